What follows belongs to an exercise in optimizing a design on an open flow for small area, a short achievable clock period and few clock cycles; a production flow would make more cautious choices. The RTL was checked by simulation tests, not by an equivalence proof against the original design. Order is by start time. A run may have started before the one above it ended, and the first run may already hold edits. Not every run is shown, and edits may drop behaviour that the tests do not exercise. No activity file was given, so power comes from the tool's default toggle rates.

==> design/flow/config.mk <==
export PLATFORM = sky130hd
export DESIGN_NAME = megacode_core
export DESIGN_NICKNAME = megacode_core
export VERILOG_FILES = /design/flow/design.v
export SDC_FILE = /design/flow/constraint.sdc
export NUM_CORES = 4
export LEC_CHECK = 0
export CAP_MARGIN = 20
export CORE_MARGIN = 2
export CORE_UTILIZATION = 40
export PLACE_DENSITY = 0.6
export SLEW_MARGIN = 20
==> design/flow/constraint.sdc <==
create_clock -name core_clock -period 17.0 [get_ports {clk}]
set_input_delay 3.4000 -clock core_clock [delete_from_list [all_inputs] [get_ports {clk}]]
set_output_delay 3.4000 -clock core_clock [all_outputs]
set_load 0.01 [all_outputs]
==> design/flow/design.v <==
module megacode_core (
    input  wire        clk,
    input  wire        rst,         
    input  wire [31:0] cmd_data,
    input  wire        cmd_valid,
    output wire        cmd_ready,
    output reg  [63:0] rec_data,
    output reg         rec_valid,
    input  wire        rec_ready
);
    localparam IW = 20;                        
    localparam [IW-1:0] IDX_MAX = {IW{1'b1}};  
    localparam TW = 40;                        
    localparam signed [16:0] THRESH = 17'sd16384;
    localparam [23:0] RATE_DEFAULT = 24'd24000;
    localparam [3:0] S_IDLE   = 4'd0,
                     S_PX     = 4'd1,    
                     S_TG     = 4'd2,    
                     S_GROUP  = 4'd3,    
                     S_BD     = 4'd4,    
                     S_FAIL   = 4'd5,    
                     S_VAL    = 4'd6,    
                     S_GDONE  = 4'd7,    
                     S_EOS_PX = 4'd8,    
                     S_EOS_TG = 4'd9,    
                     S_DIAG   = 4'd10,   
                     S_DONE   = 4'd11,   
                     S_FAULT  = 4'd12;   
    localparam [1:0] CTX_RUN  = 2'd0,    
                     CTX_EOSP = 2'd1,    
                     CTX_EOST = 2'd2;    
    reg [23:0]   rate;
    reg [IW-1:0] idx;
    reg          above;
    reg          px_bv;           
    reg [IW-1:0] px_b;            
    reg          px_ev;           
    reg [IW-1:0] tg_cnt;
    reg [IW-1:0] tg_prev;
    reg [IW-1:0] tg_buf [0:23];
    reg [IW-1:0] edge_cnt, pulse_cnt, group_cnt, cand_cnt, value_cnt;
    reg [2:0]    fault;
    reg [3:0]    state;
    reg [1:0]    ctx;
    reg          ev_rise;         
    reg [IW-1:0] ev_t;            
    reg [IW-1:0] pl_p;            
    reg          add_pend;        
    reg [IW-1:0] cand_q;          
    reg [4:0]    bd_i;
    reg signed [TW-1:0] bd_sync;
    reg [23:0]   bd_bits;
    reg [2:0]    diag_id;
    reg [1:0]    f_cause;         
    reg [31:0]   f_info;
    wire is_reset   = (cmd_data == 32'h1000_0000);
    wire is_setrate = (cmd_data[31:24] == 8'h20) && (cmd_data[23:0] != 24'd0);
    wire is_sample  = (cmd_data[31:16] == 16'h3000);
    wire is_end     = (cmd_data == 32'h4000_0000);
    wire signed [16:0] sample = {cmd_data[15], cmd_data[15:0]};
    assign cmd_ready = (state == S_IDLE);
    wire cmd_fire = cmd_valid && cmd_ready;
    wire out_free = !rec_valid || rec_ready;
    wire signed [TW-1:0] rate_s = {{(TW-24){1'b0}}, rate};
    wire [IW-1:0]        px_d      = ev_t - px_b;
    wire signed [TW-1:0] px_d_tu   = 10000 * $signed({{(TW-IW){1'b0}}, px_d});
    wire                 px_in_tol = (px_d_tu <= 11 * rate_s);
    wire [IW-1:0]        tg_d      = pl_p - tg_prev;
    wire signed [TW-1:0] tg_d_tu   = 10000 * $signed({{(TW-IW){1'b0}}, tg_d});
    wire                 tg_break  = (tg_d_tu >= 108 * rate_s);
    wire [IW-1:0]        bd_t      = tg_buf[bd_i];
    wire signed [TW-1:0] bd_t_tu   = 10000 * $signed({{(TW-IW){1'b0}}, bd_t});
    wire signed [TW-1:0] bd_sync_c = (bd_i == 5'd0) ? (bd_t_tu - 30 * rate_s) : bd_sync;
    wire signed [TW-1:0] bd_off    = bd_t_tu - bd_sync_c;
    wire bd_win0 = (bd_off > -15 * rate_s) && (bd_off <= 15 * rate_s);
    wire bd_win1 = (bd_off >  15 * rate_s) && (bd_off <= 45 * rate_s);
    reg [23:0] va_value;
    integer k;
    always @(*) begin
        for (k = 0; k < 24; k = k + 1)
            va_value[23-k] = bd_bits[k];
    end
    function [63:0] rec_value(input [23:0] v);
        rec_value = {4'h1, 13'd0, v[22:19], v[18:3], v[2:0], v};
    endfunction
    function [63:0] rec_fail(input [4:0] pulse, input [IW-1:0] cand);
        rec_fail = {4'h2, 23'd0, pulse, {(32-IW){1'b0}}, cand};
    endfunction
    function [63:0] rec_group(input [IW-1:0] size);
        rec_group = {4'h3, 28'd0, {(32-IW){1'b0}}, size};
    endfunction
    function [63:0] rec_diag(input [2:0] id, input [IW-1:0] count);
        rec_diag = {4'h4, 1'b0, id, 24'd0, {(32-IW){1'b0}}, count};
    endfunction
    reg [IW-1:0] diag_count;
    always @(*) begin
        case (diag_id)
            3'd0:    diag_count = edge_cnt;
            3'd1:    diag_count = pulse_cnt;
            3'd2:    diag_count = group_cnt;
            3'd3:    diag_count = cand_cnt;
            default: diag_count = value_cnt;
        endcase
    end
    reg        emit;
    reg [63:0] emit_rec;
    always @(*) begin
        emit     = 1'b0;
        emit_rec = 64'd0;
        if (out_free) begin
            case (state)
                S_GROUP: begin emit = 1'b1; emit_rec = rec_group(tg_cnt); end
                S_FAIL:  begin emit = 1'b1; emit_rec = rec_fail(bd_i, cand_q); end
                S_VAL:   begin emit = 1'b1; emit_rec = rec_value(va_value); end
                S_DIAG:  begin emit = 1'b1; emit_rec = rec_diag(diag_id, diag_count); end
                S_DONE:  begin emit = 1'b1; emit_rec = {61'd0, fault}; emit_rec[63:60] = 4'h5; end
                S_FAULT: begin emit = 1'b1; emit_rec = {4'hF, 2'b00, f_cause, 24'd0, f_info}; end
                default: ;
            endcase
        end
    end
    always @(posedge clk) begin
        if (rst) begin
            rec_valid <= 1'b0;
        end else if (emit) begin
            rec_valid <= 1'b1;
            rec_data  <= emit_rec;
        end else if (rec_ready) begin
            rec_valid <= 1'b0;
        end
    end
    function [3:0] after_pulse(input [1:0] c);
        case (c)
            CTX_RUN:  after_pulse = S_IDLE;
            CTX_EOSP: after_pulse = S_EOS_TG;
            default:  after_pulse = S_DIAG;
        endcase
    endfunction
    always @(posedge clk) begin
        if (rst || (cmd_fire && is_reset)) begin
            rate      <= RATE_DEFAULT;
            idx       <= {IW{1'b0}};
            above     <= 1'b0;
            px_bv     <= 1'b0;
            px_b      <= {IW{1'b0}};
            px_ev     <= 1'b0;
            tg_cnt    <= {IW{1'b0}};
            tg_prev   <= {IW{1'b0}};
            edge_cnt  <= {IW{1'b0}};
            pulse_cnt <= {IW{1'b0}};
            group_cnt <= {IW{1'b0}};
            cand_cnt  <= {IW{1'b0}};
            value_cnt <= {IW{1'b0}};
            fault     <= 3'd0;
            state     <= S_IDLE;
            ctx       <= CTX_RUN;
            add_pend  <= 1'b0;
            diag_id   <= 3'd0;
        end else begin
            case (state)
            S_IDLE: if (cmd_fire) begin
                if (fault != 3'd0) begin
                    if (is_end) state <= S_DONE;
                end else if (is_setrate) begin
                    if (idx != {IW{1'b0}}) begin
                        fault[2] <= 1'b1; f_cause <= 2'd3; f_info <= cmd_data;
                        state <= S_FAULT;
                    end else begin
                        rate <= cmd_data[23:0];
                    end
                end else if (is_sample) begin
                    if (idx == IDX_MAX) begin
                        fault[1] <= 1'b1; f_cause <= 2'd2;
                        f_info <= {{(32-IW){1'b0}}, IDX_MAX};
                        state <= S_FAULT;
                    end else begin
                        if (!above && sample > THRESH) begin
                            above    <= 1'b1;
                            edge_cnt <= edge_cnt + 1'b1;
                            ev_rise  <= 1'b1;
                            ev_t     <= idx;
                            state    <= S_PX;
                        end else if (above && sample < THRESH) begin
                            above    <= 1'b0;
                            edge_cnt <= edge_cnt + 1'b1;
                            ev_rise  <= 1'b0;
                            ev_t     <= idx;
                            state    <= S_PX;
                        end
                        idx <= idx + 1'b1;
                    end
                end else if (is_end) begin
                    diag_id <= 3'd0;
                    state   <= S_EOS_PX;
                end else begin
                    fault[2] <= 1'b1; f_cause <= 2'd3; f_info <= cmd_data;
                    state <= S_FAULT;
                end
            end
            S_PX: begin
                state <= S_IDLE;
                if (ev_rise) begin
                    if (!px_bv) begin
                        px_bv <= 1'b1;
                        px_b  <= ev_t;
                    end else if (!px_in_tol) begin
                        if (!px_ev) begin
                            fault[0] <= 1'b1; f_cause <= 2'd1;
                            f_info <= {{(32-IW){1'b0}}, ev_t};
                            state <= S_FAULT;
                        end else begin
                            pl_p      <= px_b;
                            pulse_cnt <= pulse_cnt + 1'b1;
                            px_b      <= ev_t;
                            px_ev     <= 1'b0;
                            ctx       <= CTX_RUN;
                            state     <= S_TG;
                        end
                    end
                end else begin
                    if (px_bv && px_in_tol) begin
                        px_ev <= 1'b1;
                    end else if (px_bv) begin
                        px_bv <= 1'b0;
                        px_ev <= 1'b0;
                    end
                end
            end
            S_TG: begin
                if (tg_cnt != {IW{1'b0}} && tg_break) begin
                    add_pend <= 1'b1;
                    state    <= S_GROUP;
                end else begin
                    if (tg_cnt < 24) tg_buf[tg_cnt[4:0]] <= pl_p;
                    tg_cnt  <= tg_cnt + 1'b1;
                    tg_prev <= pl_p;
                    state   <= after_pulse(ctx);
                end
            end
            S_GROUP: if (emit) begin
                group_cnt <= group_cnt + 1'b1;
                if (tg_cnt == 24) begin
                    cand_q   <= cand_cnt;
                    cand_cnt <= cand_cnt + 1'b1;
                    bd_i     <= 5'd0;
                    state    <= S_BD;
                end else begin
                    state <= S_GDONE;
                end
            end
            S_BD: begin
                if (bd_win0) begin
                    bd_bits[bd_i] <= 1'b0;
                    bd_sync       <= bd_t_tu + 60 * rate_s;
                end else if (bd_win1) begin
                    bd_bits[bd_i] <= 1'b1;
                    bd_sync       <= bd_t_tu + 30 * rate_s;
                end
                if (!bd_win0 && !bd_win1)
                    state <= S_FAIL;
                else if (bd_i == 5'd23)
                    state <= S_VAL;
                else
                    bd_i <= bd_i + 1'b1;
            end
            S_FAIL: if (emit) state <= S_GDONE;
            S_VAL: if (emit) begin
                value_cnt <= value_cnt + 1'b1;
                state     <= S_GDONE;
            end
            S_GDONE: begin
                if (add_pend) begin
                    tg_buf[0] <= pl_p;
                    tg_cnt    <= {{(IW-1){1'b0}}, 1'b1};
                    tg_prev   <= pl_p;
                    add_pend  <= 1'b0;
                end else begin
                    tg_cnt <= {IW{1'b0}};
                end
                state <= after_pulse(ctx);
            end
            S_EOS_PX: begin
                if (px_bv && px_ev) begin
                    pl_p      <= px_b;
                    pulse_cnt <= pulse_cnt + 1'b1;
                    ctx       <= CTX_EOSP;
                    state     <= S_TG;
                end else begin
                    state <= S_EOS_TG;
                end
            end
            S_EOS_TG: begin
                if (tg_cnt != {IW{1'b0}}) begin
                    ctx      <= CTX_EOST;
                    add_pend <= 1'b0;
                    state    <= S_GROUP;
                end else begin
                    state <= S_DIAG;
                end
            end
            S_DIAG: if (emit) begin
                if (diag_id == 3'd4) state <= S_DONE;
                else diag_id <= diag_id + 1'b1;
            end
            S_DONE: if (emit) begin
                if (fault == 3'd0) begin
                    idx       <= {IW{1'b0}};
                    above     <= 1'b0;
                    px_bv     <= 1'b0;
                    px_ev     <= 1'b0;
                    tg_cnt    <= {IW{1'b0}};
                    tg_prev   <= {IW{1'b0}};
                    edge_cnt  <= {IW{1'b0}};
                    pulse_cnt <= {IW{1'b0}};
                    group_cnt <= {IW{1'b0}};
                    cand_cnt  <= {IW{1'b0}};
                    value_cnt <= {IW{1'b0}};
                end
                ctx   <= CTX_RUN;
                state <= S_IDLE;
            end
            S_FAULT: if (emit) state <= S_IDLE;
            default: state <= S_IDLE;
            endcase
        end
    end
endmodule
==> design/flow/run.sh <==
#!/bin/bash
# synth_recipe.tcl (not shown) runs the flow's synth.tcl, then flattens the netlist and writes it again
# the make line also repeats each setting of config.mk as NAME=value (left out here)
make -C /OpenROAD-flow-scripts/flow DESIGN_CONFIG=/design/flow/config.mk WORK_HOME=/design/flow/orfs CLKGATE_MAP_FILE= SYNTH_SCRIPT=/design/flow/synth_recipe.tcl finish
==> results of run 1 <==
## registers in the layout (all words and copies together), names as in the netlist, 3 cells and up, named ones only
name and cells:
ev_t 20, cand_cnt 20, rate 24, tg_prev 20, px_b 20, group_cnt 20
bd_i 5, tg_buf 480, idx 20, value_cnt 20, bd_sync 34, tg_cnt 20
diag_id 3, f_info 32, fault 3, state 4, rec_data 54, cand_q 20
edge_cnt 20, pl_p 20, pulse_cnt 20
## path summary, 6_finish.rpt
path              start          end  slack [ps]
max            register  bd_sync[32]         720
min          tg_prev[4]   tg_prev[4]         460
max reg2reg    register  bd_sync[32]         720
min reg2reg  tg_prev[4]   tg_prev[4]         460
## stage by stage
stage          cells  area, um^2  util, %  setup slack [ps]
3_5_place_dp    8881       73300     43.8              -269
2_1_floorplan   6440       67600        -              22.3
4_1_cts         9062       76500     45.7              18.3
6_report        9096       77500     46.3               722
5_1_grt         9095       77500     46.3              -241
3_3_place_gp    8879       73200     43.7              -295
## cell families (layout without fill, tap and decap cells)
kind of cell | after synthesis | in the layout
DFF | 918 | 918
AOI/OAI and AO/OA | 1232 | 1232
xor gates and xnor gates | 396 | 396
adders and majority gates | 1039 | 1039
and+or+nand+nor | 1546 | 1546
other | 1 | 11
buffers and inverters | 1076 | 1527
muxes | 223 | 223
## cells in the final DEF, fill, tap and decap left out, drive strengths merged, types with 218 or more instances in the layout
cell / netlist / routed
inv: 889 / 892
ha: 746 / 746
edfxtp: 692 / 692
nor2: 470 / 470
a21oi: 405 / 405
nand2: 375 / 375
buf: 41 / 366
fa: 289 / 289
o21ai: 245 / 245
dfxtp: 226 / 226
xnor2: 218 / 218
## worst min-delay path, stage by stage, from the launching register on
cell     delay, ps
dfxtp_1        310
nand2_1         50
a21oi_1         50
## metal layers
metal	wire length (um)	part of all wire, %
met1	82600	45
met2	87200	47
met3	10000	5.4
met4	5180	2.8
met5	0	0
## repair_timing
action	4_1_cts	5_1_grt
cloned	0	2
endpoints found under the setup margin	7	16
resized for setup	12	130
endpoints found under the hold margin	0	0
pin swaps	8	64
setup buffers	3	26
## layout make-up
cell class / count / area (um^2) / share of cell area, %
Tap cell: 2204 / 2760 / 3.56
Timing Repair Buffer: 459 / 3960 / 5.10
Inverter: 890 / 3340 / 4.31
Multi-Input combinational cell: 4446 / 38900 / 50.2
Antenna cell: 1 / 2.50 / 0.00323
Sequential cell: 918 / 25300 / 32.7
Clock inverter: 53 / 587 / 0.757
Clock buffer: 125 / 2610 / 3.37
==> reports/metrics.yaml, run 1 <==
yosys:
  synth.cell_area_um2: 67500
  synth_edf_count: 692
  synthAdderAreaFrac_pct: 22.5
  synth_most_common_cell: "inv_1"
  synthMuxAreaShare_pct: 5.91
  synth-simple-area-share_pct: 11.1
  yosysSeqAreaShare_pct: 37.5
  yosysTopAreaCell: "edfxtp_1"
  synth.area.top_cells: "edfxtp_1 31%, ha_1 14%, fa_1 8.6%"
  ys_seq_elements: 918
  synth_xor_area_share_pct: 5.21
  syn_area_per_cell_um2: 10.5
  synth_top_area_share_pct: 30.8
  netlist_instances: 6431
  synth_comb_area_leader: "adder cells"
  synth_compound_area_share_pct: 11.8
  synth_cell_types: 115
  ys.flop_type: "edfxtp_1"
  ys_warn_count: 1
  yosys-top-cells-count: "886 x inv_1, 746 x ha_1, 692 x edfxtp_1, 470 x nor2_1, 401 x a21oi_1"
  async_flop_share_pct: 0
routing:
  dr.pass1.iters: 6
  drc: 0
  ant_nets: 0
  vias_per_cell: 5.42
  wl_per_cell_um: 20.3
  dr_total_vias: 49305
  drtIter0Drc: 3750
  wirelength_um: 185000
floorplan:
  start_util_pct: 40.3
  io_pins: 102
  die_w_um: 415
  die_h_um: 415
  rows: 150
  dieArea_um2: 172000
  coreArea_um2: 167000
clock_tree:
  clkTransAtPathRegs_ps: 60
  cts_hold_buffers: 0
  clock_path_buffers: 3
  clock-sinks: 918
  cts_buffers: 97
  clock_latency_ps: 730
  htreeDepth: 3
  root_buffer: "clkbuf_16"
  cts_tree: "done"
grt:
  grt_first_pass_wirelength_um: 286000
  overflow: 0
  grtUsageMet1_pct: 29.4
  antenna_found_initial: 2
  grt_usage_pct: 21.2
  use_met2_pct: 35.2
  busiest_layer: "met2"
  grt_pass1_vias: 49225
  grt_max_degree: 83
  globalRouteMet3Util_pct: 2.39
outcome:
  status: "no timing/DRC/antenna violations"
place:
  gp_congestion: 0.905
  numPortBuffers: 91
  dp.final_hpwl_um: 141000
timing:
  clock.fmax_ghz: 0.0614
  slew_headroom_pct: 20.0
  post-route-min-period_ps: 16280
  rsz0062_at_grt: "true"
  hold_ws_ps: 455
  skew_ps: 41.7
  final_hold_viol_count: 0
  setup_viol: 0
  finalCritPeriodShare_pct: 95.8
  finalMaxSlewViolations: 0
  tns_ps: 0
  tightest_slew_ps: 1190
finish:
  drive_gt1_share_pct: 12.6
  fillers: 15471
  syn_to_final_growth_pct: 14.8
  layout.nets: 7883
worst_setup_path:
  path_max_fanout: 7
  cpMaxStageDelayCell: "mux4_2"
  cpMostUsedCell: "a21oi_2"
  criticalPathCategory: "register to register"
  cp_top_family: "compound AO/OA/AOI/OAI gates"
  crit_path_start_kind: "register"
  cp-end-kind: "register"
  cp_num_buf_inv: 8
  cp.arrival_ps: 16710
  slowest_delay_ps: 540
  worstPathRequired_ps: 17430
  path_depth: 84
  reg2reg_depth: 84
run:
  cap_violations: 0
min_path:
  hold_depth: 2
  hold_path_class: "register to register"
Testbench counts, summed over its fixed seeds: cycles 1,090,283.
Power of run 1 is not shown: default switching activity piles up to over one toggle a cycle in this logic, so the estimate is an artifact.
==> run 2: changes to the inputs <==
==> design/flow/design.v (replaced) <==
module megacode_core (
    input  wire        clk,
    input  wire        rst,         
    input  wire [31:0] cmd_data,
    input  wire        cmd_valid,
    output wire        cmd_ready,
    output reg  [63:0] rec_data,
    output reg         rec_valid,
    input  wire        rec_ready
);
    localparam IW = 20;
    localparam [IW-1:0] IDX_MAX = {IW{1'b1}};
    localparam [2:0] S_IDLE  = 3'd0,
                     S_E1    = 3'd1,    
                     S_E2    = 3'd2,    
                     S_GROUP = 3'd3,    
                     S_BDREC = 3'd4,    
                     S_DIAG  = 3'd5,    
                     S_DONE  = 3'd6;    
    localparam [1:0] CTX_RUN = 2'd0, CTX_E1 = 2'd1, CTX_E2 = 2'd2;
    reg [14:0] t11, t15;
    reg [16:0] t45, t75;
    reg [17:0] t105, tgb;
    reg [23:0] rate;
    reg        cbusy;
    reg [2:0]  ck;
    reg [4:0]  cs;
    reg [31:0] acc;
    reg [IW-1:0] idx;
    reg          above;
    reg          bv, ev;
    reg [IW-1:0] b;
    reg [IW-1:0] prev;
    reg [18:0]   tg_cnt;
    reg [22:0]   vbits;       
    reg          failed;
    reg          add_pend;
    reg [19:0]   edge_cnt;
    reg [18:0]   pulse_cnt, group_cnt;
    reg [14:0]   cand_cnt, value_cnt;
    reg [1:0]    fault;       
    reg [2:0]    state;
    reg [1:0]    ctx;
    reg [2:0]    diag_id;
    wire is_reset   = (cmd_data == 32'h1000_0000);
    wire is_setrate = (cmd_data[31:24] == 8'h20) && (cmd_data[23:0] != 24'd0);
    wire is_sample  = (cmd_data[31:16] == 16'h3000);
    wire is_end     = (cmd_data == 32'h4000_0000);
    wire s_gt = !cmd_data[15] && cmd_data[14] && (cmd_data[13:0] != 14'd0);
    wire s_lt = cmd_data[15] || !cmd_data[14];
    assign cmd_ready = (state == S_IDLE) && !rec_valid && !(cbusy && bv);
    wire fire = cmd_valid && cmd_ready;
    wire out_free = !rec_valid || rec_ready;
    wire run_ok  = (fault == 2'd0);
    wire do_samp = fire && run_ok && is_sample && (idx != IDX_MAX);
    wire rise = do_samp && !above && s_gt;
    wire fall = do_samp && above && s_lt;
    wire [IW-1:0] px_d = idx - b;
    wire px_tol = (px_d <= {5'd0, t11});
    wire [IW-1:0] g = b - prev;
    wire g_brk = (g > {2'd0, tgb});
    wire g15  = (g > {5'd0, t15});
    wire g45  = (g > {3'd0, t45});
    wire g75  = (g > {3'd0, t75});
    wire g105 = (g > {2'd0, t105});
    wire pbit = vbits[0];
    wire bd_bit  = pbit ? g45 : g75;
    wire bd_fail = pbit ? (!g15 || g75) : (!g45 || g105);
    wire emit_run = rise && bv && !px_tol;
    wire emit_e1  = (state == S_E1) && bv && ev;
    wire emit_p   = emit_run || emit_e1;
    wire tg_close = emit_p && (tg_cnt != 19'd0) && g_brk;
    wire tg_add   = emit_p && !tg_close;
    wire in_group = (state == S_GROUP) && out_free;
    wire in_bdrec = (state == S_BDREC) && out_free;
    wire cand24   = (tg_cnt == 19'd24);
    wire gdone    = (in_group && !cand24) || in_bdrec;
    reg [19:0] diag_count;
    always @(*) begin
        case (diag_id)
            3'd0:    diag_count = edge_cnt;
            3'd1:    diag_count = {1'b0, pulse_cnt};
            3'd2:    diag_count = {1'b0, group_cnt};
            3'd3:    diag_count = {5'd0, cand_cnt};
            default: diag_count = {5'd0, value_cnt};
        endcase
    end
    function [2:0] after(input [1:0] c);
        case (c)
            CTX_RUN: after = S_IDLE;
            CTX_E1:  after = S_E2;
            default: after = S_DIAG;
        endcase
    endfunction
    reg [6:0] kval;
    always @(*) begin
        case (ck)
            3'd0:    kval = 7'd11;
            3'd1:    kval = 7'd108;
            3'd2:    kval = 7'd15;
            3'd3:    kval = 7'd45;
            3'd4:    kval = 7'd75;
            default: kval = 7'd105;
        endcase
    end
    wire        kbit   = kval[3'd6 - cs[2:0]];
    wire        horner = (cs < 5'd7);
    wire [31:0] hop    = kbit ? {8'd0, rate} :
                         ((ck == 3'd1 && cs == 5'd6) ? 32'hFFFF_FFFF : 32'd0);
    wire [31:0] hsum   = (cs == 5'd0 ? 32'd0 : {acc[30:0], 1'b0}) + hop;
    wire [14:0] dt     = {acc[31:18], acc[17]};
    wire        dge    = (dt >= 15'd10000);
    wire [14:0] dt2    = dge ? dt - 15'd10000 : dt;
    wire [17:0] quo    = {acc[16:0], dge};
    always @(posedge clk) begin
        if (rst || (fire && is_reset)) begin
            cbusy  <= 1'b0;
            t11    <= 15'd26;
            t15    <= 15'd36;
            t45    <= 17'd108;
            t75    <= 17'd180;
            t105   <= 18'd252;
            tgb    <= 18'd259;
        end else if (fire && run_ok && is_setrate && idx == {IW{1'b0}}) begin
            rate  <= cmd_data[23:0];
            cbusy <= 1'b1;
            ck    <= 3'd0;
            cs    <= 5'd0;
        end else if (cbusy) begin
            if (horner) begin
                acc <= hsum;
                cs  <= cs + 1'b1;
            end else begin
                acc <= {dt2[13:0], acc[16:0], dge};
                if (cs == 5'd24) begin
                    case (ck)
                        3'd0:    t11  <= quo[14:0];
                        3'd1:    tgb  <= quo;
                        3'd2:    t15  <= quo[14:0];
                        3'd3:    t45  <= quo[16:0];
                        3'd4:    t75  <= quo[16:0];
                        default: t105 <= quo;
                    endcase
                    cs <= 5'd0;
                    ck <= ck + 1'b1;
                    if (ck == 3'd5) cbusy <= 1'b0;
                end else begin
                    cs <= cs + 1'b1;
                end
            end
        end
    end
    always @(posedge clk) begin
        if (rst) begin
            rec_valid <= 1'b0;
        end else if (fire && !is_reset && !run_ok) begin
            if (is_end) begin
                rec_valid <= 1'b1;
                rec_data  <= {4'h5, 57'd0, fault, 1'b0};
            end
        end else if (fire && !is_reset &&
                     ((is_sample && idx == IDX_MAX) ||
                      (is_setrate && idx != {IW{1'b0}}) ||
                      !(is_sample || is_setrate || is_end))) begin
            rec_valid <= 1'b1;
            if (is_sample)
                rec_data <= {4'hF, 4'd2, 24'd0, 12'd0, IDX_MAX};
            else
                rec_data <= {4'hF, 4'd3, 24'd0, cmd_data};
        end else if (in_group) begin
            rec_valid <= 1'b1;
            rec_data  <= {4'h3, 28'd0, 13'd0, tg_cnt};
        end else if (in_bdrec) begin
            rec_valid <= 1'b1;
            if (failed)
                rec_data <= {4'h2, 23'd0, vbits[4:0], 17'd0, cand_cnt};
            else
                rec_data <= {4'h1, 13'd0, vbits[22:0], 1'b1, vbits[22:0]};
        end else if (state == S_DIAG && out_free) begin
            rec_valid <= 1'b1;
            rec_data  <= {4'h4, 1'b0, diag_id, 24'd0, 12'd0, diag_count};
        end else if (state == S_DONE && out_free) begin
            rec_valid <= 1'b1;
            rec_data  <= {4'h5, 60'd0};
        end else if (rec_ready) begin
            rec_valid <= 1'b0;
        end
    end
    always @(posedge clk) begin
        if (rst || (fire && is_reset)) begin
            idx       <= {IW{1'b0}};
            above     <= 1'b0;
            bv        <= 1'b0;
            ev        <= 1'b0;
            tg_cnt    <= 19'd0;
            add_pend  <= 1'b0;
            edge_cnt  <= 20'd0;
            pulse_cnt <= 19'd0;
            group_cnt <= 19'd0;
            cand_cnt  <= 15'd0;
            value_cnt <= 15'd0;
            fault     <= 2'd0;
            state     <= S_IDLE;
            ctx       <= CTX_RUN;
            diag_id   <= 3'd0;
        end else begin
            if (fire && run_ok) begin
                if (is_sample) begin
                    if (idx == IDX_MAX) fault[0] <= 1'b1;
                    else idx <= idx + 1'b1;
                end else if (is_setrate) begin
                    if (idx != {IW{1'b0}}) fault[1] <= 1'b1;
                end else if (is_end) begin
                    state <= S_E1;
                end else begin
                    fault[1] <= 1'b1;
                end
            end
            if (rise || fall) begin
                above    <= !above;
                edge_cnt <= edge_cnt + 1'b1;
            end
            if (rise) begin
                if (!bv) begin
                    bv <= 1'b1;
                    b  <= idx;
                end else if (!px_tol) begin
                    b  <= idx;
                    ev <= 1'b0;
                end
            end
            if (fall && bv) begin
                if (px_tol) ev <= 1'b1;
                else begin bv <= 1'b0; ev <= 1'b0; end
            end
            if (emit_p) begin
                pulse_cnt <= pulse_cnt + 1'b1;
                prev      <= b;
            end
            if (tg_add) begin
                tg_cnt <= tg_cnt + 1'b1;
                if (tg_cnt == 19'd0) begin
                    vbits  <= 23'd1;
                    failed <= 1'b0;
                end else if (!failed && tg_cnt < 19'd24) begin
                    if (bd_fail) begin
                        failed     <= 1'b1;
                        vbits[4:0] <= tg_cnt[4:0];
                    end else begin
                        vbits <= {vbits[21:0], bd_bit};
                    end
                end
            end
            if (emit_run) begin
                if (tg_close) begin
                    add_pend <= 1'b1;
                    ctx      <= CTX_RUN;
                    state    <= S_GROUP;
                end
            end else if (state == S_E1) begin
                if (tg_close) begin
                    add_pend <= 1'b1;
                    ctx      <= CTX_E1;
                    state    <= S_GROUP;
                end else begin
                    state <= S_E2;
                end
            end else if (state == S_E2) begin
                if (tg_cnt != 19'd0) begin
                    add_pend <= 1'b0;
                    ctx      <= CTX_E2;
                    state    <= S_GROUP;
                end else begin
                    state <= S_DIAG;
                end
            end
            if (in_group) begin
                group_cnt <= group_cnt + 1'b1;
                if (cand24) state <= S_BDREC;
            end
            if (in_bdrec) begin
                cand_cnt <= cand_cnt + 1'b1;
                if (!failed) value_cnt <= value_cnt + 1'b1;
            end
            if (gdone) begin
                if (add_pend) begin
                    tg_cnt <= 19'd1;
                    vbits  <= 23'd1;
                    failed <= 1'b0;
                end else begin
                    tg_cnt <= 19'd0;
                end
                add_pend <= 1'b0;
                state    <= after(ctx);
            end
            if (state == S_DIAG && out_free) begin
                if (diag_id == 3'd4) state <= S_DONE;
                diag_id <= diag_id + 1'b1;
            end
            if (state == S_DONE && out_free) begin
                idx       <= {IW{1'b0}};
                above     <= 1'b0;
                bv        <= 1'b0;
                ev        <= 1'b0;
                tg_cnt    <= 19'd0;
                edge_cnt  <= 20'd0;
                pulse_cnt <= 19'd0;
                group_cnt <= 19'd0;
                cand_cnt  <= 15'd0;
                value_cnt <= 15'd0;
                diag_id   <= 3'd0;
                state     <= S_IDLE;
            end
        end
    end
endmodule
==> run 2 against run 1 <==
Effect of this change:
- clock-buffer cell count down 51
- largest cell class unchanged
- cell area decreased by 63%
- critical path depth shrank 72
- non-clock buffer count decreased by 331
- still clean
- core utilization shrank 0.59 points
- setup slack better by 8900 ps
- critical endpoint is now rec_data[41]
==> reports/metrics.yaml, run 2 <==
outcome:
  status: "no timing/DRC/antenna violations"
yosys:
  yosys-top-cells-count: "397 x nand2_1, 243 x dfxtp_1, 227 x nor2_1, 219 x a21oi_1, 192 x ha_1"
  synth-simple-area-share_pct: 19.8
  synth.cell_area_um2: 25200
  synth_comb_area_leader: "simple AND/OR/NAND/NOR gates"
  netlist_instances: 2862
  synth_top_area_share_pct: 21.7
  synth_edf_count: 182
  synth_most_common_cell: "nand2_1"
  syn_area_per_cell_um2: 8.81
  synth_xor_area_share_pct: 5.39
  ys_warn_count: 1
  synth_cell_types: 91
  yosysTopAreaCell: "edfxtp_1"
  yosysSeqAreaShare_pct: 41.0
  synth_compound_area_share_pct: 16.8
  synthAdderAreaFrac_pct: 9.77
  ys.flop_type: "dfxtp_1"
  synthMuxAreaShare_pct: 2.16
  ys_seq_elements: 425
  synth.area.top_cells: "edfxtp_1 22%, dfxtp_1 19%, ha_1 9.5%"
  async_flop_share_pct: 0
timing:
  hold_ws_ps: 455
  finalCritPeriodShare_pct: 43.3
  tns_ps: 0
  skew_ps: 28.3
  slew_headroom_pct: 27.8
  rsz0062_at_grt: "false"
  clock.fmax_ghz: 0.136
  post-route-min-period_ps: 7360
  tightest_slew_ps: 1080
  final_hold_viol_count: 0
  setup_viol: 0
  finalMaxSlewViolations: 0
clock_tree:
  cts_setup_buffers: 0
  root_buffer: "clkbuf_16"
  cts_buffers: 50
  clock_path_buffers: 3
  clkTransAtPathRegs_ps: 60
  cts_tree: "done"
  htreeDepth: 2
  clock-sinks: 425
  cts_hold_buffers: 0
  cts_resized: 0
  clock_latency_ps: 640
worst_setup_path:
  r2r_slack_ps: 10790
  path_max_fanout: 50
  cp_top_family: "simple AND/OR/NAND/NOR gates"
  cp_num_buf_inv: 3
  crit_path_start_kind: "input pin"
  cpMostUsedCell: "nor4_1"
  reg2reg_depth: 16
  criticalPathCategory: "input pin to register"
  cpMaxStageDelayCell: "nor4_1"
  path_cells: "clkdlybuf4s50_1 -> nor4_1 -> nand4_1 -> nor4_1 -> nor4_2 -> nor3_1 -> o21a_1 -> nor2_1 -> a21oi_1 -> inv_1 -> nor2_4 -> buf_4"
  slowest_delay_ps: 820
  timing.rr.start: "b[1]"
  reg2reg_to: "vbits[10]"
  worstPathRequired_ps: 17270
  cp.arrival_ps: 7620
  cp-end-kind: "register"
min_path:
  hold_depth: 2
  hp-start: "t15[3]"
  hold_end: "t15[3]"
  hold_path_class: "register to register"
pwr:
  irDropWorstVdd_mv: 0.0701
  p_leak_nw: 10.9
  powerDensity_nw_per_um2: 80.3
grt:
  grt_pass1_vias: 20172
  antenna_found_initial: 2
  grt_first_pass_wirelength_um: 116000
  overflow: 0
  grt_usage_pct: 23.0
  grt_max_degree: 97
floorplan:
  io_pins: 102
  rows: 92
  dieArea_um2: 65000
  die_w_um: 255
  coreArea_um2: 62700
  die_h_um: 255
  start_util_pct: 40.2
finish:
  mostFrequentLayoutCells: "396 x nand2_1, 243 x dfxtp_1, 225 x nor2_1"
  final_common_cell: "nand2_1"
  fillers: 6052
  multiInputGateArea_um2: 13700
  regArea_um2: 10300
  top_register: "rec_data"
  drive_gt1_share_pct: 5.85
  reg.largest.list: "rec_data: 54 flops, acc: 32 flops, rate: 24 flops"
  layout.nets: 3144
  syn_to_final_growth_pct: 13.8
  largest_reg_flops: 54
place:
  dp.final_hpwl_um: 56000
  gp_congestion: 0.922
  numPortBuffers: 91
routing:
  vias_per_cell: 5.59
  drc: 0
  wl_per_cell_um: 19.8
  wirelength_um: 75300
  drtIter0Drc: 1952
  dr_total_vias: 21240
  ant_nets: 0
  dr.pass1.iters: 8
run:
  cap_violations: 0
[run 2: changes by cell type after synthesis, moves of 50 or more]
cell,before,now
xor2_1,175,80
fa_1,289,3
clkbuf_1,145,95
xnor2_1,216,75
a21oi_1,401,219
o21ai_0,233,133
a22oi_1,88,36
a21o_1,134,46
ha_1,746,192
nand3_1,156,84
nor2_1,470,227
mux4_2,140,0
inv_1,886,181
edfxtp_1,692,182
[run 2: power by group]
part            total, W  switching [W]  internal [W]
logic          0.0000865      0.0000520     0.0000344
clock network    0.00113       0.000468      0.000662
registers        0.00109      0.0000111       0.00108
[run 2: how the worst max path moves through the flow]
| stage | startpoint | to | slack [ps] | cells after the start |
|---|---|---|---|---|
| finish | cmd_data[0] | rec_data[41] | 9640 | 12 |
| CTS | cmd_data[0] | rec_data[8] | 9770 | 12 |
| global route | cmd_data[0] | rec_data[8] | 9420 | 12 |
| detailed placement | cmd_data[0] | rec_data[37] | 9110 | 12 |
| global placement | cmd_data[0] | rec_data[41] | 9280 | 12 |
| floorplan | cmd_data[25] | rec_data[0] | 9130 | 9 |
[run 2: kinds of logic (layout without fill, tap and decap cells)]
group                    count (synthesis)  count (layout)
AO/OA/AOI/OAI                          658             658
XOR/XNOR                               155             155
adder cells (fa/ha/maj)                195             195
buffers and inverters                  320             404
flip-flops                             425             425
multiplexers                            53              53
other                                    1              12
AND/OR/NAND/NOR                       1055            1055
[run 2: worst min-delay path, stage by stage (launching register included)]
cell and delay, ps:
dfxtp_1 310, nand2_1 50, a21oi_1 50
[run 2: layout make-up]
type	count	area share [%]
Antenna cell	2	0.0175
Clock buffer	74	5.22
Clock inverter	20	0.777
Timing Repair Buffer	128	4.15
Inverter	182	2.38
Sequential cell	425	36.0
Multi-Input combinational cell	2126	47.7
Tap cell	846	3.69
[run 2: stage by stage]
step	total power [W]	cells	setup slack, ps	area (um^2)	util (%)
floorplan	0.00115	2871	9130	25200	-
detailed placement	0.00119	3707	9110	26900	43.0
CTS	0.00232	3801	9770	28700	45.7
global placement	0.00119	3707	9280	26900	43.0
global route	0.00237	3802	9420	28700	45.7
finish	0.00230	3803	9640	28700	45.7
[run 2: layer usage]
layer / track usage [%] / wire, um / vias to the layer above
met2: 37.2 / 34300 / 638
li1: - / - / 10289
met5: 0 / 17 / -
met1: 31.2 / 33800 / 10161
met4: 8.79 / 2630 / 2
met3: 2.81 / 4530 / 150
Testbench counts for the RTL of run 2, summed over its fixed seeds: cycles 1,072,362.
==> run 3: changes to the inputs <==
==> design/flow/design.v (replaced) <==
module megacode_core (
    input  wire        clk,
    input  wire        rst,         
    input  wire [31:0] cmd_data,
    input  wire        cmd_valid,
    output wire        cmd_ready,
    output reg  [63:0] rec_data,
    output reg         rec_valid,
    input  wire        rec_ready
);
    localparam IW = 20;
    localparam [IW-1:0] IDX_MAX = {IW{1'b1}};
    localparam [2:0] S_IDLE  = 3'd0,
                     S_E1    = 3'd1,    
                     S_E2    = 3'd2,    
                     S_CALC  = 3'd3,    
                     S_GROUP = 3'd4,    
                     S_BDREC = 3'd5,    
                     S_DIAG  = 3'd6,    
                     S_DONE  = 3'd7;    
    localparam [1:0] CTX_RUN = 2'd0, CTX_E1 = 2'd1, CTX_E2 = 2'd2;
    reg [31:0] cw;
    reg        cv;
    reg        crdy;
    reg        d_sample, d_gt, d_lt;    
    reg        rst_r, rcmd_r;           
    assign cmd_ready = crdy;
    reg [14:0] t11, t15;
    reg [16:0] t45, t75;
    reg [17:0] t105, tgc;
    reg [2:0]  ck;
    reg [4:0]  cs;
    reg [13:0] cr;            
    reg [17:0] cq;            
    reg        crb;           
    reg [IW-1:0] idx;
    reg          above;
    reg          bv, ev;
    reg [IW-1:0] b;
    reg [IW-1:0] prev;
    reg [18:0]   tg_cnt;
    reg [22:0]   vbits;       
    reg          failed;
    reg          add_pend;
    reg [18:0]   fall_cnt;    
    reg [18:0]   pulse_cnt, group_cnt;
    reg [14:0]   cand_cnt, value_cnt;
    reg [1:0]    fault;       
    reg [2:0]    state;
    reg [1:0]    ctx;
    reg [2:0]    diag_id;
    reg          tol;         
    reg          f_brk, f15, f45, f75, f105;
    wire c_reset   = (cw == 32'h1000_0000);
    wire c_setrate = (cw[31:24] == 8'h20) && (cw[23:0] != 24'd0);
    wire c_sample  = d_sample;
    wire c_end     = (cw == 32'h4000_0000);
    wire s_gt = d_gt;
    wire s_lt = d_lt;
    wire run_ok   = (fault == 2'd0);
    reg  idx_max;                       
    wire plain    = c_sample && run_ok && !idx_max;
    wire idle     = (state == S_IDLE);
    wire rec_st   = state[2];
    wire proc     = cv && ((plain && (idle || state == S_GROUP || state == S_BDREC)) ||
                           (idle && !rec_valid));
    wire do_samp  = proc && plain;
    wire rise     = do_samp && !above && s_gt;
    wire fall     = do_samp && above && s_lt;
    wire other    = proc && !plain;     
    wire ld       = rec_st && !rec_valid && !rst_r;    
    wire reset_all = rst_r || rcmd_r;
    wire [IW-1:0] g   = b - prev;
    wire [IW-1:0] pxd = idx - b;
    wire [15:0]   tmd = {1'b0, t11} - pxd[15:0];
    wire pxd_le = (pxd[19:15] == 5'd0) && !tmd[15];                   
    wire pxd_lt = pxd_le && (tmd != 16'd0);                            
    wire pbit    = vbits[0];
    wire bd_bit  = pbit ? f45 : f75;
    wire bd_fail = pbit ? (!f15 || f75) : (!f45 || f105);
    wire emit_run = rise && bv && !tol;
    wire emit_e1  = (state == S_E1) && bv && ev;
    wire emit_p   = emit_run || emit_e1;
    wire tg_nz    = (tg_cnt != 19'd0);
    wire tg_close = emit_p && tg_nz && f_brk;
    wire tg_add   = emit_p && !tg_close;
    wire cand24   = (tg_cnt == 19'd24);
    wire gdone    = ld && ((state == S_GROUP && !cand24) || state == S_BDREC);
    reg [19:0] diag_count;
    always @(*) begin
        case (diag_id)
            3'd0:    diag_count = {fall_cnt, above};
            3'd1:    diag_count = {1'b0, pulse_cnt};
            3'd2:    diag_count = {1'b0, group_cnt};
            3'd3:    diag_count = {5'd0, cand_cnt};
            default: diag_count = {5'd0, value_cnt};
        endcase
    end
    function [2:0] after(input [1:0] c);
        case (c)
            CTX_RUN: after = S_IDLE;
            CTX_E1:  after = S_E2;
            default: after = S_DIAG;
        endcase
    endfunction
    reg [6:0] kval;
    always @(*) begin
        case (ck)
            3'd0:    kval = 7'd11;
            3'd1:    kval = 7'd108;
            3'd2:    kval = 7'd15;
            3'd3:    kval = 7'd45;
            3'd4:    kval = 7'd75;
            default: kval = 7'd105;
        endcase
    end
    reg         clast;    
    reg         ctgl;     
    wire [15:0] cadd  = ctgl ? (crb ? 16'd10107 : 16'd9999)
                             : (crb ? {9'd0, kval} : 16'd0);
    wire [15:0] cu    = {1'b0, cr, 1'b0} + cadd;
    wire [15:0] cu_1  = {1'b0, cr, 1'b0} + (cadd - 16'd10000);
    wire [15:0] cu_2  = {1'b0, cr, 1'b0} + (cadd - 16'd20000);
    wire [15:0] cu_3  = {1'b0, cr, 1'b0} + (cadd - 16'd30000);
    wire        cu1   = !cu_1[15];
    wire        cu2   = !cu_2[15];
    wire        cu3   = !cu_3[15];
    wire [15:0] cr2   = cu2 ? cu_2 : (cu1 ? cu_1 : cu);
    wire [17:0] cqi   = cq + 1'b1;
    wire [17:0] cqn   = {(cu2 ? cqi[16:0] : cq[16:0]), (cu1 && !cu2) || cu3};
    reg [2:0] nstate;
    wire      ld_direct;              
    wire      rv_next = ld || ld_direct || (rec_valid && !rec_ready);
    wire      maybe_sample = !cmd_data[31] && !cmd_data[30] && cmd_data[29] && cmd_data[28];
    always @(posedge clk) begin
        if (crdy) begin
            cw       <= cmd_data;
            d_sample <= (cmd_data[31:16] == 16'h3000);
            d_gt     <= !cmd_data[15] && cmd_data[14] && (cmd_data[13:0] != 14'd0);
            d_lt     <= cmd_data[15] || !cmd_data[14];
        end
        if (rst) cv <= 1'b0;
        else if (crdy) cv <= cmd_valid;
        else if (proc) cv <= 1'b0;
    end
    always @(posedge clk) begin
        rst_r  <= rst;
        rcmd_r <= !rst && other && c_reset;
    end
    always @(posedge clk) begin
        if (rst) crdy <= 1'b1;
        else crdy <= (nstate == S_IDLE) && !rv_next
                     && !(crdy && cmd_valid && !maybe_sample)
                     && !(cv && !proc);
    end
    always @(posedge clk) begin
        tol   <= (rise && !bv) || emit_run ? (t11 != 15'd0) :
                 (do_samp ? pxd_lt : pxd_le);
        f_brk <= (g >= {2'd0, tgc});
        f15   <= (g > {5'd0, t15});
        f45   <= (g > {3'd0, t45});
        f75   <= (g > {3'd0, t75});
        f105  <= (g > {2'd0, t105});
    end
    always @(*) begin
        nstate = state;
        case (state)
            S_IDLE: begin
                if (other && run_ok && !c_reset) begin
                    if (c_setrate && idx == {IW{1'b0}}) nstate = S_CALC;
                    else if (c_end) nstate = S_E1;
                end else if (emit_run && tg_close) begin
                    nstate = S_GROUP;
                end
            end
            S_E1:    nstate = tg_close ? S_GROUP : S_E2;
            S_E2:    nstate = tg_nz ? S_GROUP : S_DIAG;
            S_CALC:  if (ck == 3'd5 && clast) nstate = S_IDLE;
            S_GROUP: if (ld) nstate = cand24 ? S_BDREC : after(ctx);
            S_BDREC: if (ld) nstate = after(ctx);
            S_DIAG:  if (ld && diag_id == 3'd4) nstate = S_DONE;
            default: if (ld) nstate = S_IDLE;    
        endcase
    end
    wire f_ovf  = other && run_ok && c_sample;                      
    wire f_ill  = other && run_ok && !c_sample && !c_reset && !c_end &&
                  !(c_setrate && idx == {IW{1'b0}});
    wire f_done = other && !run_ok && c_end;
    assign ld_direct = f_ovf || f_ill || f_done;
    always @(posedge clk) begin
        if (rst || rst_r) rec_valid <= 1'b0;
        else              rec_valid <= rv_next;
    end
    always @(posedge clk) begin
        if (f_ovf)
            rec_data <= {4'hF, 4'd2, 24'd0, 12'd0, IDX_MAX};
        else if (f_ill)
            rec_data <= {4'hF, 4'd3, 24'd0, cw};
        else if (f_done)
            rec_data <= {4'h5, 57'd0, fault, 1'b0};
        else if (ld) begin
            case (state)
                S_GROUP: rec_data <= {4'h3, 28'd0, 13'd0, tg_cnt};
                S_BDREC: rec_data <= failed ? {4'h2, 23'd0, vbits[4:0], 17'd0, cand_cnt}
                                            : {4'h1, 13'd0, vbits, 1'b1, vbits};
                S_DIAG:  rec_data <= {4'h4, 1'b0, diag_id, 24'd0, 12'd0, diag_count};
                default: rec_data <= {4'h5, 60'd0};
            endcase
        end
    end
    always @(posedge clk) begin
        crb <= cw[5'd23 - (state == S_CALC ? (clast ? 5'd0 : cs + 1'b1) : 5'd0)];
        if (reset_all) begin
            t11   <= 15'd26;
            t15   <= 15'd36;
            t45   <= 17'd108;
            t75   <= 17'd180;
            t105  <= 18'd252;
            tgc   <= 18'd260;
        end else if (state == S_IDLE && nstate == S_CALC) begin
            ck <= 3'd0;
            cs <= 5'd0;
            clast <= 1'b0;
            ctgl  <= 1'b0;
            cr <= 14'd0;
            cq <= 18'd0;
        end else if (state == S_CALC) begin
            if (clast) begin
                case (ck)
                    3'd0:    t11  <= cqn[14:0];
                    3'd1:    tgc  <= cqn;
                    3'd2:    t15  <= cqn[14:0];
                    3'd3:    t45  <= cqn[16:0];
                    3'd4:    t75  <= cqn[16:0];
                    default: t105 <= cqn;
                endcase
                cs <= 5'd0;
                ck <= ck + 1'b1;
                cr <= 14'd0;
                cq <= 18'd0;
                clast <= 1'b0;
                ctgl  <= 1'b0;
            end else begin
                cs <= cs + 1'b1;
                clast <= (cs == 5'd22);
                ctgl  <= (cs == 5'd22) && (ck == 3'd1);
                cr <= cr2[13:0];
                cq <= cqn;
            end
        end
    end
    always @(posedge clk) begin
        if (reset_all) begin
            idx_max   <= 1'b0;
            idx       <= {IW{1'b0}};
            above     <= 1'b0;
            bv        <= 1'b0;
            ev        <= 1'b0;
            tg_cnt    <= 19'd0;
            add_pend  <= 1'b0;
            fall_cnt  <= 19'd0;
            pulse_cnt <= 19'd0;
            group_cnt <= 19'd0;
            cand_cnt  <= 15'd0;
            value_cnt <= 15'd0;
            fault     <= 2'd0;
            state     <= S_IDLE;
            ctx       <= CTX_RUN;
            diag_id   <= 3'd0;
        end else begin
            state <= nstate;
            if (f_ovf) fault[0] <= 1'b1;
            if (f_ill) fault[1] <= 1'b1;
            if (do_samp) begin
                idx     <= idx + 1'b1;
                idx_max <= (idx == IDX_MAX - 1'b1);
            end
            if (rise) above <= 1'b1;
            if (fall) begin
                above    <= 1'b0;
                fall_cnt <= fall_cnt + 1'b1;
            end
            if (rise) begin
                if (!bv) begin
                    bv <= 1'b1;
                    b  <= idx;
                end else if (!tol) begin
                    b  <= idx;
                    ev <= 1'b0;
                end
            end
            if (fall && bv) begin
                if (tol) ev <= 1'b1;
                else begin bv <= 1'b0; ev <= 1'b0; end
            end
            if (emit_p) begin
                pulse_cnt <= pulse_cnt + 1'b1;
                prev      <= b;
            end
            if (tg_add) begin
                tg_cnt <= tg_cnt + 1'b1;
                if (!tg_nz) begin
                    vbits  <= 23'd1;
                    failed <= 1'b0;
                end else if (!failed && tg_cnt < 19'd24) begin
                    if (bd_fail) begin
                        failed     <= 1'b1;
                        vbits[4:0] <= tg_cnt[4:0];
                    end else begin
                        vbits <= {vbits[21:0], bd_bit};
                    end
                end
            end
            if (tg_close) begin
                add_pend <= 1'b1;
                ctx      <= emit_run ? CTX_RUN : CTX_E1;
            end
            if (state == S_E2 && tg_nz) begin
                add_pend <= 1'b0;
                ctx      <= CTX_E2;
            end
            if (ld && state == S_GROUP) group_cnt <= group_cnt + 1'b1;
            if (ld && state == S_BDREC) begin
                cand_cnt <= cand_cnt + 1'b1;
                if (!failed) value_cnt <= value_cnt + 1'b1;
            end
            if (gdone) begin
                if (add_pend) begin
                    tg_cnt <= 19'd1;
                    vbits  <= 23'd1;
                    failed <= 1'b0;
                end else begin
                    tg_cnt <= 19'd0;
                end
                add_pend <= 1'b0;
            end
            if (ld && state == S_DIAG) diag_id <= diag_id + 1'b1;
            if (ld && state == S_DONE) begin
                idx       <= {IW{1'b0}};
                idx_max   <= 1'b0;
                above     <= 1'b0;
                bv        <= 1'b0;
                ev        <= 1'b0;
                tg_cnt    <= 19'd0;
                fall_cnt  <= 19'd0;
                pulse_cnt <= 19'd0;
                group_cnt <= 19'd0;
                cand_cnt  <= 15'd0;
                value_cnt <= 15'd0;
                diag_id   <= 3'd0;
            end
        end
    end
endmodule
==> run 3 against run 2 <==
Effect of this change:
- wire length grew 2.1%
- core utilization is 0.15 points lower
- still clean on timing, DRC and antenna
- worst hold slack worse by 7.0 ps
- sequential power up about 10%
- largest power group is now sequential cells
- register-to-register slack gained 650 ps
- maximum frequency increased by 32%
==> reports/metrics.yaml, run 3 <==
outcome:
  status: "no timing/DRC/antenna violations"
finish:
  post-route-util_pct: 45.6
  reg.largest.list: "rec_data: 54 flops, cw: 32 flops, vbits: 23 flops"
  final_common_cell: "nor2_1"
  syn_to_final_growth_pct: 12.9
  layout.nets: 3241
  top_register: "rec_data"
  largest_reg_flops: 54
  fillers: 6168
  drive_gt1_share_pct: 4.87
  insertedDiodeCount: 0
  mostFrequentLayoutCells: "348 x nor2_1, 307 x dfxtp_1, 219 x nand2_1"
yosys:
  yosysTopAreaCell: "dfxtp_1"
  async_flop_share_pct: 0
  synth_top_area_share_pct: 23.7
  yosys-top-cells-count: "349 x nor2_1, 307 x dfxtp_1, 219 x nand2_1, 212 x ha_1, 209 x inv_1"
  ys_seq_elements: 447
  synth_edf_count: 140
  synth_most_common_cell: "nor2_1"
  syn_area_per_cell_um2: 8.82
  synth.cell_area_um2: 25900
  yosysSeqAreaShare_pct: 39.9
  netlist_instances: 2940
  ys.flop_type: "dfxtp_1"
  synth.area.top_cells: "dfxtp_1 24%, edfxtp_1 16%, ha_1 10%"
  synth_cell_types: 82
  ys_warn_count: 1
floorplan:
  dieArea_um2: 66900
  rows: 93
  start_util_pct: 40.4
  die_w_um: 259
  die_h_um: 259
  io_pins: 102
  coreArea_um2: 64200
timing:
  finalMaxSlewViolations: 0
  clock.fmax_ghz: 0.180
  tns_ps: 0
  setup_viol: 0
  tightest_slew_ps: 1050
  post-route-min-period_ps: 5560
  skew_ps: 36.7
  hold_ws_ps: 448
  final_hold_viol_count: 0
  rsz0062_at_grt: "false"
  slew_headroom_pct: 29.9
  finalCritPeriodShare_pct: 32.7
place:
  dp.final_hpwl_um: 57100
  numPortBuffers: 91
  gp_congestion: 0.898
worst_setup_path:
  timing.rr.start: "ctgl"
  path_max_fanout: 11
  cp.arrival_ps: 5890
  r2r_slack_ps: 11440
  criticalPathCategory: "register to register"
  reg2reg_to: "cq[0]"
  reg2reg_depth: 15
  crit_path_start_kind: "register"
  cp-end-kind: "register"
  worstPathRequired_ps: 17330
clock_tree:
  htreeDepth: 2
  cts_resized: 0
  cts_hold_buffers: 0
  clock_latency_ps: 620
  root_buffer: "clkbuf_16"
  clock-sinks: 447
  clkTransAtPathRegs_ps: 60
  cts_tree: "done"
  clock_path_buffers: 3
  cts_buffers: 49
  cts_setup_buffers: 0
grt:
  grt_first_pass_wirelength_um: 120000
  grt_pass1_vias: 21278
  grt_max_degree: 111
  overflow: 0
  grt_usage_pct: 22.5
  antenna_found_initial: 3
pwr:
  irDropWorstVdd_mv: 0.0878
  powerDensity_nw_per_um2: 86.1
  p_leak_nw: 11.4
routing:
  dr.pass1.iters: 6
  drtIter0Drc: 1789
  vias_per_cell: 5.63
  wl_per_cell_um: 19.8
  drc: 0
  dr_total_vias: 21824
  ant_nets: 0
  wirelength_um: 76800
min_path:
  hold_end: "rec_data[63]"
  hold_path_class: "register to register"
  hp-start: "rec_data[63]"
  hold_depth: 2
run:
  cap_violations: 0
run 3: cell types whose count changed after synthesis, sizes merged, moves of 24 or more:
cell | previous run | this run
a211oi | 41 | 79
dfxtp | 243 | 307
edfxtp | 182 | 140
inv | 181 | 209
nand2 | 397 | 219
nor2 | 227 | 349
xor2 | 80 | 104
run 3: how the worst max path moves through the flow:
| stage | from | to | slack [ps] | depth (start not counted) |
|---|---|---|---|---|
| 2_1_floorplan | crdy | cmd_ready | 12470 | 0 |
| 3_3_place_gp | ck[1] | cq[7] | 11600 | 18 |
| 3_5_place_dp | ctgl | cq[7] | 11480 | 15 |
| 4_1_cts | ctgl | cq[7] | 11470 | 15 |
| 5_1_grt | ctgl | t75[0] | 10910 | 15 |
| 6_report | ctgl | cq[0] | 11440 | 15 |
run 3: layer usage:
layer	wire length (um)	global-route usage, %	up-vias
met5	0	0	-
met4	2540	7.92	0
met3	4100	2.60	141
met2	36300	38.1	671
met1	33900	29.7	10452
li1	-	-	10560
run 3: critical path, stage by stage, from the launching register on:
cell and delay, ps:
edfxtp_1 680, inv_1 290, nor2_1 500, a31o_2 230
ha_1 220, inv_1 70, fa_1 440, nand2b_1 160
a221oi_1 350, o21ai_0 250, o211ai_1 310, nand4_1 450
nand2_1 550, nor2_1 100, nor3_1 620, nor2_1 70
run 3: layout make-up:
| cell class | count | area, um^2 | share of cell area (%) |
|---|---|---|---|
| inverters | 210 | 788 | 2.69 |
| clock inverters | 22 | 246 | 0.842 |
| repair buffers | 112 | 1080 | 3.71 |
| multi-input cells | 2160 | 14300 | 48.9 |
| flip-flops and latches | 447 | 10300 | 35.4 |
| well taps | 855 | 1070 | 3.66 |
| clock buffers | 69 | 1420 | 4.86 |
run 3: cells by family after synthesis:
logic type	synth area share (%)
compound gates	17.3
xor+xnor	5.78
fa+ha+maj	11.2
buf+inv	5.19
flops	39.9
mux	1.80
other cells	0.0145
simple gates	18.8
run 3: report_power, final:
part           total [W]  switching, W  internal [W]
clock            0.00111      0.000472      0.000634
sequential       0.00120     0.0000468       0.00115
combinational   0.000217      0.000107      0.000110
total            0.00252      0.000625       0.00189
run 3: stage by stage:
step	area [um^2]	setup WS [ps]	total power (W)	instances
floorplan	26000	12470	0.00131	2949
global placement	27600	11600	0.00143	3783
detailed placement	27600	11480	0.00144	3784
CTS	29300	11470	0.00254	3875
global route	29300	10910	0.00260	3875
finish	29300	11440	0.00252	3875
Testbench counts for the RTL of run 3, summed over its fixed seeds: cycles 1,079,577.
==> run 4: changes to the inputs <==
--- a/design/flow/design.v
+++ b/design/flow/design.v
@@ -28,5 +28,7 @@
     reg [14:0] t11, t15;
     reg [16:0] t45, t75;
-    reg [17:0] t105, tgc;
+    reg [17:0] t105, t108;    
+    reg        tex;           
+    reg [6:0]  kq;            
     reg [2:0]  ck;
     reg [4:0]  cs;
@@ -37,6 +39,7 @@
     reg          above;
     reg          bv, ev;
-    reg [IW-1:0] b;
-    reg [IW-1:0] prev;
+    reg [IW-1:0] sb;          
+    reg [IW-1:0] sp;          
+    reg [IW-1:0] gl;          
     reg [18:0]   tg_cnt;
     reg [22:0]   vbits;       
@@ -71,8 +74,7 @@
     wire ld       = rec_st && !rec_valid && !rst_r;    
     wire reset_all = rst_r || rcmd_r;
-    wire [IW-1:0] g   = b - prev;
-    wire [IW-1:0] pxd = idx - b;
-    wire [15:0]   tmd = {1'b0, t11} - pxd[15:0];
-    wire pxd_le = (pxd[19:15] == 5'd0) && !tmd[15];                   
+    wire [IW-1:0] g   = gl;
+    wire [15:0]   tmd = {1'b0, t11} - sb[15:0];
+    wire pxd_le = (sb[19:15] == 5'd0) && !tmd[15];                    
     wire pxd_lt = pxd_le && (tmd != 16'd0);                            
     wire pbit    = vbits[0];
@@ -107,30 +109,25 @@
     always @(*) begin
         case (ck)
-            3'd0:    kval = 7'd11;
-            3'd1:    kval = 7'd108;
-            3'd2:    kval = 7'd15;
-            3'd3:    kval = 7'd45;
-            3'd4:    kval = 7'd75;
+            3'd0:    kval = 7'd108;
+            3'd1:    kval = 7'd15;
+            3'd2:    kval = 7'd45;
+            3'd3:    kval = 7'd75;
             default: kval = 7'd105;
         endcase
     end
     reg         clast;    
-    reg         ctgl;     
-    wire [15:0] cadd  = ctgl ? (crb ? 16'd10107 : 16'd9999)
-                             : (crb ? {9'd0, kval} : 16'd0);
+    wire [6:0]  cadd  = crb ? kq : 7'd0;
     wire [15:0] cu    = {1'b0, cr, 1'b0} + cadd;
-    wire [15:0] cu_1  = {1'b0, cr, 1'b0} + (cadd - 16'd10000);
-    wire [15:0] cu_2  = {1'b0, cr, 1'b0} + (cadd - 16'd20000);
-    wire [15:0] cu_3  = {1'b0, cr, 1'b0} + (cadd - 16'd30000);
+    wire [15:0] cu_1  = {1'b0, cr, 1'b0} + cadd - 16'd10000;
+    wire [15:0] cu_2  = {1'b0, cr, 1'b0} + cadd - 16'd20000;
     wire        cu1   = !cu_1[15];
     wire        cu2   = !cu_2[15];
-    wire        cu3   = !cu_3[15];
     wire [15:0] cr2   = cu2 ? cu_2 : (cu1 ? cu_1 : cu);
     wire [17:0] cqi   = cq + 1'b1;
-    wire [17:0] cqn   = {(cu2 ? cqi[16:0] : cq[16:0]), (cu1 && !cu2) || cu3};
+    wire [17:0] cqn   = {(cu2 ? cqi[16:0] : cq[16:0]), cu1 && !cu2};
     reg [2:0] nstate;
     wire      ld_direct;              
     wire      rv_next = ld || ld_direct || (rec_valid && !rec_ready);
-    wire      maybe_sample = !cmd_data[31] && !cmd_data[30] && cmd_data[29] && cmd_data[28];
+    wire      maybe_sample = cmd_data[29] && cmd_data[28];
     always @(posedge clk) begin
         if (crdy) begin
@@ -157,5 +154,5 @@
         tol   <= (rise && !bv) || emit_run ? (t11 != 15'd0) :
                  (do_samp ? pxd_lt : pxd_le);
-        f_brk <= (g >= {2'd0, tgc});
+        f_brk <= (g > {2'd0, t108}) || (tex && g == {2'd0, t108});
         f15   <= (g > {5'd0, t15});
         f45   <= (g > {3'd0, t45});
@@ -217,10 +214,11 @@
             t75   <= 17'd180;
             t105  <= 18'd252;
-            tgc   <= 18'd260;
+            t108  <= 18'd259;
+            tex   <= 1'b0;
         end else if (state == S_IDLE && nstate == S_CALC) begin
             ck <= 3'd0;
             cs <= 5'd0;
             clast <= 1'b0;
-            ctgl  <= 1'b0;
+            kq    <= 7'd11;
             cr <= 14'd0;
             cq <= 18'd0;
@@ -229,5 +227,5 @@
                 case (ck)
                     3'd0:    t11  <= cqn[14:0];
-                    3'd1:    tgc  <= cqn;
+                    3'd1:    begin t108 <= cqn; tex <= (cr2 == 16'd0); end
                     3'd2:    t15  <= cqn[14:0];
                     3'd3:    t45  <= cqn[16:0];
@@ -240,9 +238,8 @@
                 cq <= 18'd0;
                 clast <= 1'b0;
-                ctgl  <= 1'b0;
+                kq    <= kval;
             end else begin
                 cs <= cs + 1'b1;
                 clast <= (cs == 5'd22);
-                ctgl  <= (cs == 5'd22) && (ck == 3'd1);
                 cr <= cr2[13:0];
                 cq <= cqn;
@@ -281,10 +278,16 @@
                 fall_cnt <= fall_cnt + 1'b1;
             end
+            if (do_samp) begin
+                sb <= sb + 1'b1;
+                sp <= sp + 1'b1;
+            end
             if (rise) begin
                 if (!bv) begin
                     bv <= 1'b1;
-                    b  <= idx;
+                    sb <= {{(IW-1){1'b0}}, 1'b1};
+                    gl <= sp;
                 end else if (!tol) begin
-                    b  <= idx;
+                    sb <= {{(IW-1){1'b0}}, 1'b1};
+                    gl <= sb;
                     ev <= 1'b0;
                 end
@@ -294,8 +297,6 @@
                 else begin bv <= 1'b0; ev <= 1'b0; end
             end
-            if (emit_p) begin
-                pulse_cnt <= pulse_cnt + 1'b1;
-                prev      <= b;
-            end
+            if (emit_p) pulse_cnt <= pulse_cnt + 1'b1;
+            if (emit_run) sp <= sb + 1'b1;
             if (tg_add) begin
                 tg_cnt <= tg_cnt + 1'b1;
==> design/flow/flow/run.sh (new file) <==
#!/bin/bash
# Standard ORFS layout, with repair_timing aiming well below the 17 ns clock
# (the setup margin) and plain buf_2 cells as the port buffers.
set -euo pipefail
bash standard.sh SETUP_SLACK_MARGIN=12.5 "BUFFER_PORTS_ARGS=-buffer_cell sky130_fd_sc_hd__buf_2" finish > flow_make.log 2>&1
==> design/flow/standard.sh (new file) <==
#!/bin/bash
# synth_recipe.tcl (not shown) runs the flow's synth.tcl, then flattens the netlist and writes it again
# the make line also repeats each setting of config.mk as NAME=value (left out here)
make -C /OpenROAD-flow-scripts/flow DESIGN_CONFIG=/design/flow/config.mk WORK_HOME=/design/flow/orfs CLKGATE_MAP_FILE= SYNTH_SCRIPT=/design/flow/synth_recipe.tcl "${@:-finish}"
removed: design/flow/run.sh
==> run 4 against run 3 <==
Effect of this change:
- still clean on timing, DRC and antenna
- total power rose by 6.2%
- clock power barely moved
- maximum frequency increased by 22%
- area after synthesis decreased by 3.0%
- setup slack better by 1000 ps
- worst hold slack better by 19 ps
- critical endpoint is now rec_data[58]
- highest routed layer unchanged
==> reports/metrics.yaml, run 4 <==
outcome:
  status: "no timing/DRC/antenna violations"
routing:
  dr.pass1.iters: 6
  vias_per_cell: 5.71
  wl_per_cell_um: 20.2
  drtIter0Drc: 2143
  drc: 0
  dr_total_vias: 21306
  wirelength_um: 75400
  ant_nets: 0
finish:
  post-route-util_pct: 46.2
  multiInputGateArea_um2: 13100
  top_register: "rec_data"
  largest_reg_flops: 54
  syn_to_final_growth_pct: 13.9
  fin_cells: 3730
  layout.nets: 3021
  drive_gt1_share_pct: 12.2
  reg.largest.list: "rec_data: 54 flops, cw: 32 flops, vbits: 23 flops"
  mostFrequentLayoutCells: "376 x nor2_1, 251 x dfxtp_1, 233 x nand2_1"
  final_common_cell: "nor2_1"
  fillers: 5920
  regArea_um2: 11200
timing:
  setup_viol: 0
  tightest_slew_ps: 1110
  slew_headroom_pct: 26.2
  tns_ps: 0
  clock.fmax_ghz: 0.220
  post-route-min-period_ps: 4550
  hold_ws_ps: 467
  skew_ps: 31.7
  finalMaxSlewViolations: 0
  rsz0062_at_grt: "true"
  finalCritPeriodShare_pct: 26.8
  final_hold_viol_count: 0
yosys:
  synth.area.top_cells: "dfxtp_1 25%, edfxtp_1 20%, ha_1 6.7%"
  async_flop_share_pct: 0
  syn_area_per_cell_um2: 8.96
  synth.cell_area_um2: 25100
  synth_cell_types: 92
  ys_seq_elements: 472
  synth_xor_area_share_pct: 6.91
  synth_comb_area_leader: "simple AND/OR/NAND/NOR gates"
  synth_compound_area_share_pct: 15.3
  yosysTopAreaCell: "dfxtp_1"
  ys_warn_count: 1
  ys.flop_type: "dfxtp_1"
  synthAdderAreaFrac_pct: 6.83
  synthMuxAreaShare_pct: 2.40
  synth_most_common_cell: "nor2_1"
  netlist_instances: 2804
  synth_edf_count: 164
  synth-simple-area-share_pct: 19.9
  yosys-top-cells-count: "379 x nor2_1, 308 x dfxtp_1, 234 x nand2_1, 188 x a21oi_1, 164 x edfxtp_1"
  synth_top_area_share_pct: 24.5
  yosysSeqAreaShare_pct: 44.1
pwr:
  p_sw_share_pct: 25.6
  clkPwrFrac_pct: 41.6
  powerDensity_nw_per_um2: 93.5
  seq_power_share_pct: 48.7
  p_leak_nw: 10.9
  internal-power_w: 0.00199
  irDropWorstVdd_mv: 0.0780
  switchingPower_w: 0.000686
  combPwrFrac_pct: 9.7
worst_setup_path:
  slowest_delay_ps: 410
  cp_top_family: "flip-flops"
  reg2reg_to: "cq[14]"
  cp_num_buf_inv: 1
  criticalPathCategory: "register to output port"
  timing.rr.start: "crb"
  path_cells: "buf_6"
  path_depth: 1
  crit_end: "rec_data[58]"
  cp-end-kind: "output port"
  r2r_slack_ps: 12650
  cp.arrival_ps: 1150
  cpMaxStageDelayCell: "dfxtp_4"
  crit_path_start_kind: "register"
  worstPathRequired_ps: 13600
  reg2reg_depth: 18
  startpoint: "rec_data[58]"
  path_max_fanout: 2
clock_tree:
  clock-sinks: 472
  cts_tree: "done"
  root_buffer: "clkbuf_16"
  cts_hold_buffers: 0
  clock_path_buffers: 3
  clock_latency_ps: 630
  clkTransAtPathRegs_ps: 60
  cts_buffers: 52
  htreeDepth: 2
floorplan:
  die_w_um: 255
  coreArea_um2: 61900
  dieArea_um2: 64900
  start_util_pct: 40.6
  io_pins: 102
  rows: 91
  die_h_um: 255
grt:
  antenna_found_initial: 1
  grt_first_pass_wirelength_um: 116000
  grt_pass1_vias: 20300
  grt_usage_pct: 22.9
  overflow: 0
  grt_max_degree: 95
run:
  cap_violations: 0
min_path:
  hold_path_class: "register to register"
place:
  dp.final_hpwl_um: 53900
  numPortBuffers: 91
  place_inst: 3616
  gp_congestion: 0.898
[run 4: cell count changes after synthesis, moves of 16 or more]
cell	previous run	this run
ha_1	212	134
inv_1	209	142
nor2_1	349	379
and3_1	34	50
a211oi_1	78	45
edfxtp_1	140	164
[run 4: final cells by class]
class,count,area share (%)
inverter,143,1.88
clock inverter,28,0.721
clock buffer,69,5.13
timing repair buffer,125,3.71
tap,837,3.66
sequential,472,39.1
antenna,1,0.00874
multi-input combinational,2055,45.8
[run 4: power by group through the flow]
| stage | Clock [W] | Sequential (W) | Combinational (W) |
|---|---|---|---|
| floorplan | 0 | 0.00130 | 0.000106 |
| global placement | 0 | 0.00131 | 0.000197 |
| detailed placement | 0 | 0.00131 | 0.000200 |
| CTS | 0.00113 | 0.00130 | 0.000254 |
| global route | 0.00117 | 0.00131 | 0.000280 |
| finish | 0.00111 | 0.00130 | 0.000259 |
[run 4: kinds of logic after synthesis]
kind of cell             Yosys count
buffers and inverters            287
AND/OR/NAND/NOR                 1063
multiplexers                      50
AO/OA/AOI/OAI                    601
adder cells (fa/ha/maj)          136
other                              1
XOR/XNOR                         194
flip-flops                       472
[run 4: stage by stage]
stage                     area (um^2)  power (W)  setup WS (ps)
after floorplan                 25200    0.00140          12600
final                           28600    0.00268          12450
after CTS                       28500    0.00269          12430
after detailed placement        26300    0.00151          12060
after global placement          26300    0.00151          12090
after global routing            28600    0.00276          12430
[run 4: metal layers]
layer / share of wire [%] / up-vias / GRT usage (%)
li1: - / 10061 / -
met1: 45 / 10335 / 32.2
met2: 45 / 791 / 35.7
met3: 7.7 / 119 / 4.10
met4: 2.6 / 0 / 6.85
met5: 0 / - / 0
[run 4: timing repair]
action	in CTS	in global routing
setup buffers	8	7
setup endpoints to repair	141	151
hold endpoints to repair	0	0
cloned	1	0
pin swaps	1	7
gates resized for setup	124	26
[run 4: worst min path at each step]
stage	slack [ps]	depth (start not counted)	endpoint	from
6_report	470	2	rec_data[17]	rec_data[17]
3_5_place_dp	460	2	rec_data[17]	rec_data[17]
4_1_cts	460	2	rec_data[17]	rec_data[17]
5_1_grt	480	1	rec_data[42]	rec_data[42]
2_1_floorplan	430	1	rec_valid	rst_r
3_3_place_gp	450	2	rec_data[18]	rec_data[18]
Testbench counts for the RTL of run 4, summed over its fixed seeds: cycles 1,079,577.
==> run 5: changes to the inputs <==
--- a/design/flow/design.v
+++ b/design/flow/design.v
@@ -23,5 +23,5 @@
     reg        cv;
     reg        crdy;
-    reg        d_sample, d_gt, d_lt;    
+    reg        d_sample, d_nz;          
     reg        rst_r, rcmd_r;           
     assign cmd_ready = crdy;
@@ -30,9 +30,7 @@
     reg [17:0] t105, t108;    
     reg        tex;           
-    reg [6:0]  kq;            
     reg [2:0]  ck;
     reg [4:0]  cs;
-    reg [13:0] cr;            
-    reg [17:0] cq;            
+    reg        cfirst;        
     reg        crb;           
     reg [IW-1:0] idx;
@@ -59,6 +57,6 @@
     wire c_sample  = d_sample;
     wire c_end     = (cw == 32'h4000_0000);
-    wire s_gt = d_gt;
-    wire s_lt = d_lt;
+    wire s_gt = !cw[15] && cw[14] && d_nz;      
+    wire s_lt = cw[15] || !cw[14];              
     wire run_ok   = (fault == 2'd0);
     reg  idx_max;                       
@@ -117,4 +115,7 @@
     end
     reg         clast;    
+    wire [13:0] cr = cfirst ? 14'd0 : sp[13:0];    
+    wire [17:0] cq = gl[17:0];                     
+    wire [6:0]  kq = sb[6:0];                      
     wire [6:0]  cadd  = crb ? kq : 7'd0;
     wire [15:0] cu    = {1'b0, cr, 1'b0} + cadd;
@@ -134,6 +135,5 @@
             cw       <= cmd_data;
             d_sample <= (cmd_data[31:16] == 16'h3000);
-            d_gt     <= !cmd_data[15] && cmd_data[14] && (cmd_data[13:0] != 14'd0);
-            d_lt     <= cmd_data[15] || !cmd_data[14];
+            d_nz     <= (cmd_data[13:0] != 14'd0);
         end
         if (rst) cv <= 1'b0;
@@ -220,12 +220,12 @@
             cs <= 5'd0;
             clast <= 1'b0;
-            kq    <= 7'd11;
-            cr <= 14'd0;
-            cq <= 18'd0;
+            cfirst <= 1'b1;
         end else if (state == S_CALC) begin
+            cfirst <= clast;
+            if (cfirst && ck == 3'd2) tex <= (sp[13:0] == 14'd0);
             if (clast) begin
                 case (ck)
                     3'd0:    t11  <= cqn[14:0];
-                    3'd1:    begin t108 <= cqn; tex <= (cr2 == 16'd0); end
+                    3'd1:    t108 <= cqn;
                     3'd2:    t15  <= cqn[14:0];
                     3'd3:    t45  <= cqn[16:0];
@@ -235,13 +235,8 @@
                 cs <= 5'd0;
                 ck <= ck + 1'b1;
-                cr <= 14'd0;
-                cq <= 18'd0;
                 clast <= 1'b0;
-                kq    <= kval;
             end else begin
                 cs <= cs + 1'b1;
                 clast <= (cs == 5'd22);
-                cr <= cr2[13:0];
-                cq <= cqn;
             end
         end
@@ -273,4 +268,16 @@
                 idx_max <= (idx == IDX_MAX - 1'b1);
             end
+            if (state == S_IDLE && nstate == S_CALC) begin
+                gl       <= {IW{1'b0}};
+                sb[6:0]  <= 7'd11;
+            end else if (state == S_CALC) begin
+                sp[13:0] <= cr2[13:0];
+                if (clast) begin
+                    gl      <= {IW{1'b0}};
+                    sb[6:0] <= kval;
+                end else begin
+                    gl[17:0] <= cqn;
+                end
+            end
             if (rise) above <= 1'b1;
             if (fall) begin
==> run 5 against run 4 <==
Effect of this change:
- maximum frequency is 0.74% lower
- worst hold slack worse by 23 ps
- still clean on timing, DRC and antenna
- clock-buffer cell count grew 4
- register-to-register slack improved by 110 ps
- sequential share of layout area shrank 3.1 points
- largest power group unchanged
==> reports/metrics.yaml, run 5 <==
floorplan:
  io_pins: 102
  rows: 91
  start_util_pct: 40.3
  dieArea_um2: 63800
  die_w_um: 253
  die_h_um: 253
  coreArea_um2: 61400
timing:
  final_hold_viol_count: 0
  slew_headroom_pct: 32.0
  rsz0062_at_grt: "true"
  setup_viol: 0
  hold_ws_ps: 444
  post-route-min-period_ps: 4590
  tightest_slew_ps: 1020
  clock.fmax_ghz: 0.218
  finalCritPeriodShare_pct: 27.0
  finalMaxSlewViolations: 0
  skew_ps: 31.0
  tns_ps: 0
routing:
  drc: 0
  vias_per_cell: 5.91
  wl_per_cell_um: 21.3
  ant_nets: 0
  wirelength_um: 79300
  dr_total_vias: 21988
  dr.pass1.iters: 9
  drtIter0Drc: 2230
worst_setup_path:
  path_max_fanout: 2
  timing.rr.start: "cfirst"
  reg2reg_to: "gl[17]"
  crit_path_start_kind: "register"
  cp.arrival_ps: 1190
  cp_num_buf_inv: 2
  r2r_slack_ps: 12760
  cpMaxStageDelayCell: "dfxtp_4"
  worstPathRequired_ps: 13600
  slowest_delay_ps: 350
  cp_top_family: "flip-flops"
  startpoint: "crdy"
  cp-end-kind: "output port"
  path_cells: "buf_12 -> buf_6"
  reg2reg_depth: 18
  criticalPathCategory: "register to output port"
place:
  dp.final_hpwl_um: 57000
  gp_congestion: 0.943
  numPortBuffers: 91
  place_area_um2: 25800
yosys:
  synth_xor_area_share_pct: 6.32
  yosys-top-cells-count: "323 x nor2_1, 308 x dfxtp_1, 227 x o21ai_0, 200 x a21oi_1, 194 x nand2_1"
  synth_top_area_share_pct: 24.9
  synth_cell_types: 100
  synthAdderAreaFrac_pct: 6.99
  ys.flop_type: "dfxtp_1"
  yosysSeqAreaShare_pct: 40.5
  netlist_instances: 2853
  synth_compound_area_share_pct: 18.3
  synth.cell_area_um2: 24700
  synth-simple-area-share_pct: 21.3
  synthMuxAreaShare_pct: 1.66
  synth_comb_area_leader: "simple AND/OR/NAND/NOR gates"
  synth.area.top_cells: "dfxtp_1 25%, edfxtp_1 16%, ha_1 6.8%"
  synth_edf_count: 128
  async_flop_share_pct: 0
  synth_most_common_cell: "nor2_1"
  ys_seq_elements: 436
  yosysTopAreaCell: "dfxtp_1"
  ys_warn_count: 1
  syn_area_per_cell_um2: 8.67
finish:
  syn_to_final_growth_pct: 13.2
  insertedDiodeCount: 0
  final_common_cell: "nor2_1"
  drive_gt1_share_pct: 11.7
  layout.nets: 3062
  reg.largest.list: "rec_data: 54 flops, cw: 32 flops, vbits: 23 flops"
  top_register: "rec_data"
  post-route-cell-area_um2: 28000
  mostFrequentLayoutCells: "319 x nor2_1, 253 x dfxtp_1, 227 x o21ai_0"
  largest_reg_flops: 54
clock_tree:
  clock-sinks: 436
  clkTransAtPathRegs_ps: 60
  cts_tree: "done"
  cts_hold_buffers: 0
  cts_buffers: 49
  clock_latency_ps: 610
  htreeDepth: 2
  clock_path_buffers: 3
  root_buffer: "clkbuf_16"
grt:
  grt_usage_pct: 24.3
  grt_first_pass_wirelength_um: 122000
  antenna_found_initial: 0
  overflow: 0
  grt_max_degree: 91
  grt_pass1_vias: 20968
min_path:
  hp-start: "rec_data[36]"
  hold_path_class: "register to register"
  hold_end: "rec_data[36]"
  hold_depth: 2
run:
  cap_violations: 0
pwr:
  p_leak_nw: 10.5
  powerDensity_nw_per_um2: 93.0
  irDropWorstVdd_mv: 0.0706
outcome:
  status: "no timing/DRC/antenna violations"
run 5: worst max path at each step:
stage                           end  depth (start not counted)
after global routing      cmd_ready                          2
after floorplan           cmd_ready                          0
after global placement       gl[10]                         15
final                     cmd_ready                          2
after CTS                 cmd_ready                          2
after detailed placement     gl[10]                         15
run 5: area by class of cell:
| type | count | area (um^2) |
|---|---|---|
| well taps | 790 | 988 |
| clock inverters | 19 | 201 |
| flip-flops and latches | 436 | 10100 |
| fillers | 5951 | 33400 |
| repair buffers | 134 | 1020 |
| multi-input cells | 2119 | 13700 |
| clock buffers | 73 | 1460 |
| inverters | 149 | 562 |
run 5: repair_timing:
item                                    in CTS  in global routing
endpoints found under the setup margin     136                146
resized for setup                           61                 47
pin swaps                                    0                  2
gates cloned                                 1                  0
setup buffers                                6                  7
run 5: per-stage QoR:
step                util (%)  worst slack, ps  instances  total power [W]
finish                  45.6            12410       3720          0.00260
detailed placement      42.1            12130       3614          0.00147
CTS                     45.2            12380       3713          0.00260
floorplan                  -            12860       2862          0.00135
global placement        42.1            12300       3614          0.00146
global route            45.6            12370       3720          0.00270
run 5: power breakdown:
group / total, W / leakage, nW / switching (W) / internal (W)
clock: 0.00110 / 0.814 / 0.000457 / 0.000643
sequential: 0.00121 / 3.75 / 0.0000669 / 0.00114
combinational: 0.000297 / 5.97 / 0.000159 / 0.000138
total: 0.00260 / 10.5 / 0.000683 / 0.00192
run 5: worst min-delay path: stages, from the launching register on:
cell,delay (ps)
dfxtp_2,320
nand2_1,40
o21ai_0,50
run 5: kinds of logic (layout without fill, tap and decap cells):
group	after synthesis	count (layout)
other	1	10
and+or+nand+nor	1042	1042
AOI/OAI and AO/OA	721	721
xor gates and xnor gates	176	176
DFF	436	436
adders and majority gates	137	137
muxes	33	33
buffers and inverters	307	375
run 5: routing by layer:
layer / GRT usage, % / wire (um) / vias up
met5: 0 / 0 / -
met4: 7.44 / 2310 / 0
met3: 3.84 / 5810 / 143
met2: 38.4 / 36200 / 794
met1: 34.1 / 35100 / 10676
li1: - / - / 10375
Testbench counts for the RTL of run 5, summed over its fixed seeds: cycles 1,079,577.
==> run 6: changes to the inputs <==
--- a/design/flow/design.v
+++ b/design/flow/design.v
@@ -33,4 +33,6 @@
     reg [4:0]  cs;
     reg        cfirst;        
+    reg        dflt;          
+    localparam [23:0] RATE_DEFAULT = 24'd24000;
     reg        crb;           
     reg [IW-1:0] idx;
@@ -147,5 +149,5 @@
     always @(posedge clk) begin
         if (rst) crdy <= 1'b1;
-        else crdy <= (nstate == S_IDLE) && !rv_next
+        else crdy <= (nstate == S_IDLE) && !rv_next && !reset_all
                      && !(crdy && cmd_valid && !maybe_sample)
                      && !(cv && !proc);
@@ -206,15 +208,12 @@
         end
     end
+    wire [23:0] rsrc = (dflt && state == S_CALC) ? RATE_DEFAULT : cw[23:0];
     always @(posedge clk) begin
-        crb <= cw[5'd23 - (state == S_CALC ? (clast ? 5'd0 : cs + 1'b1) : 5'd0)];
-        if (reset_all) begin
-            t11   <= 15'd26;
-            t15   <= 15'd36;
-            t45   <= 17'd108;
-            t75   <= 17'd180;
-            t105  <= 18'd252;
-            t108  <= 18'd259;
-            tex   <= 1'b0;
-        end else if (state == S_IDLE && nstate == S_CALC) begin
+        if (reset_all)
+            crb <= RATE_DEFAULT[23];
+        else
+            crb <= rsrc[5'd23 - (state == S_CALC ? (clast ? 5'd0 : cs + 1'b1) : 5'd0)];
+        if (reset_all || (state == S_IDLE && nstate == S_CALC)) begin
+            dflt <= reset_all;
             ck <= 3'd0;
             cs <= 5'd0;
@@ -257,5 +256,7 @@
             value_cnt <= 15'd0;
             fault     <= 2'd0;
-            state     <= S_IDLE;
+            state     <= S_CALC;
+            gl        <= {IW{1'b0}};
+            sb[6:0]   <= 7'd11;
             ctx       <= CTX_RUN;
             diag_id   <= 3'd0;
==> run 6 against run 5 <==
Effect of this change:
- clock-buffer cell count shrank 11
- maximum frequency is essentially flat
- still clean on timing, DRC and antenna
- cell area shrank 2.5%
- total power grew 18%
- critical path depth is the same
==> reports/metrics.yaml, run 6 <==
yosys:
  synth_xor_area_share_pct: 7.33
  synth.cell_area_um2: 24000
  synth_most_common_cell: "nor2_1"
  yosysSeqAreaShare_pct: 44.4
  syn_area_per_cell_um2: 9.29
  ys_seq_elements: 437
  synthMuxAreaShare_pct: 1.43
  synth-simple-area-share_pct: 19.2
  yosysTopAreaCell: "edfxtp_1"
  synth_cell_types: 99
  async_flop_share_pct: 0
  yosys-top-cells-count: "300 x nor2_1, 244 x dfxtp_1, 193 x edfxtp_1, 173 x nand2_1, 155 x o21ai_0"
  synth_top_area_share_pct: 24.1
  synthAdderAreaFrac_pct: 7.20
  netlist_instances: 2587
  synth_compound_area_share_pct: 16.0
  ys.flop_type: "dfxtp_1"
  synth_comb_area_leader: "simple AND/OR/NAND/NOR gates"
  synth.area.top_cells: "edfxtp_1 24%, dfxtp_1 20%, ha_1 7.0%"
  ys_warn_count: 1
  synth_edf_count: 193
routing:
  vias_per_cell: 5.79
  wl_per_cell_um: 21.6
  ant_nets: 0
  drc: 0
  drtIter0Drc: 1758
  wirelength_um: 74900
  dr_total_vias: 20090
  dr.pass1.iters: 7
floorplan:
  rows: 89
  die_w_um: 249
  start_util_pct: 40.6
  dieArea_um2: 62100
  coreArea_um2: 59200
  io_pins: 102
  die_h_um: 249
finish:
  post-route-util_pct: 46.1
  reg.largest.list: "rec_data: 54 flops, cw: 32 flops, vbits: 23 flops"
  post-route-cell-area_um2: 27300
  largest_reg_flops: 54
  top_register: "rec_data"
  drive_gt1_share_pct: 12.1
  final_common_cell: "nor2_1"
  mostFrequentLayoutCells: "298 x nor2_1, 193 x edfxtp_1, 192 x dfxtp_1"
  layout.nets: 2826
  syn_to_final_growth_pct: 13.5
clock_tree:
  clock_latency_ps: 610
  cts_tree: "done"
  cts_hold_buffers: 0
  clkTransAtPathRegs_ps: 60
  root_buffer: "clkbuf_16"
  clock-sinks: 437
  clock_path_buffers: 3
  htreeDepth: 2
  cts_buffers: 49
timing:
  post-route-min-period_ps: 4580
  skew_ps: 38.4
  final_hold_viol_count: 0
  setup_viol: 0
  finalMaxSlewViolations: 0
  slew_headroom_pct: 32.8
  clock.fmax_ghz: 0.218
  finalCritPeriodShare_pct: 27.0
  rsz0062_at_grt: "true"
  tns_ps: 0
  hold_ws_ps: 440
  tightest_slew_ps: 999
worst_setup_path:
  path_max_fanout: 2
  timing.rr.start: "sp[0]"
  r2r_slack_ps: 12700
  reg2reg_to: "gl[10]"
  cp.arrival_ps: 1180
  reg2reg_depth: 17
  criticalPathCategory: "register to output port"
  worstPathRequired_ps: 13600
  cp-end-kind: "output port"
  startpoint: "crdy"
  crit_path_start_kind: "register"
grt:
  grt_usage_pct: 23.5
  grt_max_degree: 92
  grt_first_pass_wirelength_um: 114000
  grt_pass1_vias: 18933
  antenna_found_initial: 2
  overflow: 0
pwr:
  powerDensity_nw_per_um2: 113
  irDropWorstVdd_mv: 0.0754
  p_leak_nw: 10.9
  seq_power_share_pct: 42.7
  internal-power_w: 0.00209
  combPwrFrac_pct: 21.9
  switchingPower_w: 0.000995
  clkPwrFrac_pct: 35.4
  p_sw_share_pct: 32.3
outcome:
  status: "no timing/DRC/antenna violations"
min_path:
  hold_end: "rec_data[63]"
  hold_depth: 2
  hp-start: "rec_data[63]"
  hold_path_class: "register to register"
place:
  gp_congestion: 0.925
  dp.final_hpwl_um: 55400
  place_area_um2: 25200
  numPortBuffers: 91
run:
  cap_violations: 0
run 6: cell types whose count changed after synthesis, sizes merged, moves of 19 or more:
cell / delta
o22ai: +21
o21ai: -76
nor3: -43
nor2: -24
nand2: -23
edfxtp: +65
a22oi: +49
or3: -19
clkbuf: -36
a21oi: -68
dfxtp: -64
run 6: area by class of cell:
class,instances,area (um^2)
Sequential cell,437,10800
Inverter,143,537
Tap cell,773,967
Clock inverter,30,342
Clock buffer,62,1320
Fill cell,5631,32000
Antenna cell,1,2.50
Multi-Input combinational cell,1893,12400
Timing Repair Buffer,129,928
run 6: kinds of logic (layout without fill, tap and decap cells):
| logic type | after synthesis | after routing |
|---|---|---|
| AO/OA/AOI/OAI | 591 | 591 |
| XOR/XNOR | 196 | 196 |
| adder cells (fa/ha/maj) | 137 | 137 |
| buffers and inverters | 266 | 364 |
| flip-flops | 437 | 437 |
| multiplexers | 32 | 32 |
| other | 1 | 11 |
| AND/OR/NAND/NOR | 927 | 927 |
run 6: metal layers:
layer | share of wire, % | track usage (%) | vias up
li1 | - | - | 9459
met1 | 45 | 33.0 | 9728
met2 | 44 | 36.0 | 759
met3 | 7.0 | 4.14 | 142
met4 | 3.8 | 8.86 | 2
met5 | 0.017 | 0 | -
run 6: how the worst max path moves through the flow:
| stage | endpoint | slack, ps | cells after the start |
|---|---|---|---|
| 6_report | cmd_ready | 12420 | 2 |
| 5_1_grt | cmd_ready | 12370 | 2 |
| 4_1_cts | cmd_ready | 12390 | 2 |
| 3_5_place_dp | gl[5] | 11930 | 17 |
| 3_3_place_gp | gl[7] | 11970 | 17 |
| 2_1_floorplan | cmd_ready | 12860 | 0 |
run 6: metrics by stage:
step	instances	setup slack, ps	total power, W
global route	3468	12370	0.00321
finish	3468	12420	0.00308
CTS	3465	12390	0.00308
detailed placement	3369	11930	0.00196
floorplan	2596	12860	0.00173
global placement	3369	11970	0.00196
run 6: worst max-delay path, cell delays in order (launching register included):
cell     delay [ps]
dfxtp_4         350
buf_12          130
buf_6           110
run 6: what timing repair did:
action / in CTS / in global routing
cloned: 1 / 0
setup endpoints to repair: 131 / 146
pin swaps: 0 / 0
gates resized for setup: 65 / 32
setup buffers: 3 / 2
run 6: power by group through the flow:
stage / logic [W] / clock network (W) / registers [W]
floorplan: 0.000456 / 0 / 0.00128
global placement: 0.000633 / 0 / 0.00132
detailed placement: 0.000640 / 0 / 0.00132
CTS: 0.000663 / 0.00111 / 0.00131
global route: 0.000742 / 0.00115 / 0.00132
finish: 0.000675 / 0.00109 / 0.00132
Testbench counts for the RTL of run 6, summed over its fixed seeds: cycles 1,080,729.
==> run 7: changes to the inputs <==
--- a/design/flow/design.v
+++ b/design/flow/design.v
@@ -55,4 +55,5 @@
     reg          tol;         
     reg          f_brk, f15, f45, f75, f105;
+    reg  [2:0]   fstep;       
     wire c_reset   = (cw == 32'h1000_0000);
     wire c_setrate = (cw[31:24] == 8'h20) && (cw[23:0] != 24'd0);
@@ -82,5 +83,5 @@
     wire bd_fail = pbit ? (!f15 || f75) : (!f45 || f105);
     wire emit_run = rise && bv && !tol;
-    wire emit_e1  = (state == S_E1) && bv && ev;
+    wire emit_e1  = (state == S_E1) && (fstep == 3'd0) && bv && ev;
     wire emit_p   = emit_run || emit_e1;
     wire tg_nz    = (tg_cnt != 19'd0);
@@ -150,4 +151,5 @@
         if (rst) crdy <= 1'b1;
         else crdy <= (nstate == S_IDLE) && !rv_next && !reset_all
+                     && !(t11_small && fstep_next != 3'd0)
                      && !(crdy && cmd_valid && !maybe_sample)
                      && !(cv && !proc);
@@ -156,10 +158,29 @@
         tol   <= (rise && !bv) || emit_run ? (t11 != 15'd0) :
                  (do_samp ? pxd_lt : pxd_le);
-        f_brk <= (g > {2'd0, t108}) || (tex && g == {2'd0, t108});
-        f15   <= (g > {5'd0, t15});
-        f45   <= (g > {3'd0, t45});
-        f75   <= (g > {3'd0, t75});
-        f105  <= (g > {2'd0, t105});
+        fstep <= reset_all ? 3'd0 : fstep_next;
+        case (fstep)
+            3'd1: f_brk <= fcmp;
+            3'd2: f15   <= fcmp;
+            3'd3: f45   <= fcmp;
+            3'd4: f75   <= fcmp;
+            3'd5: f105  <= fcmp;
+            default: ;
+        endcase
+    end
+    wire       b_set      = rise && (!bv || !tol);
+    wire [2:0] fstep_next = b_set ? 3'd1 : ((fstep == 3'd0 || fstep == 3'd5) ? 3'd0 : fstep + 1'b1);
+    wire       t11_small  = (t11 < 15'd6);
+    reg [17:0] fthr;
+    always @(*) begin
+        case (fstep)
+            3'd1:    fthr = t108;
+            3'd2:    fthr = {3'd0, t15};
+            3'd3:    fthr = {1'b0, t45};
+            3'd4:    fthr = {1'b0, t75};
+            default: fthr = t105;
+        endcase
     end
+    wire [20:0] fdif = {1'b0, g} - {3'b0, fthr} - ((fstep == 3'd1 && tex) ? 21'd0 : 21'd1);
+    wire        fcmp = !fdif[20];
     always @(*) begin
         nstate = state;
@@ -173,5 +194,5 @@
                 end
             end
-            S_E1:    nstate = tg_close ? S_GROUP : S_E2;
+            S_E1:    if (fstep == 3'd0) nstate = tg_close ? S_GROUP : S_E2;
             S_E2:    nstate = tg_nz ? S_GROUP : S_DIAG;
             S_CALC:  if (ck == 3'd5 && clast) nstate = S_IDLE;
==> run 7 against run 6 <==
Effect of this change:
- still clean
- maximum frequency grew 2.4%
- total power grew 4.4%
- synthesized cell count fell by 1.1%
- critical endpoint is now rec_data[57]
- largest power group unchanged
==> reports/metrics.yaml, run 7 <==
outcome:
  status: "no timing/DRC/antenna violations"
timing:
  hold_ws_ps: 449
  finalCritPeriodShare_pct: 26.3
  tightest_slew_ps: 1140
  finalMaxSlewViolations: 0
  skew_ps: 36.5
  post-route-min-period_ps: 4480
  rsz0062_at_grt: "true"
  slew_headroom_pct: 24.0
  tns_ps: 0
  final_hold_viol_count: 0
  clock.fmax_ghz: 0.223
  setup_viol: 0
yosys:
  ys_seq_elements: 440
  yosysSeqAreaShare_pct: 46.4
  ys.flop_type: "dfxtp_1"
  synth.area.top_cells: "edfxtp_1 26%, dfxtp_1 21%, ha_1 4.8%"
  synth_cell_types: 88
  ys_warn_count: 1
  synth_top_area_share_pct: 25.5
  synth.cell_area_um2: 23300
  netlist_instances: 2558
  syn_area_per_cell_um2: 9.10
  yosysTopAreaCell: "edfxtp_1"
  synth_edf_count: 198
  synth_most_common_cell: "nor2_1"
  async_flop_share_pct: 0
  yosys-top-cells-count: "287 x nor2_1, 280 x nand2_1, 242 x dfxtp_1, 198 x edfxtp_1, 183 x a21oi_1"
grt:
  grtUsageMet1_pct: 31.5
  grt_usage_pct: 23.7
  busiest_layer: "met2"
  grt_pass1_vias: 19133
  use_met2_pct: 38.3
  grt_first_pass_wirelength_um: 112000
  grt_max_degree: 92
  overflow: 0
  globalRouteMet3Util_pct: 4.11
  antenna_found_initial: 3
finish:
  syn_to_final_growth_pct: 14.4
  mostFrequentLayoutCells: "285 x nor2_1, 277 x nand2_1, 198 x edfxtp_1"
  multiInputGateArea_um2: 11700
  reg.largest.list: "rec_data: 54 flops, cw: 32 flops, vbits: 23 flops"
  final_common_cell: "nor2_1"
  insertedDiodeCount: 0
  post-route-util_pct: 46.2
  layout.nets: 2736
  regArea_um2: 10900
  largest_reg_flops: 54
  top_register: "rec_data"
  drive_gt1_share_pct: 13.2
  fin_cells: 3415
  fillers: 5437
floorplan:
  coreArea_um2: 57600
  die_h_um: 245
  io_pins: 102
  rows: 88
  die_w_um: 245
  dieArea_um2: 60100
  start_util_pct: 40.4
clock_tree:
  cts_buffers: 49
  clock-sinks: 440
  clock_path_buffers: 3
  htreeDepth: 2
  cts_hold_buffers: 0
  root_buffer: "clkbuf_16"
  cts_tree: "done"
  clock_latency_ps: 610
  clkTransAtPathRegs_ps: 60
pwr:
  irDropWorstVdd_mv: 0.0872
  powerDensity_nw_per_um2: 121
  p_leak_nw: 9.84
worst_setup_path:
  worstPathRequired_ps: 13600
  reg2reg_to: "t108[12]"
  cp-end-kind: "output port"
  path_max_fanout: 2
  cp_top_family: "flip-flops"
  r2r_slack_ps: 12670
  path_cells: "buf_6"
  path_depth: 1
  slowest_delay_ps: 350
  criticalPathCategory: "register to output port"
  cp_num_buf_inv: 1
  reg2reg_depth: 21
  crit_path_start_kind: "register"
  timing.rr.start: "cfirst"
  cpMaxStageDelayCell: "dfxtp_2"
  cp.arrival_ps: 1080
place:
  place_inst: 3307
  dp.final_hpwl_um: 50800
  numPortBuffers: 91
  gp_congestion: 0.932
routing:
  drtIter0Drc: 1724
  ant_nets: 0
  dr_total_vias: 19898
  dr.pass1.iters: 6
  wl_per_cell_um: 21.1
  drc: 0
  wirelength_um: 72100
  vias_per_cell: 5.83
run:
  cap_violations: 0
min_path:
  hold_end: "rec_data[63]"
  hold_depth: 2
  hold_path_class: "register to register"
  hp-start: "rec_data[63]"
-- run 7: what timing repair did --
item | 4_1_cts | 5_1_grt
pin swaps | 3 | 4
resized for setup | 83 | 26
setup endpoints to repair | 163 | 143
setup buffers | 10 | 5
-- run 7: area by class of cell --
class	instances	share of cell area, %
multi-input cells	1873	43.9
flip-flops and latches	440	40.8
clock buffers	76	5.65
repair buffers	138	3.70
well taps	765	3.60
inverters	107	1.52
clock inverters	16	0.822
-- run 7: metrics by stage --
step                      setup slack [ps]  power [W]  cell area [um^2]
after floorplan                      12790    0.00178             23300
after global placement               12030    0.00203             24400
after detailed placement             11810    0.00204             24400
after CTS                            12470    0.00320             26500
after global routing                 12440    0.00335             26600
final                                12520    0.00322             26600
-- run 7: kinds of logic after synthesis --
group | Yosys count | synth area share (%)
XOR/XNOR | 183 | 6.92
adder cells (fa/ha/maj) | 91 | 4.96
other | 1 | 0.0161
flip-flops | 440 | 46.4
AND/OR/NAND/NOR | 969 | 19.6
multiplexers | 23 | 1.11
AO/OA/AOI/OAI | 597 | 16.7
buffers and inverters | 254 | 4.36
-- run 7: tightest hold or removal path, cell delays in order (launching register included) --
cell and delay [ps]:
dfxtp_1 310, nand2_1 50, nand2_1 40
-- run 7: layer usage --
layer	wire length (um)	share of wire [%]
met5	46	0.064
met4	2540	3.5
met3	5390	7.5
met2	33000	46
met1	31000	43
-- run 7: worst max path at each step --
stage,startpoint,to,slack (ps)
6_report,rec_data[57],rec_data[57],12520
5_1_grt,sp[0],gl[10],12440
4_1_cts,sb[1],gl[2],12470
3_5_place_dp,cfirst,gl[12],11810
3_3_place_gp,cfirst,gl[12],12030
2_1_floorplan,cmd_data[29],crdy,12790
-- run 7: power breakdown --
part	internal, W	leakage [nW]	switching [W]
clock	0.000674	0.836	0.000450
sequential	0.00123	3.83	0.000124
combinational	0.000278	5.17	0.000463
total	0.00218	9.84	0.00104
Testbench counts for the RTL of run 7, summed over its fixed seeds: cycles 1,080,735.
==> run 8: changes to the inputs <==
--- a/design/flow/design.v
+++ b/design/flow/design.v
@@ -135,5 +135,5 @@
     wire      maybe_sample = cmd_data[29] && cmd_data[28];
     always @(posedge clk) begin
-        if (crdy) begin
+        if (!(state == S_CALC || (cv && (!proc || c_setrate)))) begin
             cw       <= cmd_data;
             d_sample <= (cmd_data[31:16] == 16'h3000);
@@ -149,5 +149,5 @@
     end
     always @(posedge clk) begin
-        if (rst) crdy <= 1'b1;
+        if (rst) crdy <= 1'b0;
         else crdy <= (nstate == S_IDLE) && !rv_next && !reset_all
                      && !(t11_small && fstep_next != 3'd0)
==> run 8 against run 7 <==
Effect of this change:
- critical endpoint is now rec_data[26]
- area after synthesis up 0.69%
- sequential power up 8%
- highest routed layer is now met4
- largest power group unchanged
- via count about the same
- still clean on timing, DRC and antenna
==> reports/metrics.yaml, run 8 <==
routing:
  ant_nets: 0
  drc: 0
  drtIter0Drc: 1914
  wl_per_cell_um: 21.2
  wirelength_um: 72400
  vias_per_cell: 5.83
  dr.pass1.iters: 11
  dr_total_vias: 19891
floorplan:
  dieArea_um2: 60600
  die_w_um: 246
  start_util_pct: 40.5
  io_pins: 102
  coreArea_um2: 57800
  die_h_um: 246
  rows: 88
clock_tree:
  cts_buffers: 48
  cts_hold_buffers: 0
  root_buffer: "clkbuf_16"
  htreeDepth: 2
  clock_latency_ps: 600
  clock-sinks: 440
  cts_tree: "done"
  clock_path_buffers: 3
  clkTransAtPathRegs_ps: 60
finish:
  top_register: "rec_data"
  final_common_cell: "nor2_1"
  largest_reg_flops: 54
  mostFrequentLayoutCells: "302 x nor2_1, 252 x nand2_1, 207 x dfxtp_1"
  reg.largest.list: "rec_data: 54 flops, cw: 32 flops, vbits: 23 flops"
  insertedDiodeCount: 0
  drive_gt1_share_pct: 11.7
  layout.nets: 2736
  syn_to_final_growth_pct: 13.3
  fillers: 5620
grt:
  antenna_found_initial: 3
  grt_pass1_vias: 18980
  overflow: 0
  grt_usage_pct: 23.6
  grt_first_pass_wirelength_um: 111000
  grt_max_degree: 95
timing:
  tightest_slew_ps: 1040
  finalCritPeriodShare_pct: 26.4
  skew_ps: 18.3
  tns_ps: 0
  rsz0062_at_grt: "true"
  slew_headroom_pct: 30.6
  clock.fmax_ghz: 0.223
  setup_viol: 0
  final_hold_viol_count: 0
  post-route-min-period_ps: 4490
  finalMaxSlewViolations: 0
pwr:
  clkPwrFrac_pct: 33.1
  internal-power_w: 0.00219
  power_w: 0.00329
  combPwrFrac_pct: 22.7
  p_sw_share_pct: 33.4
  powerDensity_nw_per_um2: 124
  irDropWorstVdd_mv: 0.0918
  p_leak_nw: 9.75
  switchingPower_w: 0.00110
  seq_power_share_pct: 44.2
yosys:
  netlist_instances: 2557
  synth_cell_types: 86
  yosys-top-cells-count: "304 x nor2_1, 252 x nand2_1, 242 x dfxtp_1, 198 x edfxtp_1, 141 x o21ai_0"
  yosysTopAreaCell: "edfxtp_1"
  synth.area.top_cells: "edfxtp_1 25%, dfxtp_1 21%, nor2_1 4.9%"
  syn_area_per_cell_um2: 9.17
  ys_seq_elements: 440
  synth_edf_count: 198
  synth_most_common_cell: "nor2_1"
  yosysSeqAreaShare_pct: 46.0
  ys.flop_type: "dfxtp_1"
  async_flop_share_pct: 0
  ys_warn_count: 1
  synth_top_area_share_pct: 25.4
  synth.cell_area_um2: 23400
worst_setup_path:
  path_max_fanout: 2
  path_depth: 1
  cpMaxStageDelayCell: "dfxtp_2"
  reg2reg_depth: 21
  crit_path_start_kind: "register"
  path_cells: "buf_6"
  cp_top_family: "flip-flops"
  criticalPathCategory: "register to output port"
  cp.arrival_ps: 1090
  cp-end-kind: "output port"
  cp_num_buf_inv: 1
  slowest_delay_ps: 380
  worstPathRequired_ps: 13600
min_path:
  hold_depth: 2
  hold_path_class: "register to register"
outcome:
  status: "no timing/DRC/antenna violations"
place:
  dp.final_hpwl_um: 52900
  gp_congestion: 0.941
  numPortBuffers: 91
run:
  cap_violations: 0
## run 8: changes by cell type after synthesis, sizes merged, moves of 9 or more
cell	previous run	this run
a21oi	187	131
a221oi	5	17
a222oi	22	32
a22oi	100	84
a31oi	28	38
nand2	280	252
nand3	97	107
nor2	291	304
nor3	40	52
o21a	9	18
o21ai	131	149
or2	9	19
## run 8: worst paths after layout
kind	start	to	slack, ps
max	rec_data[26]	rec_data[26]	12510
min	rec_data[63]	rec_data[63]	450
max reg2reg	fstep[0]	f45	12760
min reg2reg	rec_data[63]	rec_data[63]	450
## run 8: layer usage
layer  vias up  part of all wire [%]  global-route usage, %
met5         -                     0                      0
met4         0                   3.6                   8.75
met3       147                   6.4                   3.68
met2       653                    49                   40.5
met1      9725                    41                   29.8
li1       9366                     -                      -
## run 8: kinds of logic after synthesis
family / share of synthesized area (%)
AND/OR/NAND/NOR: 20.3
XOR/XNOR: 6.91
other: 0.0160
buffers and inverters: 4.36
AO/OA/AOI/OAI: 16.6
multiplexers: 0.897
flip-flops: 46.0
adder cells (fa/ha/maj): 4.92
## run 8: power by group through the flow
stage / combinational [W] / sequential, W / clock [W]
finish: 0.000748 / 0.00146 / 0.00109
global route: 0.000823 / 0.00147 / 0.00114
CTS: 0.000739 / 0.00145 / 0.00111
detailed placement: 0.000709 / 0.00146 / 0
global placement: 0.000698 / 0.00146 / 0
floorplan: 0.000501 / 0.00136 / 0
## run 8: repair_timing
action	CTS	global route
endpoints found under the hold margin	0	0
pin swaps	3	2
gates resized for setup	48	23
setup buffers	11	0
setup endpoints to repair	138	140
## run 8: final cells by class
type,instances,area [um^2],area share [%]
clock buffer,71,1410,5.32
clock inverter,18,220,0.829
inverter,113,424,1.60
multi-input combinational,1873,11800,44.4
sequential,440,10900,40.9
tap,765,957,3.60
timing repair buffer,133,898,3.38
## run 8: per-stage QoR
stage / util [%] / setup slack [ps] / hold slack, ps / cells / cell area [um^2]
5_1_grt: 45.9 / 12460 / 467 / 3413 / 26600
3_3_place_gp: 42.5 / 12240 / 430 / 3312 / 24600
3_5_place_dp: 42.6 / 12170 / 441 / 3313 / 24600
6_report: 45.9 / 12510 / 446 / 3413 / 26600
2_1_floorplan: - / 12600 / 424 / 2566 / 23500
4_1_cts: 45.8 / 12490 / 449 / 3413 / 26500
Testbench counts for the RTL of run 8, summed over its fixed seeds: cycles 1,080,735.
==> run 9: changes to the inputs <==
==> design/flow/flow/run.sh (replaced) <==
#!/bin/bash
# Standard ORFS layout, with repair_timing aiming well below the 17 ns clock
# (the setup margin), plain buf_2 cells as the port buffers, and a clock tree
# of clkbuf_16 cells over clusters of up to 20 flip-flops.
set -euo pipefail
bash standard.sh SETUP_SLACK_MARGIN=12.5 \
  "BUFFER_PORTS_ARGS=-buffer_cell sky130_fd_sc_hd__buf_2" \
  CTS_CLUSTER_SIZE=20 CTS_CLUSTER_DIAMETER=400 CTS_BUF_LIST=sky130_fd_sc_hd__clkbuf_16 \
  finish > flow_make.log 2>&1
==> run 9 against run 8 <==
Effect of this change:
- area after synthesis stayed put
- clock power is 42% lower
- sequential cell count unchanged
- wire length fell by 1.4%
- critical endpoint is now rec_data[2]
- global-route usage fell by 0.39 points
- core utilization decreased by 1.6 points
- die area did not move
- clock skew increased by 4.4 ps
- final cell count shrank 1.4%
- critical path depth is the same
- first-iteration DRC count down 11%
==> reports/metrics.yaml, run 9 <==
place:
  numPortBuffers: 91
  gp_congestion: 0.941
  place_area_um2: 24600
  dp.final_hpwl_um: 52900
timing:
  tns_ps: 0
  skew_ps: 22.6
  tightest_slew_ps: 1130
  final_hold_viol_count: 0
  rsz0062_at_grt: "true"
  post-route-min-period_ps: 4480
  setup_viol: 0
  slew_headroom_pct: 24.1
  finalCritPeriodShare_pct: 26.4
  clock.fmax_ghz: 0.223
  finalMaxSlewViolations: 0
pwr:
  combPwrFrac_pct: 26.4
  powerDensity_nw_per_um2: 110
  clkPwrFrac_pct: 22.2
  p_sw_share_pct: 35.7
  irDropWorstVdd_mv: 0.0898
  seq_power_share_pct: 51.4
  internal-power_w: 0.00182
  switchingPower_w: 0.00101
  p_leak_nw: 9.37
grt:
  grt_first_pass_wirelength_um: 109000
  grt_pass1_vias: 18788
  antenna_found_initial: 1
  grt_usage_pct: 23.2
  overflow: 0
  grt_max_degree: 95
yosys:
  ys_seq_elements: 440
  syn_area_per_cell_um2: 9.17
  yosysTopAreaCell: "edfxtp_1"
  ys_warn_count: 1
  ys.flop_type: "dfxtp_1"
  yosysSeqAreaShare_pct: 46.0
  synth_cell_types: 86
  synth_edf_count: 198
  yosys-top-cells-count: "304 x nor2_1, 252 x nand2_1, 242 x dfxtp_1, 198 x edfxtp_1, 141 x o21ai_0"
  synth_most_common_cell: "nor2_1"
  netlist_instances: 2557
  synth.cell_area_um2: 23400
  async_flop_share_pct: 0
  synth.area.top_cells: "edfxtp_1 25%, dfxtp_1 21%, nor2_1 4.9%"
  synth_top_area_share_pct: 25.4
routing:
  dr.pass1.iters: 13
  drc: 0
  vias_per_cell: 5.84
  wl_per_cell_um: 21.2
  ant_nets: 0
  dr_total_vias: 19640
  wirelength_um: 71400
  drtIter0Drc: 1709
worst_setup_path:
  criticalPathCategory: "register to output port"
  crit_path_start_kind: "register"
  worstPathRequired_ps: 13600
  path_max_fanout: 2
  cpMaxStageDelayCell: "dfxtp_4"
  cp_num_buf_inv: 1
  cp_top_family: "flip-flops"
  path_cells: "buf_6"
  slowest_delay_ps: 370
  cp.arrival_ps: 1080
  cp-end-kind: "output port"
finish:
  layout.nets: 2710
  fillers: 5696
  insertedDiodeCount: 0
  top_register: "rec_data"
  reg.largest.list: "rec_data: 54 flops, cw: 32 flops, vbits: 23 flops"
  drive_gt1_share_pct: 10.3
  syn_to_final_growth_pct: 9.40
  mostFrequentLayoutCells: "302 x nor2_1, 252 x nand2_1, 203 x dfxtp_1"
  largest_reg_flops: 54
  post-route-cell-area_um2: 25600
  final_common_cell: "nor2_1"
floorplan:
  io_pins: 102
  start_util_pct: 40.5
  die_w_um: 246
  rows: 88
  die_h_um: 246
  dieArea_um2: 60600
  coreArea_um2: 57800
clock_tree:
  clock-sinks: 440
  htreeDepth: 1
  clkTransAtPathRegs_ps: 90
  root_buffer: "clkbuf_16"
  clock_latency_ps: 590
  cts_buffers: 25
  clock_path_buffers: 3
  cts_tree: "done"
min_path:
  hold_path_class: "register to register"
outcome:
  status: "no timing/DRC/antenna violations"
run:
  cap_violations: 0
run 9: power by group through the flow:
stage / logic (W) / registers [W] / clock network [W]
final: 0.000748 / 0.00145 / 0.000627
after global routing: 0.000821 / 0.00147 / 0.000677
after CTS: 0.000737 / 0.00144 / 0.000643
after detailed placement: 0.000709 / 0.00146 / 0
after global placement: 0.000698 / 0.00146 / 0
after floorplan: 0.000501 / 0.00136 / 0
run 9: metrics by stage:
step | setup slack [ps] | util, % | power (W) | hold slack [ps] | std cells
after floorplan | 12600 | - | 0.00186 | 424 | 2566
after global placement | 12240 | 42.5 | 0.00216 | 430 | 3312
after detailed placement | 12170 | 42.6 | 0.00217 | 441 | 3313
after CTS | 12490 | 44.2 | 0.00282 | 453 | 3365
after global routing | 12490 | 44.4 | 0.00297 | 467 | 3365
final | 12520 | 44.4 | 0.00283 | 453 | 3365
run 9: metal layers:
metal,global-route usage (%),vias up,wire length (um)
li1,-,9277,-
met1,29.2,9527,29500
met2,39.2,670,33900
met3,3.69,166,4600
met4,9.98,0,3330
met5,0,-,0
run 9: cell type report:
cell class	instances	area, um^2	area share [%]
sequential	440	10900	42.4
tap	765	957	3.73
clock inverter	19	76.3	0.298
clock buffer	25	626	2.44
inverter	113	424	1.65
multi-input combinational	1873	11800	46.0
timing repair buffer	130	893	3.48
run 9: kinds of logic (layout without fill, tap and decap cells):
family,after synthesis,in the layout,share of synthesized area [%]
other,1,10,0.0160
muxes,18,18,0.897
and+or+nand+nor,991,991,20.3
xor gates and xnor gates,185,185,6.91
DFF,440,440,46.0
AOI/OAI and AO/OA,578,578,16.6
buffers and inverters,253,287,4.36
adders and majority gates,91,91,4.92
run 9: worst paths after layout:
| check | cells past startpoint | start | end | slack (ps) |
|---|---|---|---|---|
| worst min-delay path | 2 | rec_data[32] | rec_data[32] | 450 |
| worst max register to register | 21 | fstep[1] | f105 | 12740 |
| worst min register to register | 2 | rec_data[32] | rec_data[32] | 450 |
| worst max-delay path | 1 | rec_data[2] | rec_data[2] | 12520 |
run 9: timing repair:
item | CTS | global route
setup buffers | 8 | 0
pin swaps | 3 | 2
endpoints found under the setup margin | 146 | 117
resized for setup | 51 | 31
hold buffers | 0 | 0
endpoints found under the hold margin | 0 | 0
==> run 10: changes to the inputs <==
==> design/flow/flow/run.sh (replaced) <==
#!/bin/bash
# Standard ORFS layout, with repair_timing aiming well below the 17 ns clock
# (the setup margin), plain buf_2 cells as the port buffers, and a clock tree
# of clkbuf_16 cells over clusters of up to 25 flip-flops.
set -euo pipefail
bash standard.sh SETUP_SLACK_MARGIN=12.5 \
  "BUFFER_PORTS_ARGS=-buffer_cell sky130_fd_sc_hd__buf_2" \
  CTS_CLUSTER_SIZE=25 CTS_CLUSTER_DIAMETER=100 CTS_BUF_LIST=sky130_fd_sc_hd__clkbuf_16 \
  finish > flow_make.log 2>&1
==> run 10 against run 9 <==
Effect of this change:
- critical endpoint is now rec_data[28]
- area after synthesis unchanged
- maximum frequency is 0.12% higher
- still clean on timing, DRC and antenna
- clock power is 2% lower
- final cell count about the same
- setup slack better by 5.4 ps
- largest cell class unchanged
- sequential share of layout area is 0.11 points higher
- largest power group unchanged
==> reports/metrics.yaml, run 10 <==
yosys:
  synth-simple-area-share_pct: 20.3
  syn_area_per_cell_um2: 9.17
  synth_cell_types: 86
  netlist_instances: 2557
  yosysTopAreaCell: "edfxtp_1"
  synth_xor_area_share_pct: 6.91
  ys_warn_count: 1
  synth_comb_area_leader: "simple AND/OR/NAND/NOR gates"
  synth.cell_area_um2: 23400
  ys_seq_elements: 440
  synthAdderAreaFrac_pct: 4.92
  yosys-top-cells-count: "304 x nor2_1, 252 x nand2_1, 242 x dfxtp_1, 198 x edfxtp_1, 141 x o21ai_0"
  ys.flop_type: "dfxtp_1"
  synth_edf_count: 198
  yosysSeqAreaShare_pct: 46.0
  synth.area.top_cells: "edfxtp_1 25%, dfxtp_1 21%, nor2_1 4.9%"
  synth_compound_area_share_pct: 16.6
  synth_most_common_cell: "nor2_1"
  synth_top_area_share_pct: 25.4
  synthMuxAreaShare_pct: 0.897
  async_flop_share_pct: 0
timing:
  skew_ps: 35.8
  finalMaxSlewViolations: 0
  rsz0062_at_grt: "false"
  slew_headroom_pct: 25.6
  tightest_slew_ps: 1110
  finalCritPeriodShare_pct: 26.3
  setup_viol: 0
  post-route-min-period_ps: 4480
  hold_ws_ps: 455
  tns_ps: 0
  clock.fmax_ghz: 0.223
  final_hold_viol_count: 0
finish:
  post-route-util_pct: 44.2
  syn_to_final_growth_pct: 8.97
  largest_reg_flops: 54
  top_register: "rec_data"
  final_common_cell: "nor2_1"
  insertedDiodeCount: 0
  reg.largest.list: "rec_data: 54 flops, cw: 32 flops, vbits: 23 flops"
  drive_gt1_share_pct: 10.2
  fin_cells: 3362
  post-route-cell-area_um2: 25500
  layout.nets: 2708
  mostFrequentLayoutCells: "302 x nor2_1, 252 x nand2_1, 210 x dfxtp_1"
  fillers: 5694
clock_tree:
  htreeDepth: 1
  cts_buffers: 22
  clock-sinks: 440
  clock_path_buffers: 3
  cts_tree: "done"
  clock_latency_ps: 590
  cts_hold_buffers: 0
  clkTransAtPathRegs_ps: 100
  root_buffer: "clkbuf_16"
floorplan:
  io_pins: 102
  die_h_um: 246
  coreArea_um2: 57800
  start_util_pct: 40.5
  rows: 88
  dieArea_um2: 60600
  die_w_um: 246
pwr:
  p_leak_nw: 9.33
  combPwrFrac_pct: 26.5
  internal-power_w: 0.00180
  powerDensity_nw_per_um2: 110
  seq_power_share_pct: 51.7
  irDropWorstVdd_mv: 0.0851
  clkPwrFrac_pct: 21.8
  p_sw_share_pct: 36.0
  switchingPower_w: 0.00101
place:
  place_inst: 3313
  dp.final_hpwl_um: 52900
  numPortBuffers: 91
  gp_congestion: 0.941
  place_area_um2: 24600
worst_setup_path:
  reg2reg_to: "f105"
  cp_num_buf_inv: 1
  cp_top_family: "flip-flops"
  cp-end-kind: "output port"
  slowest_delay_ps: 380
  cp.arrival_ps: 1080
  crit_path_start_kind: "register"
  path_max_fanout: 2
  timing.rr.start: "fstep[0]"
  cpMaxStageDelayCell: "dfxtp_4"
  reg2reg_depth: 21
  path_cells: "buf_2"
  r2r_slack_ps: 12750
  criticalPathCategory: "register to output port"
  worstPathRequired_ps: 13600
routing:
  wl_per_cell_um: 21.3
  dr.pass1.iters: 7
  vias_per_cell: 5.81
  dr_total_vias: 19517
  drtIter0Drc: 1956
  drc: 0
  wirelength_um: 71500
  ant_nets: 0
min_path:
  hold_end: "rec_data[32]"
  hold_path_class: "register to register"
  hp-start: "rec_data[32]"
  hold_depth: 2
outcome:
  status: "no timing/DRC/antenna violations"
grt:
  antenna_found_initial: 1
  grt_pass1_vias: 18694
  overflow: 0
  grt_usage_pct: 23.1
  grt_first_pass_wirelength_um: 109000
  grt_max_degree: 95
run:
  cap_violations: 0
==> run 10: changes by cell type in the layout (fill, tap and decap cells not counted) <==
cell / previous run / this run
inv_4: 0 / 1
dfxtp_1: 203 / 210
buf_2: 72 / 84
clkbuf_16: 25 / 23
buf_4: 41 / 37
inv_6: 1 / 2
inv_8: 0 / 1
buf_6: 14 / 7
dfxtp_2: 30 / 25
inv_1: 130 / 124
clkinv_4: 0 / 1
dfxtp_4: 9 / 7
==> run 10: cell families (layout without fill, tap and decap cells) <==
family                   after synthesis  after routing
AO/OA/AOI/OAI                        578            578
XOR/XNOR                             185            185
adder cells (fa/ha/maj)               91             91
buffers and inverters                253            284
flip-flops                           440            440
multiplexers                          18             18
other                                  1             10
AND/OR/NAND/NOR                      991            991
==> run 10: what timing repair did <==
| item | CTS | global route |
|---|---|---|
| pin swaps | 3 | 2 |
| setup endpoints to repair | 132 | 141 |
| gates resized for setup | 32 | 29 |
| setup buffers | 9 | 0 |
==> run 10: final cells by class <==
class | instances | area, um^2 | share of cell area, %
multi-input combinational | 1873 | 11800 | 46.2
sequential | 440 | 10800 | 42.5
tap | 765 | 957 | 3.75
timing repair buffer | 131 | 845 | 3.31
clock buffer | 23 | 576 | 2.25
inverter | 113 | 424 | 1.66
clock inverter | 17 | 88.8 | 0.348
==> run 10: power groups by stage <==
stage	Combinational [W]	Clock [W]	Sequential, W
floorplan	0.000501	0	0.00136
global placement	0.000698	0	0.00146
detailed placement	0.000709	0	0.00146
CTS	0.000733	0.000630	0.00144
global route	0.000817	0.000662	0.00146
finish	0.000743	0.000613	0.00145
==> run 10: per-layer routing <==
| layer | GRT usage (%) | up-vias | part of all wire [%] |
|---|---|---|---|
| li1 | - | 9266 | - |
| met1 | 28.9 | 9480 | 41 |
| met2 | 39.2 | 626 | 48 |
| met3 | 4.36 | 145 | 6.8 |
| met4 | 9.13 | 0 | 4.2 |
| met5 | 0 | - | 0 |
==> run 10: stage by stage <==
| step | total power [W] | setup WS (ps) |
|---|---|---|
| after floorplan | 0.00186 | 12600 |
| after global placement | 0.00216 | 12240 |
| after detailed placement | 0.00217 | 12170 |
| after CTS | 0.00280 | 12500 |
| after global routing | 0.00294 | 12500 |
| final | 0.00281 | 12520 |
==> run 10: how the worst max path moves through the flow <==
stage,cells past startpoint,from,endpoint
6_report,1,rec_data[28],rec_data[28]
5_1_grt,1,rec_data[29],rec_data[29]
4_1_cts,1,rec_data[12],rec_data[12]
3_5_place_dp,16,cfirst,gl[1]
3_3_place_gp,3,cmd_data[27],d_sample
2_1_floorplan,5,cmd_data[29],crdy

[static timing again, ports no longer ideal]
The flow's constraints put no driver on any port. The routed layouts listed below were extracted and timed again, unchanged, in two steps. Step 1, drivers: a clkbuf_16 drives clk and a buf_2 each remaining input, both assumed. Step 2 times the ports against the registers' clock, not the clock port: input delays grow and output delays shrink by t, the midpoint of the rising clock arrivals with the driver on. Slacks: ideal ports / drivers / drivers and shift; pairs: ideal ports / drivers.
run | t (ns) | setup WS [ns] | slew at the worst register clock pin (ns)
run 1 | 0.791 | 0.722 / 0.722 / 0.722 | 0.07 / 0.07
run 2 | 0.681 | 9.644 / 9.675 / 8.994 | 0.06 / 0.06
run 3 | 0.665 | 11.440 / 11.440 / 11.440 | 0.07 / 0.07
run 4 | 0.682 | 12.445 / 12.379 / 12.026 | 0.07 / 0.07
run 5 | 0.657 | 12.411 / 12.348 / 12.723 | 0.07 / 0.07
run 6 | 0.658 | 12.416 / 12.352 / 12.177 | 0.07 / 0.07
run 7 | 0.653 | 12.525 / 12.465 / 12.488 | 0.07 / 0.07
run 8 | 0.654 | 12.511 / 12.450 / 12.143 | 0.07 / 0.07
run 9 | 0.642 | 12.518 / 12.459 / 12.061 | 0.10 / 0.10
run 10 | 0.631 | 12.523 / 12.463 / 12.085 | 0.12 / 0.12
After both steps setup and hold are still met in every run listed. The setup slack of run 2, which loses most, moves by +0.031 ns with the drivers and by -0.650 ns with both steps.
